What follows belongs to an exercise in optimizing a design on an open flow for small area, a short achievable clock period and few clock cycles; a production flow would make more cautious choices.
Where RTL was checked, it was by simulation tests only, not by an equivalence proof against the original.
Order is by start time. A run may have started before the one above it ended, and the first run may already hold edits.
The series may have gaps, and a smaller design here may also do less where the tests do not look.
Function not checked in runs 2 to 6: the RTL went through the layout flow alone.

### run.sh
#!/bin/bash
# synth_recipe.tcl (not shown) runs the flow's synth.tcl, then flattens the netlist and writes it again
# the make line also repeats each setting of config.mk as NAME=value (left out here)
make -C /OpenROAD-flow-scripts/flow DESIGN_CONFIG=/design/flow/config.mk WORK_HOME=/design/flow/orfs CLKGATE_MAP_FILE= SYNTH_SCRIPT=/design/flow/synth_recipe.tcl finish
### config.mk
export PLATFORM = sky130hd
export DESIGN_NAME = atc_encode
export DESIGN_NICKNAME = atc_encode
export VERILOG_FILES = /design/flow/design.v
export SDC_FILE = /design/flow/constraint.sdc
export NUM_CORES = 4
export LEC_CHECK = 0
export CAP_MARGIN = 20
export CORE_MARGIN = 2
export CORE_UTILIZATION = 40
export PLACE_DENSITY = 0.6
export SLEW_MARGIN = 20
### constraint.sdc
create_clock -name core_clock -period 6.0 [get_ports {clk}]
set_input_delay 1.2000 -clock core_clock [delete_from_list [all_inputs] [get_ports {clk}]]
set_output_delay 1.2000 -clock core_clock [all_outputs]
set_load 0.01 [all_outputs]
### design.v
module atc_encode (
    input  wire        clk,
    input  wire        rst,           
    input  wire        wr_en,
    input  wire [8:0]  wr_addr,       
    input  wire [31:0] wr_data,
    input  wire        start,         
    output wire        busy,
    output reg  [31:0] result,
    output reg         err_src,       
    output reg  [7:0]  out_len,
    output reg         src_re,
    output reg  [7:0]  src_addr,
    input  wire [7:0]  src_rdata,
    output reg         dst_we,
    output reg  [7:0]  dst_addr,
    output reg  [7:0]  dst_wdata,
    output wire        txp_req,
    input  wire        txp_rsp_valid,
    input  wire        txp_rsp_ok,
    input  wire [7:0]  txp_rsp_val,
    input  wire [31:0] txp_rsp_err
);
    localparam [7:0]  TX_PWR_AUTO = 8'h80;
    localparam [31:0] R_OK      = 32'h0000_0000;
    localparam [31:0] R_MSGSIZE = 32'h0000_0004;
    localparam [31:0] R_RANGE   = 32'h0000_0080;
    localparam N_U16 = 14;
    localparam N_U32 = 7;
    reg [7:0]  max_len;
    reg [17:0] fs_present;
    reg [3:0]  fs_complete;
    reg [7:0]  fs_flags, fs_txp, fs_lerole;
    reg [15:0] fs_appear, fs_advitvl;
    reg [7:0]  fs_u16_count, fs_u32_count;
    reg [7:0]  v_off [0:7];    
    reg [7:0]  v_n   [0:7];
    reg [23:0] fs_devcls;
    reg [31:0] fs_itvl;
    reg [55:0] fs_leaddr;
    reg [15:0] u16 [0:N_U16-1];
    reg [31:0] u32 [0:N_U32-1];
    localparam [2:0] S_IDLE  = 3'd0,
                     S_SEL   = 3'd1,    
                     S_TXP   = 3'd2,    
                     S_HDR_L = 3'd3,    
                     S_HDR_T = 3'd4,    
                     S_PAY   = 3'd5,    
                     S_VREQ  = 3'd6,    
                     S_VWR   = 3'd7;    
    reg [2:0]  state;
    reg [4:0]  k;           
    reg [7:0]  n_r;         
    reg [7:0]  t_r;         
    reg [7:0]  j;           
    reg [7:0]  txp_val;     
    reg        txp_have;    
    assign busy    = (state != S_IDLE);
    assign txp_req = (state == S_TXP);
    reg  [7:0]  k_type;
    reg  [12:0] k_len;       
    reg         k_view;
    reg  [2:0]  k_vsel;
    always @* begin
        k_type = 8'h00;
        k_len  = 13'd0;
        k_view = 1'b0;
        k_vsel = 3'd0;
        case (k)
            5'd0:  begin k_type = 8'h01; k_len = 13'd1; end
            5'd1:  begin k_type = fs_complete[0] ? 8'h03 : 8'h02; k_len = {4'd0, fs_u16_count, 1'b0}; end
            5'd2:  begin k_type = fs_complete[1] ? 8'h05 : 8'h04; k_len = {3'd0, fs_u32_count, 2'b00}; end
            5'd3:  begin k_type = fs_complete[2] ? 8'h07 : 8'h06; k_len = {1'b0, v_n[0], 4'd0};
                         k_view = 1'b1; k_vsel = 3'd0; end
            5'd4:  begin k_type = fs_complete[3] ? 8'h09 : 8'h08; k_len = {5'd0, v_n[1]};
                         k_view = 1'b1; k_vsel = 3'd1; end
            5'd5:  begin k_type = 8'h0A; k_len = 13'd1; end
            5'd6:  begin k_type = 8'h0D; k_len = 13'd3; end
            5'd7:  begin k_type = 8'h12; k_len = 13'd4; end
            5'd8:  begin k_type = 8'h16; k_len = {5'd0, v_n[2]}; k_view = 1'b1; k_vsel = 3'd2; end
            5'd9:  begin k_type = 8'h17; k_len = {5'd0, v_n[3]} * 13'd6; k_view = 1'b1; k_vsel = 3'd3; end
            5'd10: begin k_type = 8'h19; k_len = 13'd2; end
            5'd11: begin k_type = 8'h1A; k_len = 13'd2; end
            5'd12: begin k_type = 8'h1B; k_len = 13'd7; end
            5'd13: begin k_type = 8'h1C; k_len = 13'd1; end
            5'd14: begin k_type = 8'h20; k_len = {5'd0, v_n[4]}; k_view = 1'b1; k_vsel = 3'd4; end
            5'd15: begin k_type = 8'h21; k_len = {5'd0, v_n[5]}; k_view = 1'b1; k_vsel = 3'd5; end
            5'd16: begin k_type = 8'h24; k_len = {5'd0, v_n[6]}; k_view = 1'b1; k_vsel = 3'd6; end
            5'd17: begin k_type = 8'hFF; k_len = {5'd0, v_n[7]}; k_view = 1'b1; k_vsel = 3'd7; end
            default: ;
        endcase
    end
    wire [7:0] k_off    = v_off[k_vsel];
    wire       k_fits   = ({5'd0, out_len} + 13'd2 + k_len) <= {5'd0, max_len};
    wire       k_inside = ({5'd0, k_off} + k_len) <= 13'd256;
    wire       k_auto   = (k == 5'd5) && (fs_txp == TX_PWR_AUTO) && !txp_have;
    reg [7:0] pay_byte;
    always @* begin
        pay_byte = 8'h00;
        case (k)
            5'd0:  pay_byte = fs_flags;
            5'd1:  pay_byte = (j[7:1] < N_U16) ? u16[j[4:1]][8*j[0] +: 8] : 8'h00;
            5'd2:  pay_byte = (j[7:2] < N_U32) ? u32[j[4:2]][8*j[1:0] +: 8] : 8'h00;
            5'd5:  pay_byte = txp_val;
            5'd6:  pay_byte = fs_devcls[8*j[1:0] +: 8];
            5'd7:  pay_byte = fs_itvl[8*j[1:0] +: 8];
            5'd10: pay_byte = fs_appear[8*j[0] +: 8];
            5'd11: pay_byte = fs_advitvl[8*j[0] +: 8];
            5'd12: pay_byte = fs_leaddr[8*j[2:0] +: 8];
            5'd13: pay_byte = fs_lerole;
            default: ;
        endcase
    end
    always @* begin
        src_re    = (state == S_VREQ);
        src_addr  = v_off[k_vsel] + j;
        dst_we    = 1'b0;
        dst_addr  = out_len;
        dst_wdata = 8'h00;
        case (state)
            S_HDR_L: begin dst_we = 1'b1; dst_addr = out_len;            dst_wdata = n_r + 8'd1; end
            S_HDR_T: begin dst_we = 1'b1; dst_addr = out_len + 8'd1;     dst_wdata = t_r; end
            S_PAY:   begin dst_we = 1'b1; dst_addr = out_len + 8'd2 + j; dst_wdata = pay_byte; end
            S_VWR:   begin dst_we = 1'b1; dst_addr = out_len + 8'd2 + j; dst_wdata = src_rdata; end
            default: ;
        endcase
    end
    integer i;
    always @(posedge clk) begin
        if (rst) begin
            state        <= S_IDLE;
            k            <= 5'd0;
            n_r          <= 8'd0;
            t_r          <= 8'd0;
            j            <= 8'd0;
            txp_val      <= 8'd0;
            txp_have     <= 1'b0;
            result       <= R_OK;
            err_src      <= 1'b0;
            out_len      <= 8'd0;
            max_len      <= 8'd0;
            fs_present   <= 18'd0;
            fs_complete  <= 4'd0;
            fs_flags     <= 8'd0;
            fs_txp       <= 8'd0;
            fs_lerole    <= 8'd0;
            fs_appear    <= 16'd0;
            fs_advitvl   <= 16'd0;
            fs_u16_count <= 8'd0;
            fs_u32_count <= 8'd0;
            fs_devcls    <= 24'd0;
            fs_itvl      <= 32'd0;
            fs_leaddr    <= 56'd0;
            for (i = 0; i < 8; i = i + 1) begin
                v_off[i] <= 8'd0;
                v_n[i]   <= 8'd0;
            end
            for (i = 0; i < N_U16; i = i + 1) u16[i] <= 16'd0;
            for (i = 0; i < N_U32; i = i + 1) u32[i] <= 32'd0;
        end else begin
            if (state == S_IDLE && wr_en) begin
                case (wr_addr)
                    9'h005: max_len <= wr_data[7:0];
                    9'h040: fs_present <= wr_data[17:0];
                    9'h041: fs_complete <= wr_data[3:0];
                    9'h042: begin
                        fs_flags  <= wr_data[7:0];
                        fs_txp    <= wr_data[15:8];
                        fs_lerole <= wr_data[23:16];
                    end
                    9'h043: begin
                        fs_appear  <= wr_data[15:0];
                        fs_advitvl <= wr_data[31:16];
                    end
                    9'h044: begin
                        fs_u16_count <= wr_data[7:0];
                        fs_u32_count <= wr_data[15:8];
                    end
                    9'h045, 9'h046, 9'h047, 9'h048, 9'h049, 9'h04A, 9'h04B, 9'h04C: begin
                        v_off[wr_addr[2:0] - 3'd5] <= wr_data[7:0];
                        v_n[wr_addr[2:0] - 3'd5]   <= wr_data[15:8];
                    end
                    9'h04D: fs_devcls <= wr_data[23:0];
                    9'h04E: fs_itvl <= wr_data;
                    9'h04F: fs_leaddr[31:0] <= wr_data;
                    9'h050: fs_leaddr[55:32] <= wr_data[23:0];
                    default: begin
                        if (wr_addr[8:4] == 5'h08 && wr_addr[3:0] < N_U16)
                            u16[wr_addr[3:0]] <= wr_data[15:0];
                        else if (wr_addr[8:3] == 6'h20 && wr_addr[2:0] < N_U32)
                            u32[wr_addr[2:0]] <= wr_data;
                    end
                endcase
            end
            case (state)
                S_IDLE: if (start) begin
                    out_len  <= 8'd0;
                    k        <= 5'd0;
                    txp_have <= 1'b0;
                    state    <= S_SEL;
                end
                S_SEL: begin
                    if (k == 5'd18) begin
                        result  <= R_OK;
                        err_src <= 1'b0;
                        state   <= S_IDLE;
                    end else if (!fs_present[k]) begin
                        k <= k + 5'd1;
                    end else if (k_auto) begin
                        state <= S_TXP;
                    end else if (!k_fits) begin
                        result  <= R_MSGSIZE;
                        err_src <= 1'b0;
                        state   <= S_IDLE;
                    end else if (k_view && !k_inside) begin
                        result  <= R_RANGE;
                        err_src <= 1'b0;
                        state   <= S_IDLE;
                    end else begin
                        if (k == 5'd5 && !txp_have) txp_val <= fs_txp;
                        n_r   <= k_len[7:0];
                        t_r   <= k_type;
                        state <= S_HDR_L;
                    end
                end
                S_TXP: if (txp_rsp_valid) begin
                    if (txp_rsp_ok) begin
                        txp_val  <= txp_rsp_val;
                        txp_have <= 1'b1;
                        state    <= S_SEL;
                    end else begin
                        result  <= txp_rsp_err;
                        err_src <= 1'b1;
                        state   <= S_IDLE;
                    end
                end
                S_HDR_L: state <= S_HDR_T;
                S_HDR_T: begin
                    j <= 8'd0;
                    if (n_r == 8'd0) begin
                        out_len <= out_len + 8'd2;
                        k       <= k + 5'd1;
                        state   <= S_SEL;
                    end else
                        state <= k_view ? S_VREQ : S_PAY;
                end
                S_PAY: begin
                    if (j == n_r - 8'd1) begin
                        out_len <= out_len + 8'd2 + n_r;
                        k       <= k + 5'd1;
                        state   <= S_SEL;
                    end else
                        j <= j + 8'd1;
                end
                S_VREQ: state <= S_VWR;
                S_VWR: begin
                    if (j == n_r - 8'd1) begin
                        out_len <= out_len + 8'd2 + n_r;
                        k       <= k + 5'd1;
                        state   <= S_SEL;
                    end else begin
                        j     <= j + 8'd1;
                        state <= S_VREQ;
                    end
                end
                default: state <= S_IDLE;
            endcase
        end
    end
endmodule
==> results of run 1 <==
## worst reg2reg max path, delay by kind of cell, from the launching register on
kind | cells | cell delay (ns)
compound gates | 10 | 1.68
xor+xnor | 1 | 0.14
fa+ha+maj | 5 | 1.41
buf+inv | 5 | 0.59
flops | 1 | 0.33
simple gates | 7 | 1.44
## Yosys cell counts, types with 23 or more instances
cell | n | area, um2
nor3_1 | 39 | 195
mux4_2 | 188 | 4230
inv_1 | 85 | 319
nand4_1 | 23 | 144
a222oi_1 | 25 | 250
xnor2_1 | 41 | 359
nand3_1 | 42 | 210
nand2_1 | 505 | 1900
ha_1 | 76 | 951
buf_1 | 31 | 116
edfxtp_1 | 608 | 18300
nor2_1 | 332 | 1250
o211ai_1 | 28 | 210
o21ai_0 | 77 | 385
and3_1 | 65 | 407
and2_1 | 316 | 1980
dfxtp_1 | 331 | 6630
mux2i_1 | 100 | 1000
a22o_1 | 57 | 499
a21oi_1 | 280 | 1400
clkbuf_1 | 252 | 946
## metrics by stage
| step | cell area [um2] | setup TNS, ns | setup WS (ns) |
|---|---|---|---|
| floorplan | 44200 | 0 | 0.00421 |
| CTS | 51000 | 0 | 0.0128 |
| finish | 51200 | 0 | 0.221 |
| global placement | 47500 | -3.94 | -0.152 |
| global route | 51200 | -0.138 | -0.0261 |
| detailed placement | 47600 | -4.75 | -0.185 |
## layer usage
layer | GRT usage | vias up
met4 | 0.0774 | 0
met3 | 0.0328 | 210
met2 | 0.371 | 1101
li1 | - | 14023
met1 | 0.327 | 15515
met5 | 0 | -
## kinds of logic (layout without fill, tap and decap cells)
| family | after synthesis | after routing | share of synthesized area |
|---|---|---|---|
| buf+inv | 379 | 584 | 0.0332 |
| other cells | 1 | 35 | 0.0000852 |
| xor+xnor | 60 | 60 | 0.0119 |
| fa+ha+maj | 82 | 82 | 0.0243 |
| compound gates | 623 | 623 | 0.0916 |
| mux | 297 | 297 | 0.121 |
| flops | 939 | 939 | 0.565 |
| simple gates | 1409 | 1409 | 0.153 |
## registers in the layout (all words and copies together) (netlist names), 16 cells and up, named ones only
register and count:
fs_advitvl 16, fs_appear 16, fs_devcls 24, fs_itvl 32, fs_leaddr 56, fs_present 18
result 32, u16 256, u32 256, v_n 64, v_off 64
## cell type report
| cell class | instances | area [um2] | share of cell area |
|---|---|---|---|
| sequential | 939 | 24900 | 0.487 |
| antenna | 3 | 7.51 | 0.000147 |
| clock inverter | 49 | 539 | 0.0105 |
| clock buffer | 140 | 2810 | 0.0548 |
| inverter | 86 | 323 | 0.00631 |
| multi-input combinational | 2503 | 18000 | 0.352 |
| tap | 1414 | 1770 | 0.0346 |
| timing repair buffer | 309 | 2820 | 0.0551 |
## timing repair
| action | CTS | global route |
|---|---|---|
| resized for setup | 24 | 34 |
| setup buffers | 2 | 9 |
| pin swaps | 2 | 8 |
| endpoints found under the setup margin | 44 | 54 |
| cloned | 1 | 0 |
## worst paths after layout
kind                 start            end  slack (ns)  cells after the start
max reg2reg           k[0]      result[3]        0.30                     28
min          fs_leaddr[21]  fs_leaddr[21]        0.45                      2
max                   k[4]    src_addr[7]        0.22                     19
min reg2reg  fs_leaddr[21]  fs_leaddr[21]        0.45                      2
==> flow_summary.json, run 1 <==
{
  "final_cell_mix": "edfxtp_1 (608), nand2_1 (504), dfxtp_1 (324), nor2_1 (321), and2_1 (316)",
  "path_buf_inv": 3,
  "synth_ff_type": "edfxtp_1",
  "io_buffer_count": 163,
  "highest_layer": "met4",
  "antenna_found_initial": 2,
  "min_period_ns": 5.78,
  "die_w_um": 336,
  "cts_tree": "done",
  "max_stage_delay_ns": 0.43,
  "syn_to_final_growth_pct": 16.2,
  "wirelength_um": 132000,
  "hold_class": "reg -> reg",
  "ys_ff_latch": 939,
  "first_pass_iters": 9,
  "cp_max_fo": 10,
  "synth_edf_count": 608,
  "rows": 121,
  "required_ns": 4.80,
  "hold_ws_ns": 0.452,
  "wl_per_cell_um": 24.3,
  "fin_nets": 4117,
  "max_freq_mhz": 173,
  "grt_overflow": 0,
  "setup_viol": 0,
  "critPathArrivalTime_ns": 4.58,
  "synth-warning-count": 1,
  "fin_skew_ns": 0.0574,
  "clk_pin_slew_ns": 0.07,
  "yosysUniqueCellTypes": 79,
  "start_kind": "flop",
  "drc_errors": 0,
  "grt_pass1_vias": 30200,
  "vias_per_cell": 5.67,
  "utilization": 0.470,
  "start_util": 0.404,
  "vias": 30849,
  "cts-buffers-inserted": 101,
  "cp_common_cell": "a21oi_2",
  "finalHoldViolations": 0,
  "syn_inst": 3790,
  "die_y_um": 336,
  "dp_cells": 5239,
  "cpMaxStageDelayCell": "dfxtp_1",
  "place_congestion": 0.923,
  "grt_pass1_wl_um": 197000,
  "synth_area_mm2": 0.0440,
  "drive_above_1_share": 0.147,
  "worst_pin_slew_ns": 1.21,
  "synth_seq_area_share": 0.565,
  "crit_chain": "buf_4 -> nor2b_1 -> and3_2 -> nor4_4 -> a21oi_2 -> nor2_4 -> buf_12 -> mux2_2 -> o211ai_1 -> o21ai_2 -> ha_1 -> a21o_1 -> a21oi_2 -> o21bai_1 -> a21oi_2 -> o21ai_0 -> xnor2_1 -> xnor2_1 -> clkbuf_2",
  "drv_cap": 0,
  "final_common_cell": "edfxtp_1",
  "final_cells": 5443,
  "clkLatencyLatePin_ns": 0.70,
  "pin_count": 164,
  "routed-wl-met3_um": 8530,
  "num-fill-cells": 9793,
  "grt_usage": 0.233,
  "coreArea_mm2": 0.109,
  "die_area_mm2": 0.113,
  "wl_met1_um": 57600,
  "cts_root_buffer": "clkbuf_16",
  "syn_avg_cell_area_um2": 11.6,
  "slew_headroom": 0.186,
  "cts.sinks": 939,
  "dr.first_iter.drc_count": 3118,
  "postRouteAntennaNets": 0,
  "hold_buffers": 0,
  "end_kind": "primary output",
  "cts_buffer_depth": 3,
  "crit_type": "reg -> out",
  "dpl.hpwl_um": 84700,
  "route.met2.wl_um": 61700,
  "grt_max_degree": 77,
  "slew_viol_final": 0,
  "period_share": 0.963,
  "status": "finished clean",
  "crit_family": "compound AO/OA/AOI/OAI gates",
  "htreeDepth": 3,
  "ys_async_sr_fraction": 0
}
Testbench counts, summed over its fixed seeds: cycles 67,737.
Power of run 1 is not shown: the default activity estimate is doubtful for this run.
==> inputs of run 2 (changes only) <==
==> design.v (replaced) <==
module atc_encode (
    input  wire        clk,
    input  wire        rst,           
    input  wire        wr_en,
    input  wire [8:0]  wr_addr,       
    input  wire [31:0] wr_data,
    input  wire        start,         
    output wire        busy,
    output reg  [31:0] result,
    output reg         err_src,       
    output reg  [7:0]  out_len,
    output reg         src_re,
    output reg  [7:0]  src_addr,
    input  wire [7:0]  src_rdata,
    output reg         dst_we,
    output reg  [7:0]  dst_addr,
    output reg  [7:0]  dst_wdata,
    output wire        txp_req,
    input  wire        txp_rsp_valid,
    input  wire        txp_rsp_ok,
    input  wire [7:0]  txp_rsp_val,
    input  wire [31:0] txp_rsp_err
);
    localparam [7:0]  TX_PWR_AUTO = 8'h80;
    localparam [31:0] R_OK      = 32'h0000_0000;
    localparam [31:0] R_MSGSIZE = 32'h0000_0004;
    localparam [31:0] R_RANGE   = 32'h0000_0080;
    localparam N_U16 = 14;
    localparam N_U32 = 7;
    reg busy_r;
    assign busy = busy_r;
    wire [31:0] wd   = wr_data & {32{~rst}};
    wire        wr_g = wr_en & ~busy_r;
    function wr_at(input [8:0] a);
        wr_at = rst | (wr_g & (wr_addr == a));
    endfunction
    reg [7:0]  max_len;
    reg [17:0] fs_present;
    reg [3:0]  fs_complete;
    reg [7:0]  fs_flags, fs_txp, fs_lerole;
    reg [15:0] fs_appear, fs_advitvl;
    reg [7:0]  fs_u16_count, fs_u32_count;
    reg [7:0]  v_off [0:7];    
    reg [7:0]  v_n   [0:7];    
    reg [8:0]  pta_n;          
    reg [23:0] fs_devcls;
    reg [31:0] fs_itvl;
    reg [55:0] fs_leaddr;
    reg [15:0] u16 [0:N_U16-1];
    reg [31:0] u32 [0:N_U32-1];
    wire [10:0] pta6 = {1'b0, wd[15:8], 2'b00} + {2'b00, wd[15:8], 1'b0};
    always @(posedge clk) begin
        if (wr_at(9'h005)) max_len <= wd[7:0];
        if (wr_at(9'h040)) fs_present <= wd[17:0];
        if (wr_at(9'h041)) fs_complete <= wd[3:0];
        if (wr_at(9'h042)) begin
            fs_flags  <= wd[7:0];
            fs_txp    <= wd[15:8];
            fs_lerole <= wd[23:16];
        end
        if (wr_at(9'h043)) begin
            fs_appear  <= wd[15:0];
            fs_advitvl <= wd[31:16];
        end
        if (wr_at(9'h044)) begin
            fs_u16_count <= wd[7:0];
            fs_u32_count <= wd[15:8];
        end
        if (wr_at(9'h048)) pta_n <= pta6[10:8] != 3'd0 ? 9'h100 : {1'b0, pta6[7:0]};
        if (wr_at(9'h04D)) fs_devcls <= wd[23:0];
        if (wr_at(9'h04E)) fs_itvl <= wd;
        if (wr_at(9'h04F)) fs_leaddr[31:0] <= wd;
        if (wr_at(9'h050)) fs_leaddr[55:32] <= wd[23:0];
    end
    genvar gi;
    generate
        for (gi = 0; gi < 8; gi = gi + 1) begin : g_view
            always @(posedge clk)
                if (wr_at(9'h045 + gi)) begin
                    v_off[gi] <= wd[7:0];
                    if (gi != 3) v_n[gi] <= wd[15:8];
                end
        end
        for (gi = 0; gi < N_U16; gi = gi + 1) begin : g_u16
            always @(posedge clk)
                if (wr_at(9'h080 + gi)) u16[gi] <= wd[15:0];
        end
        for (gi = 0; gi < N_U32; gi = gi + 1) begin : g_u32
            always @(posedge clk)
                if (wr_at(9'h100 + gi)) u32[gi] <= wd;
        end
    endgenerate
    reg [7:0] f_type [0:17];
    reg [8:0] f_n    [0:17];
    reg       f_view [0:17];
    reg [7:0] f_off  [0:17];
    reg [6:0] f_base [0:17];
    integer fi;
    always @* begin
        for (fi = 0; fi < 18; fi = fi + 1) begin
            f_view[fi] = 1'b0;
            f_off[fi]  = 8'd0;
            f_base[fi] = 7'd0;
        end
        f_type[0]  = 8'h01;                          f_n[0]  = 9'd1;  f_base[0]  = 7'd64;
        f_type[1]  = fs_complete[0] ? 8'h03 : 8'h02;
        f_n[1]  = {fs_u16_count[7], fs_u16_count[6:0], 1'b0};      f_base[1]  = 7'd0;
        f_type[2]  = fs_complete[1] ? 8'h05 : 8'h04;
        f_n[2]  = {|fs_u32_count[7:6], fs_u32_count[5:0], 2'b00};  f_base[2]  = 7'd32;
        f_type[3]  = fs_complete[2] ? 8'h07 : 8'h06;
        f_n[3]  = {|v_n[0][7:4], v_n[0][3:0], 4'd0};
        f_type[4]  = fs_complete[3] ? 8'h09 : 8'h08; f_n[4]  = {1'b0, v_n[1]};
        f_type[5]  = 8'h0A;                          f_n[5]  = 9'd1;  f_base[5]  = 7'd65;
        f_type[6]  = 8'h0D;                          f_n[6]  = 9'd3;  f_base[6]  = 7'd66;
        f_type[7]  = 8'h12;                          f_n[7]  = 9'd4;  f_base[7]  = 7'd69;
        f_type[8]  = 8'h16;                          f_n[8]  = {1'b0, v_n[2]};
        f_type[9]  = 8'h17;                          f_n[9]  = pta_n;
        f_type[10] = 8'h19;                          f_n[10] = 9'd2;  f_base[10] = 7'd73;
        f_type[11] = 8'h1A;                          f_n[11] = 9'd2;  f_base[11] = 7'd75;
        f_type[12] = 8'h1B;                          f_n[12] = 9'd7;  f_base[12] = 7'd77;
        f_type[13] = 8'h1C;                          f_n[13] = 9'd1;  f_base[13] = 7'd84;
        f_type[14] = 8'h20;                          f_n[14] = {1'b0, v_n[4]};
        f_type[15] = 8'h21;                          f_n[15] = {1'b0, v_n[5]};
        f_type[16] = 8'h24;                          f_n[16] = {1'b0, v_n[6]};
        f_type[17] = 8'hFF;                          f_n[17] = {1'b0, v_n[7]};
        f_view[3]  = 1'b1; f_off[3]  = v_off[0];
        f_view[4]  = 1'b1; f_off[4]  = v_off[1];
        f_view[8]  = 1'b1; f_off[8]  = v_off[2];
        f_view[9]  = 1'b1; f_off[9]  = v_off[3];
        f_view[14] = 1'b1; f_off[14] = v_off[4];
        f_view[15] = 1'b1; f_off[15] = v_off[5];
        f_view[16] = 1'b1; f_off[16] = v_off[6];
        f_view[17] = 1'b1; f_off[17] = v_off[7];
    end
    reg  [7:0] txp_val;        
    reg  [6:0] g;              
    reg  [7:0] pbyte;
    always @* begin
        pbyte = 8'h00;
        if (!g[6]) begin
            if (!g[5]) begin
                if (g[4:1] < N_U16) pbyte = u16[g[4:1]][8*g[0] +: 8];
            end else begin
                if (g[4:2] < N_U32) pbyte = u32[g[4:2]][8*g[1:0] +: 8];
            end
        end else begin
            case (g[4:0])
                5'd0:  pbyte = fs_flags;
                5'd1:  pbyte = (fs_txp == TX_PWR_AUTO) ? txp_val : fs_txp;
                5'd2:  pbyte = fs_devcls[7:0];
                5'd3:  pbyte = fs_devcls[15:8];
                5'd4:  pbyte = fs_devcls[23:16];
                5'd5:  pbyte = fs_itvl[7:0];
                5'd6:  pbyte = fs_itvl[15:8];
                5'd7:  pbyte = fs_itvl[23:16];
                5'd8:  pbyte = fs_itvl[31:24];
                5'd9:  pbyte = fs_appear[7:0];
                5'd10: pbyte = fs_appear[15:8];
                5'd11: pbyte = fs_advitvl[7:0];
                5'd12: pbyte = fs_advitvl[15:8];
                5'd13: pbyte = fs_leaddr[7:0];
                5'd14: pbyte = fs_leaddr[15:8];
                5'd15: pbyte = fs_leaddr[23:16];
                5'd16: pbyte = fs_leaddr[31:24];
                5'd17: pbyte = fs_leaddr[39:32];
                5'd18: pbyte = fs_leaddr[47:40];
                5'd19: pbyte = fs_leaddr[55:48];
                5'd20: pbyte = fs_lerole;
                default: ;
            endcase
        end
    end
    localparam [1:0] P_LEN = 2'd0,    
                     P_TYP = 2'd1,    
                     P_PAY = 2'd2,    
                     P_TXP = 2'd3;    
    reg  [1:0]  ph;
    reg         txp_req_r;
    reg  [17:0] rem;           
    reg         stale;         
    reg  [9:0]  room;          
    reg  [7:0]  cur_n;         
    reg  [7:0]  cnt;           
    reg  [7:0]  t_cur;
    reg         view_cur;
    reg         zf;            
    reg  [7:0]  pf;            
    reg  [7:0]  rc;            
    assign txp_req = txp_req_r;
    reg         nx_valid;
    reg  [17:0] nx_oh;
    reg  [8:0]  nx_n;
    reg  [7:0]  nx_type;
    reg         nx_view;
    reg  [7:0]  nx_off;
    reg  [6:0]  nx_base;
    reg         nx_auto;
    wire [17:0] rem_eff = busy_r ? rem : fs_present;
    wire [17:0] oh      = rem_eff & ~(rem_eff - 18'd1);
    reg  [8:0]  l_n;
    reg  [7:0]  l_type, l_off;
    reg         l_view;
    reg  [6:0]  l_base;
    always @* begin
        l_n = 9'd0; l_type = 8'd0; l_off = 8'd0; l_view = 1'b0; l_base = 7'd0;
        for (fi = 0; fi < 18; fi = fi + 1) begin
            l_n    = l_n    | ({9{oh[fi]}} & f_n[fi]);
            l_type = l_type | ({8{oh[fi]}} & f_type[fi]);
            l_off  = l_off  | ({8{oh[fi]}} & f_off[fi]);
            l_view = l_view | (oh[fi] & f_view[fi]);
            l_base = l_base | ({7{oh[fi]}} & f_base[fi]);
        end
    end
    wire       fits   = !room[9] && ({1'b0, nx_n} <= room);
    wire [8:0] vend   = {1'b0, nx_off} + {1'b0, nx_n[7:0]};
    wire       in_src = !vend[8] || (vend[7:0] == 8'd0);
    wire go       = start && !busy_r;
    wire len_step = (busy_r && ph == P_LEN) || (go && !stale);
    wire txp_step = busy_r && ph == P_TXP && txp_rsp_valid;
    wire [7:0] ptr = busy_r ? out_len : 8'd0;
    wire issue_len = (len_step && nx_valid && !nx_auto && fits && (!nx_view || in_src))
                  || (txp_step && txp_rsp_ok && fits);
    wire fetch     = busy_r && (ph == P_TYP || ph == P_PAY);
    always @(posedge clk) begin
        nx_valid <= |rem_eff;
        nx_oh    <= oh;
        nx_n     <= l_n;
        nx_type  <= l_type;
        nx_view  <= l_view;
        nx_off   <= l_off;
        nx_base  <= l_base;
        nx_auto  <= oh[5] && (fs_txp == TX_PWR_AUTO);
        stale    <= rst || busy_r || (wr_g && wr_addr[8:7] == 2'b00);
        if (rst) begin
            busy_r    <= 1'b0;
            ph        <= P_LEN;
            txp_req_r <= 1'b0;
            result    <= R_OK;
            err_src   <= 1'b0;
            out_len   <= 8'd0;
            dst_we    <= 1'b0;
            dst_addr  <= 8'd0;
            dst_wdata <= 8'd0;
            src_re    <= 1'b0;
            src_addr  <= 8'd0;
            rc        <= 8'd0;
            cnt       <= 8'd0;
            cur_n     <= 8'd0;
            t_cur     <= 8'd0;
            view_cur  <= 1'b0;
            txp_val   <= 8'd0;
            g         <= 7'd0;
            zf        <= 1'b0;
            pf        <= 8'd0;
            room      <= 10'd0;
            rem       <= 18'd0;
        end else begin
            dst_we <= 1'b0;
            if (!busy_r) begin
                room <= {2'b00, max_len} - 10'd2;
                rem  <= fs_present;
            end
            if (issue_len) begin
                src_addr <= nx_off;
                src_re   <= nx_view && nx_n[7:0] != 8'd0;
                rc       <= nx_view ? nx_n[7:0] - 8'd1 : 8'd0;
            end else if (rc != 8'd0) begin
                src_addr <= src_addr + 8'd1;
                src_re   <= 1'b1;
                rc       <= rc - 8'd1;
            end else
                src_re <= 1'b0;
            if (fetch) begin
                pf <= zf ? 8'h00 : pbyte;
                g  <= g + 7'd1;
                if (!g[6] && g[4:0] == 5'd27) zf <= 1'b1;
            end
            if (go && stale) begin
                busy_r  <= 1'b1;
                ph      <= P_LEN;
                out_len <= 8'd0;
            end
            if (len_step) begin
                if (!nx_valid) begin
                    result  <= R_OK;
                    err_src <= 1'b0;
                    out_len <= ptr;
                    busy_r  <= 1'b0;
                end else if (nx_auto) begin
                    txp_req_r <= 1'b1;
                    ph        <= P_TXP;
                    out_len   <= ptr;
                    busy_r    <= 1'b1;
                end else if (!fits || (nx_view && !in_src)) begin
                    result  <= fits ? R_RANGE : R_MSGSIZE;
                    err_src <= 1'b0;
                    out_len <= ptr;
                    busy_r  <= 1'b0;
                end
            end
            if (txp_step) begin
                txp_req_r <= 1'b0;
                txp_val   <= txp_rsp_val;
                if (!txp_rsp_ok) begin
                    result  <= txp_rsp_err;
                    err_src <= 1'b1;
                    busy_r  <= 1'b0;
                    ph      <= P_LEN;
                end else if (!fits) begin
                    result  <= R_MSGSIZE;
                    err_src <= 1'b0;
                    busy_r  <= 1'b0;
                    ph      <= P_LEN;
                end
            end
            if (issue_len) begin
                busy_r    <= 1'b1;
                ph        <= P_TYP;
                dst_we    <= 1'b1;
                dst_addr  <= ptr;
                dst_wdata <= nx_n[7:0] + 8'd1;
                out_len   <= ptr + 8'd1;
                rem       <= rem_eff & ~nx_oh;
                cur_n     <= nx_n[7:0];
                cnt       <= nx_n[7:0];
                t_cur     <= nx_type;
                view_cur  <= nx_view;
                g         <= nx_base;
                zf        <= 1'b0;
            end else if (busy_r && ph == P_TYP) begin
                dst_we    <= 1'b1;
                dst_addr  <= out_len;
                dst_wdata <= t_cur;
                out_len   <= out_len + 8'd1;
                room      <= room - {2'b00, cur_n} - 10'd2;
                ph        <= (cnt == 8'd0) ? P_LEN : P_PAY;
            end else if (busy_r && ph == P_PAY) begin
                dst_we    <= 1'b1;
                dst_addr  <= out_len;
                dst_wdata <= view_cur ? src_rdata : pf;
                out_len   <= out_len + 8'd1;
                cnt       <= cnt - 8'd1;
                if (cnt == 8'd1) ph <= P_LEN;
            end
        end
    end
endmodule
==> flow_summary.json, run 2 <==
{
  "status": "finished clean",
  "final_cells": 4582,
  "cts_tree": "done",
  "die_y_um": 322,
  "yosys-top-cells-count": "edfxtp_1 (790), nand2_1 (269), dfxtp_1 (205), nor2_1 (181), a21oi_1 (154)",
  "num-fill-cells": 8799,
  "grt_pass1_vias": 26197,
  "wl_per_cell_um": 27.6,
  "required_ns": 6.57,
  "clkLatencyLatePin_ns": 0.67,
  "antenna_found_initial": 7,
  "worst_pin_slew_ns": 1.11,
  "ys_ff_latch": 995,
  "drive_above_1_share": 0.111,
  "final_common_cell": "edfxtp_1",
  "syn_to_final_growth_pct": 17.1,
  "die_area_mm2": 0.104,
  "critPathArrivalTime_ns": 4.67,
  "first_pass_iters": 5,
  "wl_met1_um": 53300,
  "pin_count": 164,
  "syn_avg_cell_area_um2": 13.5,
  "fin_nets": 3356,
  "synth_top_area_frac": 0.587,
  "synth_edf_count": 790,
  "yosys.cell_count.top_type": "edfxtp_1",
  "cts-buffers-inserted": 103,
  "synth_top_area_cell": "edfxtp_1",
  "synth_ff_type": "edfxtp_1",
  "start_util": 0.404,
  "hold_buffers": 0,
  "io_buffer_count": 163,
  "postCtsResizedCells": 0,
  "route.met2.wl_um": 57200,
  "cts_root_buffer": "clkbuf_16",
  "clk_pin_slew_ns": 0.06,
  "grt_setup_unrepaired": "no",
  "drv_cap": 0,
  "drc_errors": 0,
  "top_regs": "u16 x224, u32 x224, v_off x64",
  "vias_per_cell": 5.97,
  "crit_type": "reg -> reg",
  "slew_headroom": 0.256,
  "vias": 27364,
  "yosysUniqueCellTypes": 91,
  "r2r_slack_ns": 1.91,
  "end_kind": "flop",
  "routed-wl-met3_um": 11600,
  "grt_pass1_wl_um": 182000,
  "finalHoldViolations": 0,
  "cp_max_fo": 67,
  "hold_class": "reg -> reg",
  "slew_viol_final": 0,
  "fin_skew_ns": 0.0202,
  "die_w_um": 322,
  "cts.sinks": 995,
  "synth_area_mm2": 0.0404,
  "synth_area_leaders": "edfxtp_1 (59%), dfxtp_1 (10%), nand2_1 (2.5%), a21oi_1 (1.9%), ha_1 (1.9%)",
  "period_share": 0.682,
  "wirelength_um": 126000,
  "grt_max_degree": 68,
  "dr.first_iter.drc_count": 2997,
  "ys_async_sr_fraction": 0,
  "post_cts_buffers": 0,
  "synth_seq_area_share": 0.688,
  "synth-warning-count": 10,
  "dpl.hpwl_um": 78700,
  "max_freq_mhz": 244,
  "syn_inst": 3006,
  "setup_tns_ns": 0,
  "dp_cells": 4389,
  "grt_overflow": 0,
  "coreArea_mm2": 0.100,
  "grt_usage": 0.240,
  "rows": 116,
  "start_kind": "flop",
  "min_period_ns": 4.09,
  "htreeDepth": 3,
  "setup_viol": 0,
  "postRouteAntennaNets": 0,
  "highest_layer": "met5",
  "final_cell_mix": "edfxtp_1 (790), nand2_1 (262), dfxtp_1 (200), nor2_1 (179), clkdlybuf4s50_1 (162)",
  "cts_buffer_depth": 3,
  "place_congestion": 0.877
}
run 2: final cells by class:
| cell class | count | area (um2) | area share |
|---|---|---|---|
| flip-flops and latches | 995 | 27800 | 0.588 |
| multi-input cells | 1766 | 11800 | 0.250 |
| clock inverters | 62 | 612 | 0.0129 |
| well taps | 1298 | 1620 | 0.0343 |
| inverters | 68 | 255 | 0.00539 |
| clock buffers | 129 | 2760 | 0.0582 |
| diodes | 1 | 2.50 | 0.0000528 |
| repair buffers | 263 | 2420 | 0.0511 |
run 2: cell families (layout without fill, tap and decap cells):
group           Yosys count  count (layout)  synth area share
compound gates          801             801             0.141
xor+xnor                 56              56            0.0121
fa+ha+maj                64              64            0.0204
buf+inv                 245             522            0.0259
flops                   995             995             0.688
mux                      91              91            0.0240
other cells               0               1                 0
simple gates            754             754            0.0883
run 2: per-stage QoR:
step	instance area, um2	utilization	setup slack, ns	hold slack [ns]
global route	47400	0.473	1.64	0.421
floorplan	40400	-	1.22	0.393
finish	47400	0.473	1.91	0.405
detailed placement	44000	0.439	1.34	0.399
CTS	47300	0.473	1.89	0.396
global placement	44000	0.439	1.37	0.395
run 2: final timing paths:
| kind | startpoint | cells past startpoint | end |
|---|---|---|---|
| max | nx_n[2] | 10 | out_len[6] |
| max reg2reg | nx_n[2] | 10 | out_len[6] |
| min | nx_oh[15] | 1 | rem[15] |
| min reg2reg | nx_oh[15] | 1 | rem[15] |
run 2: routing by layer:
metal  global-route usage  up-vias
li1                     -    12050
met1                0.338    13638
met2                0.373     1413
met3               0.0434      255
met4               0.0810        8
met5                    0        -
run 2: critical path: stages, from the launching register on:
cell,delay [ns]
dfxtp_1,0.68
ha_1,0.37
or2_2,0.31
a41o_1,0.28
a211o_1,0.27
o211a_2,0.18
a211oi_2,0.40
or2_4,0.76
buf_4,0.42
a21oi_1,0.07
nor4_1,0.23
Power of run 2 is not shown: the default activity estimate is doubtful for this run.
==> inputs of run 3 (changes only) <==
--- a/config.mk
+++ b/config.mk
@@ -10,3 +10,4 @@
 export CORE_UTILIZATION = 40
 export PLACE_DENSITY = 0.6
+export SETUP_SLACK_MARGIN = 3.6
 export SLEW_MARGIN = 20
==> flow_summary.json, run 3 <==
{
  "grt_setup_unrepaired": "yes",
  "dpl.hpwl_um": 80500,
  "regToRegStartpoint": "nx_n[0]",
  "postLayoutCellArea_mm2": 0.0548,
  "die_y_um": 322,
  "crit_chain": "ha_4 -> fa_2 -> a21o_1 -> a221oi_4 -> xnor2_2 -> nor2_4 -> a211oi_4 -> or2_4 -> buf_12 -> buf_16 -> nor2_1 -> a211oi_1",
  "reg2reg_to": "src_addr[1]",
  "gr-usage-met2": 0.438,
  "finalHoldViolations": 0,
  "yosys.cell_count.top_type": "edfxtp_1",
  "synth_ff_type": "edfxtp_1",
  "fin_ws_ns": 2.94,
  "clk_pin_slew_ns": 0.07,
  "start_util": 0.404,
  "setup_viol": 0,
  "postRouteAntennaNets": 0,
  "cts_root_buffer": "clkbuf_16",
  "cts_buffer_depth": 3,
  "synth_area_mm2": 0.0404,
  "yosys-top-cells-count": "edfxtp_1 (790), nand2_1 (269), dfxtp_1 (205), nor2_1 (181), a21oi_1 (154)",
  "cts.sinks": 995,
  "top_regs": "u16 x224, u32 x224, v_off x64",
  "synth_edf_count": 790,
  "syn_to_final_growth_pct": 35.5,
  "grt_overflow": 0,
  "final_common_cell": "edfxtp_1",
  "place_congestion": 0.886,
  "cp.depth": 12,
  "ys_async_sr_fraction": 0,
  "startpoint": "nx_n[0]",
  "synth_top_area_cell": "edfxtp_1",
  "start_kind": "flop",
  "wl_per_cell_um": 31.1,
  "cts-buffers-inserted": 101,
  "htreeDepth": 3,
  "grtUsageMet3": 0.0657,
  "coreArea_mm2": 0.100,
  "utilization": 0.547,
  "crit_type": "reg -> reg",
  "dpl_cell_area_mm2": 0.0445,
  "dp_worst_setup_slack_ns": 1.38,
  "hp-start": "nx_oh[4]",
  "synth_top_area_frac": 0.587,
  "path_buf_inv": 2,
  "first_pass_iters": 7,
  "vias_per_cell": 6.26,
  "vias": 30883,
  "r2r_slack_ns": 2.94,
  "drc_errors": 0,
  "rows": 116,
  "fin_nets": 3716,
  "wirelength_um": 154000,
  "die_w_um": 322,
  "slew_headroom": 0.270,
  "grt-busiest-layer": "met2",
  "syn_avg_cell_area_um2": 13.5,
  "reg2reg_depth": 12,
  "pin_count": 164,
  "synth_area_leaders": "edfxtp_1 (59%), dfxtp_1 (10%), nand2_1 (2.5%), a21oi_1 (1.9%), ha_1 (1.9%)",
  "synth_seq_area_share": 0.688,
  "drive_above_1_share": 0.336,
  "syn_inst": 3006,
  "slew_viol_final": 0,
  "worst_pin_slew_ns": 1.09,
  "setup_tns_ns": 0,
  "grt_usage": 0.282,
  "num-fill-cells": 7783,
  "io_buffer_count": 163,
  "status": "finished clean",
  "critPathArrivalTime_ns": 3.63,
  "hold_buffers": 0,
  "drv_cap": 0,
  "die_area_mm2": 0.104,
  "antenna_found_initial": 12,
  "dr.first_iter.drc_count": 4086,
  "final_cell_mix": "edfxtp_1 (790), buf_4 (234), nand2_1 (200), nor2_1 (141), dfxtp_1 (140)",
  "max_stage_delay_ns": 0.37,
  "crit_family": "compound AO/OA/AOI/OAI gates",
  "max_freq_mhz": 327,
  "ys_ff_latch": 995,
  "required_ns": 6.58,
  "fin_skew_ns": 0.0300,
  "cpMaxStageDelayCell": "dfxtp_4",
  "grt_use_met1": 0.371,
  "end_kind": "flop",
  "yosysUniqueCellTypes": 91,
  "clkLatencyLatePin_ns": 0.69,
  "cts_tree": "done",
  "hold_class": "reg -> reg",
  "grt_pass1_vias": 29517,
  "cp-endpoint": "src_addr[1]",
  "grt_pass1_wl_um": 211000,
  "grt_max_degree": 76,
  "min_period_ns": 3.06,
  "diodes": 0,
  "synth-warning-count": 10,
  "period_share": 0.509,
  "cp_max_fo": 11
}
[run 3: timing repair]
action                                  CTS  global route
endpoints found under the hold margin     0             0
setup buffers                           238            67
gates cloned                             52            19
pin swaps                               150           144
resized for setup                       863           220
setup endpoints to repair              1143           877
[run 3: metal layers]
layer	wire length (um)	vias to the layer above	share of wire
met2	69700	2155	0.45
met3	18700	473	0.12
met1	57000	15400	0.37
met5	98	-	0.00064
li1	-	12841	-
met4	8060	14	0.052
[run 3: area by class of cell]
class,count,area (um2),share of cell area
inverters,68,318,0.00580
repair buffers,595,6710,0.122
clock inverters,62,717,0.0131
repair inverters,3,48.8,0.000890
flip-flops and latches,995,28000,0.510
multi-input cells,1793,14800,0.270
well taps,1298,1620,0.0296
clock buffers,123,2640,0.0482
[run 3: through the flow]
stage	hold slack (ns)	std cells
3_5_place_dp	0.416	4375
5_1_grt	0.444	4937
3_3_place_gp	0.414	4373
4_1_cts	0.429	4850
6_report	0.430	4937
2_1_floorplan	0.409	3006
[run 3: worst min-delay path by stage]
stage,end,slack (ns),cells after the start
after floorplan,rem[10],0.41,1
final,rem[4],0.43,1
after detailed placement,rem[14],0.42,1
after global routing,rem[5],0.44,1
after global placement,rem[10],0.41,1
after CTS,rem[6],0.43,1
[run 3: cell families (layout without fill, tap and decap cells)]
kind of cell	Yosys count	in the layout	share of synthesized area
AO/OA/AOI/OAI	801	803	0.141
buffers and inverters	245	851	0.0259
XOR/XNOR	56	56	0.0121
adder cells (fa/ha/maj)	64	64	0.0204
AND/OR/NAND/NOR	754	779	0.0883
multiplexers	91	91	0.0240
flip-flops	995	995	0.688
[run 3: worst register-to-register path: cells and delay by family (launching register included)]
kind                       cells  cell delay, ns
AOI/OAI and AO/OA              4            1.13
xor gates and xnor gates       1            0.17
adders and majority gates      2            0.53
buffers and inverters          2            0.28
DFF                            1            0.37
and+or+nand+nor                3            0.47
Power of run 3 is not shown: the default activity estimate is doubtful for this run.
==> inputs of run 4 (changes only) <==
--- a/config.mk
+++ b/config.mk
@@ -10,4 +10,4 @@
 export CORE_UTILIZATION = 40
 export PLACE_DENSITY = 0.6
-export SETUP_SLACK_MARGIN = 3.6
+export SETUP_SLACK_MARGIN = 3.0
 export SLEW_MARGIN = 20
==> flow_summary.json, run 4 <==
{
  "grt_overflow": 0,
  "finalHoldViolations": 0,
  "ys_ff_latch": 995,
  "fin_nets": 3510,
  "cts_root_buffer": "clkbuf_16",
  "first_pass_iters": 8,
  "synth_area_mm2": 0.0404,
  "synth_top_area_cell": "edfxtp_1",
  "cts-buffers-inserted": 102,
  "clk_pin_slew_ns": 0.06,
  "fin_skew_ns": 0.0414,
  "drv_cap": 0,
  "setup_viol": 0,
  "postRouteAntennaNets": 0,
  "dr.first_iter.drc_count": 3644,
  "synth_area_leaders": "edfxtp_1 (59%), dfxtp_1 (10%), nand2_1 (2.5%), a21oi_1 (1.9%), ha_1 (1.9%)",
  "crit_type": "reg -> reg",
  "yosysUniqueCellTypes": 91,
  "drc_errors": 0,
  "regToRegStartpoint": "nx_n[0]",
  "syn_inst": 3006,
  "period_share": 0.516,
  "hold_depth": 1,
  "syn_to_final_growth_pct": 25.7,
  "slew_viol_final": 0,
  "drive_above_1_share": 0.212,
  "rows": 116,
  "end_kind": "flop",
  "htreeDepth": 3,
  "grt_pass1_wl_um": 191000,
  "die_w_um": 322,
  "grt_max_degree": 66,
  "synth_seq_area_share": 0.688,
  "start_util": 0.404,
  "setup_tns_ns": 0,
  "vias": 28862,
  "pin_count": 164,
  "critPathArrivalTime_ns": 3.67,
  "yosys-top-cells-count": "edfxtp_1 (790), nand2_1 (269), dfxtp_1 (205), nor2_1 (181), a21oi_1 (154)",
  "final_common_cell": "edfxtp_1",
  "top_regs": "u16 x224, u32 x224, v_off x64",
  "worst_pin_slew_ns": 1.25,
  "r2r_slack_ns": 2.90,
  "wl_per_cell_um": 28.8,
  "hp-start": "nx_oh[7]",
  "required_ns": 6.57,
  "hold_end": "rem[7]",
  "vias_per_cell": 6.10,
  "grt_pass1_vias": 27190,
  "die_area_mm2": 0.104,
  "hold_buffers": 0,
  "max_freq_mhz": 323,
  "cts.sinks": 995,
  "final_cell_mix": "edfxtp_1 (790), nand2_1 (219), dfxtp_1 (189), nor2_1 (158)",
  "place_congestion": 0.835,
  "antenna_found_initial": 15,
  "wirelength_um": 136000,
  "cp_max_fo": 5,
  "io_buffer_count": 163,
  "ys_async_sr_fraction": 0,
  "grt_usage": 0.252,
  "cts_buffer_depth": 3,
  "dpl.hpwl_um": 77600,
  "synth_top_area_frac": 0.587,
  "yosys.cell_count.top_type": "edfxtp_1",
  "grt_setup_unrepaired": "yes",
  "cts_tree": "done",
  "synth_ff_type": "edfxtp_1",
  "reg2reg_to": "src_addr[6]",
  "min_period_ns": 3.10,
  "hold_class": "reg -> reg",
  "slew_headroom": 0.164,
  "die_y_um": 322,
  "reg2reg_depth": 11,
  "synth-warning-count": 10,
  "start_kind": "flop",
  "syn_avg_cell_area_um2": 13.5,
  "status": "finished clean",
  "synth_edf_count": 790,
  "clkLatencyLatePin_ns": 0.69,
  "coreArea_mm2": 0.100
}
## run 4: final cells by class
class / instances / area (um2)
antenna: 3 / 7.51
clock buffer: 129 / 2800
clock inverter: 58 / 507
fill: 8431 / 49300
inverter: 68 / 299
multi-input combinational: 1775 / 13200
sequential: 995 / 27900
tap: 1298 / 1620
timing repair buffer: 407 / 4490
timing repair inverter: 2 / 27.5
## run 4: how the worst max path moves through the flow
| stage | startpoint | endpoint | slack, ns | cells after the start |
|---|---|---|---|---|
| floorplan | rst | pta_n[1] | 2.08 | 15 |
| global placement | wr_data[8] | pta_n[1] | 1.10 | 13 |
| detailed placement | wr_data[8] | pta_n[1] | 1.12 | 13 |
| CTS | nx_n[1] | result[21] | 2.92 | 14 |
| global route | nx_n[0] | out_len[2] | 2.81 | 13 |
| finish | nx_n[0] | src_addr[6] | 2.90 | 11 |
## run 4: critical path, cell delays in order, from the launching register on
cell and delay, ns:
dfxtp_4 0.38, ha_4 0.14, fa_2 0.44, or4_4 0.56, nor4_4 0.15, o211a_4 0.25
a211oi_4 0.10, or2_4 0.32, buf_6 0.16, clkbuf_16 0.16, buf_12 0.13, a311oi_1 0.21
## run 4: cell families after synthesis
family	after synthesis	synth area share
AOI/OAI and AO/OA	801	0.141
xor gates and xnor gates	56	0.0121
adders and majority gates	64	0.0204
buffers and inverters	245	0.0259
DFF	995	0.688
muxes	91	0.0240
and+or+nand+nor	754	0.0883
## run 4: through the flow
step | worst slack [ns] | instance area [um2] | util | cells | hold slack [ns]
after global placement | 1.10 | 44000 | 0.440 | 4380 | 0.395
final | 2.90 | 50800 | 0.508 | 4735 | 0.398
after floorplan | 2.08 | 40700 | - | 3006 | 0.393
after detailed placement | 1.12 | 44000 | 0.440 | 4380 | 0.400
after global routing | 2.81 | 50800 | 0.508 | 4732 | 0.417
after CTS | 2.92 | 49200 | 0.491 | 4663 | 0.398
## run 4: metal layers
metal  global-route usage  wire length (um)  part of all wire
met5                    0               102           0.00075
met1                0.346             54800              0.40
met2                0.399             62500              0.46
met3               0.0509             13900              0.10
met4               0.0863              4970             0.036
## run 4: repair_timing
item | in CTS | in global routing
setup buffers | 78 | 53
setup endpoints to repair | 970 | 577
cloned | 18 | 15
pin swaps | 31 | 84
gates resized for setup | 174 | 218
Power of run 4 is not shown: the default activity estimate is doubtful for this run.
==> inputs of run 5 (changes only) <==
--- a/design.v
+++ b/design.v
@@ -176,9 +176,9 @@
                      P_TXP = 2'd3;    
     reg  [1:0]  ph;
+    reg         hold;          
     reg         txp_req_r;
     reg  [17:0] rem;           
-    reg         stale;         
+    reg         stale_a, stale_b;
     reg  [9:0]  room;          
-    reg  [7:0]  cur_n;         
     reg  [7:0]  cnt;           
     reg  [7:0]  t_cur;
@@ -189,5 +189,4 @@
     assign txp_req = txp_req_r;
     reg         nx_valid;
-    reg  [17:0] nx_oh;
     reg  [8:0]  nx_n;
     reg  [7:0]  nx_type;
@@ -196,6 +195,11 @@
     reg  [6:0]  nx_base;
     reg         nx_auto;
-    wire [17:0] rem_eff = busy_r ? rem : fs_present;
-    wire [17:0] oh      = rem_eff & ~(rem_eff - 18'd1);
+    reg         nx_fit;        
+    reg         nx_in;         
+    wire        stale    = stale_a || stale_b;
+    wire        go       = start && !busy_r;
+    wire        fast     = go && !stale;
+    wire [17:0] src      = (busy_r || fast) ? rem : fs_present;
+    wire [17:0] oh       = src & ~(src - 18'd1);
     reg  [8:0]  l_n;
     reg  [7:0]  l_type, l_off;
@@ -212,27 +216,31 @@
         end
     end
-    wire       fits   = !room[9] && ({1'b0, nx_n} <= room);
-    wire [8:0] vend   = {1'b0, nx_off} + {1'b0, nx_n[7:0]};
-    wire       in_src = !vend[8] || (vend[7:0] == 8'd0);
-    wire go       = start && !busy_r;
-    wire len_step = (busy_r && ph == P_LEN) || (go && !stale);
-    wire txp_step = busy_r && ph == P_TXP && txp_rsp_valid;
-    wire [7:0] ptr = busy_r ? out_len : 8'd0;
-    wire issue_len = (len_step && nx_valid && !nx_auto && fits && (!nx_view || in_src))
-                  || (txp_step && txp_rsp_ok && fits);
+    wire [8:0] vend     = {1'b0, nx_off} + {1'b0, nx_n[7:0]};
+    wire       len_step = (busy_r && ph == P_LEN && !hold) || fast;
+    wire       txp_step = busy_r && ph == P_TXP && txp_rsp_valid;
+    wire [7:0] ptr      = busy_r ? out_len : 8'd0;
+    wire issue_len = (len_step && nx_valid && !nx_auto && nx_fit && nx_in)
+                  || (txp_step && txp_rsp_ok && nx_fit);
+    wire nx_upd    = (!busy_r && !fast) || issue_len;
     wire fetch     = busy_r && (ph == P_TYP || ph == P_PAY);
     always @(posedge clk) begin
-        nx_valid <= |rem_eff;
-        nx_oh    <= oh;
-        nx_n     <= l_n;
-        nx_type  <= l_type;
-        nx_view  <= l_view;
-        nx_off   <= l_off;
-        nx_base  <= l_base;
-        nx_auto  <= oh[5] && (fs_txp == TX_PWR_AUTO);
-        stale    <= rst || busy_r || (wr_g && wr_addr[8:7] == 2'b00);
+        stale_a <= rst || busy_r || (wr_g && wr_addr[8:7] == 2'b00);
+        stale_b <= stale_a;
+        if (nx_upd) begin
+            nx_valid <= |src;
+            nx_n     <= l_n;
+            nx_type  <= l_type;
+            nx_view  <= l_view;
+            nx_off   <= l_off;
+            nx_base  <= l_base;
+            nx_auto  <= oh[5] && (fs_txp == TX_PWR_AUTO);
+            rem      <= src & ~oh;
+        end
+        nx_fit <= !room[9] && ({1'b0, nx_n} <= room);
+        nx_in  <= !nx_view || !vend[8] || (vend[7:0] == 8'd0);
         if (rst) begin
             busy_r    <= 1'b0;
             ph        <= P_LEN;
+            hold      <= 1'b0;
             txp_req_r <= 1'b0;
             result    <= R_OK;
@@ -246,5 +254,4 @@
             rc        <= 8'd0;
             cnt       <= 8'd0;
-            cur_n     <= 8'd0;
             t_cur     <= 8'd0;
             view_cur  <= 1'b0;
@@ -254,11 +261,8 @@
             pf        <= 8'd0;
             room      <= 10'd0;
-            rem       <= 18'd0;
         end else begin
             dst_we <= 1'b0;
-            if (!busy_r) begin
-                room <= {2'b00, max_len} - 10'd2;
-                rem  <= fs_present;
-            end
+            hold   <= 1'b0;
+            if (!busy_r) room <= {2'b00, max_len} - 10'd2;
             if (issue_len) begin
                 src_addr <= nx_off;
@@ -279,4 +283,5 @@
                 busy_r  <= 1'b1;
                 ph      <= P_LEN;
+                hold    <= 1'b1;
                 out_len <= 8'd0;
             end
@@ -292,6 +297,6 @@
                     out_len   <= ptr;
                     busy_r    <= 1'b1;
-                end else if (!fits || (nx_view && !in_src)) begin
-                    result  <= fits ? R_RANGE : R_MSGSIZE;
+                end else if (!nx_fit || !nx_in) begin
+                    result  <= nx_fit ? R_RANGE : R_MSGSIZE;
                     err_src <= 1'b0;
                     out_len <= ptr;
@@ -307,5 +312,5 @@
                     busy_r  <= 1'b0;
                     ph      <= P_LEN;
-                end else if (!fits) begin
+                end else if (!nx_fit) begin
                     result  <= R_MSGSIZE;
                     err_src <= 1'b0;
@@ -321,6 +326,5 @@
                 dst_wdata <= nx_n[7:0] + 8'd1;
                 out_len   <= ptr + 8'd1;
-                rem       <= rem_eff & ~nx_oh;
-                cur_n     <= nx_n[7:0];
+                room      <= room - {2'b00, nx_n[7:0]} - 10'd2;
                 cnt       <= nx_n[7:0];
                 t_cur     <= nx_type;
@@ -333,5 +337,4 @@
                 dst_wdata <= t_cur;
                 out_len   <= out_len + 8'd1;
-                room      <= room - {2'b00, cur_n} - 10'd2;
                 ph        <= (cnt == 8'd0) ? P_LEN : P_PAY;
             end else if (busy_r && ph == P_PAY) begin
--- a/config.mk
+++ b/config.mk
@@ -10,4 +10,5 @@
 export CORE_UTILIZATION = 40
 export PLACE_DENSITY = 0.6
-export SETUP_SLACK_MARGIN = 3.0
+export SETUP_SLACK_MARGIN = 3.4
 export SLEW_MARGIN = 20
+export TNS_END_PERCENT = 100
==> flow_summary.json, run 5 <==
{
  "syn_inst": 3074,
  "top_regs": "u16 x224, u32 x224, v_off x64",
  "wl_met1_um": 56800,
  "fin_nets": 3737,
  "io_buffer_count": 163,
  "r2r_slack_ns": 3.19,
  "cts-buffers-inserted": 100,
  "reg2reg_depth": 13,
  "setup_tns_ns": 0,
  "synth_seq_area_share": 0.683,
  "highest_layer": "met5",
  "start_util": 0.403,
  "slew_headroom": 0.232,
  "grt_setup_unrepaired": "yes",
  "startpoint": "rst",
  "postRouteAntennaNets": 0,
  "grt_pass1_vias": 28834,
  "worst_pin_slew_ns": 1.15,
  "routed-wl-met3_um": 16300,
  "start_kind": "input pin",
  "grt_overflow": 0,
  "ys_ff_latch": 975,
  "synth-warning-count": 10,
  "drc_errors": 0,
  "synth_top_area_frac": 0.617,
  "hold_class": "reg -> reg",
  "die_area_mm2": 0.105,
  "dpl.hpwl_um": 80500,
  "cts_root_buffer": "clkbuf_16",
  "required_ns": 6.40,
  "pin_count": 164,
  "grt_usage": 0.270,
  "cts.sinks": 975,
  "yosys.cell_count.top_type": "edfxtp_1",
  "grt_max_degree": 66,
  "drive_above_1_share": 0.274,
  "place_congestion": 0.846,
  "cp_max_fo": 7,
  "htreeDepth": 3,
  "crit_type": "in -> reg",
  "rows": 117,
  "vias": 30794,
  "cts_buffer_depth": 3,
  "dr.first_iter.drc_count": 4058,
  "end_kind": "flop",
  "period_share": 0.541,
  "setup_viol": 0,
  "synth_edf_count": 841,
  "cts_tree": "done",
  "coreArea_mm2": 0.102,
  "fin_skew_ns": 0.0473,
  "synth_area_leaders": "edfxtp_1 (62%), dfxtp_1 (6.6%), a22oi_1 (2.4%), nand2_1 (2.1%), nor2_1 (2.0%)",
  "synth_ff_type": "edfxtp_1",
  "syn_avg_cell_area_um2": 13.3,
  "critPathArrivalTime_ns": 3.64,
  "reg2reg_to": "pf[1]",
  "antenna_found_initial": 6,
  "drv_cap": 0,
  "cp-endpoint": "pta_n[8]",
  "grt_pass1_wl_um": 204000,
  "ys_async_sr_fraction": 0,
  "min_period_ns": 3.24,
  "yosysUniqueCellTypes": 88,
  "clk_pin_slew_ns": 0.07,
  "die_w_um": 324,
  "first_pass_iters": 8,
  "synth_area_mm2": 0.0409,
  "status": "finished clean",
  "vias_per_cell": 6.13,
  "wirelength_um": 148000,
  "wl_per_cell_um": 29.4,
  "syn_to_final_growth_pct": 31.9,
  "clkLatencyLatePin_ns": 0.68,
  "route.met2.wl_um": 67900,
  "yosys-top-cells-count": "edfxtp_1 (841), nand2_1 (230), nor2_1 (215), a21oi_1 (158), o21ai_0 (147)",
  "synth_top_area_cell": "edfxtp_1",
  "regToRegStartpoint": "g[3]",
  "finalHoldViolations": 0,
  "final_common_cell": "edfxtp_1",
  "final_cell_mix": "edfxtp_1 (841), buf_4 (254), nand2_1 (190), nor2_1 (179), a21oi_1 (139)",
  "slew_viol_final": 0,
  "die_y_um": 324,
  "max_freq_mhz": 308
}
-- run 5: through the flow --
| stage | cell area [um2] | hold slack (ns) | std cells | worst slack, ns | utilization |
|---|---|---|---|---|---|
| 2_1_floorplan | 42200 | 0.390 | 3074 | 2.01 | - |
| 3_3_place_gp | 45200 | 0.439 | 4503 | 1.30 | 0.445 |
| 3_5_place_dp | 45300 | 0.436 | 4505 | 1.29 | 0.446 |
| 4_1_cts | 51900 | 0.446 | 4896 | 2.87 | 0.511 |
| 5_1_grt | 54000 | 0.440 | 5023 | 2.72 | 0.531 |
| 6_report | 54000 | 0.438 | 5024 | 2.76 | 0.531 |
-- run 5: what timing repair did --
| item | in CTS | in global routing |
|---|---|---|
| hold buffers | 0 | 0 |
| pin swaps | 73 | 115 |
| gates cloned | 25 | 10 |
| resized for setup | 408 | 212 |
| endpoints found under the setup margin | 1114 | 591 |
| setup buffers | 187 | 117 |
-- run 5: layout make-up --
class | count | area, um2
flip-flops and latches | 975 | 28000
repair buffers | 588 | 6410
diodes | 1 | 2.50
inverters | 71 | 307
well taps | 1368 | 1710
clock buffers | 121 | 2620
clock inverters | 58 | 523
fillers | 8299 | 47600
multi-input cells | 1842 | 14400
-- run 5: worst min-delay path by stage --
stage                  from       to  slack (ns)  cells past startpoint
CTS                 stale_a  stale_b        0.45                      0
global placement    stale_a  stale_b        0.44                      0
global route        stale_a  stale_b        0.44                      0
detailed placement  stale_a  stale_b        0.44                      0
floorplan           stale_a  stale_b        0.39                      0
finish              stale_a  stale_b        0.44                      0
-- run 5: kinds of logic after synthesis --
logic type	share of synthesized area
muxes	0.0213
buffers and inverters	0.0270
adders and majority gates	0.0207
DFF	0.683
AOI/OAI and AO/OA	0.142
xor gates and xnor gates	0.0109
and+or+nand+nor	0.0955
-- run 5: worst max-delay path, cell delays in order --
cell and delay, ns:
buf_16 0.13, nor2b_4 0.28, ha_4 0.20, inv_2 0.04, fa_2 0.35, nor2b_4 0.14, o21ai_2 0.08, buf_4 0.14
a21boi_2 0.21, o21ai_2 0.11, a2111oi_4 0.36, a41oi_4 0.11, or2_4 0.27
-- run 5: per-layer routing --
metal	global-route usage	vias to the layer above
li1	-	13037
met1	0.359	15340
met2	0.428	2012
met3	0.0605	399
met4	0.109	6
met5	0	-
Power of run 5 is not shown: the default activity estimate is doubtful for this run.
==> inputs of run 6 (changes only) <==
--- a/config.mk
+++ b/config.mk
@@ -12,3 +12,3 @@
 export SETUP_SLACK_MARGIN = 3.4
 export SLEW_MARGIN = 20
-export TNS_END_PERCENT = 100
+export TNS_END_PERCENT = 5
==> flow_summary.json, run 6 <==
{
  "gr-usage-met2": 0.397,
  "startpoint": "rst",
  "synth_top_area_frac": 0.617,
  "vias_per_cell": 6.05,
  "synth_edf_count": 841,
  "yosysUniqueCellTypes": 88,
  "worst_pin_slew_ns": 1.20,
  "final_common_cell": "edfxtp_1",
  "wirelength_um": 139000,
  "cts.sinks": 975,
  "die_area_mm2": 0.105,
  "io_buffer_count": 163,
  "cts_buffer_depth": 3,
  "cp-endpoint": "pta_n[8]",
  "ys_ff_latch": 975,
  "vias": 29377,
  "synth_top_area_cell": "edfxtp_1",
  "grt_overflow": 0,
  "max_freq_mhz": 332,
  "drive_above_1_share": 0.183,
  "synth_area_leaders": "edfxtp_1 (62%), dfxtp_1 (6.6%), a22oi_1 (2.4%), nand2_1 (2.1%), nor2_1 (2.0%)",
  "top_regs": "u16 x224, u32 x224, v_off x64",
  "grt_setup_unrepaired": "yes",
  "yosys-top-cells-count": "edfxtp_1 (841), nand2_1 (230), nor2_1 (215), a21oi_1 (158), o21ai_0 (147)",
  "ys_async_sr_fraction": 0,
  "start_kind": "input pin",
  "dpl.hpwl_um": 80300,
  "slew_viol_final": 0,
  "pin_count": 164,
  "cts_tree": "done",
  "min_period_ns": 3.02,
  "yosys.cell_count.top_type": "edfxtp_1",
  "setup_viol": 0,
  "grt_use_met1": 0.366,
  "final_cell_mix": "edfxtp_1 (841), nor2_1 (207), nand2_1 (206), buf_4 (173), a21oi_1 (155)",
  "dr.first_iter.drc_count": 3943,
  "reg2reg_to": "pf[0]",
  "crit_type": "in -> reg",
  "die_w_um": 324,
  "reg2reg_depth": 12,
  "drv_cap": 0,
  "wl_per_cell_um": 28.6,
  "place_congestion": 0.882,
  "grt-busiest-layer": "met2",
  "dp_worst_setup_slack_ns": 1.28,
  "cp_max_fo": 6,
  "grt_pass1_vias": 27632,
  "grtUsageMet3": 0.0487,
  "r2r_slack_ns": 3.06,
  "end_kind": "flop",
  "required_ns": 6.44,
  "syn_to_final_growth_pct": 23.6,
  "cts-buffers-inserted": 102,
  "die_y_um": 324,
  "grt_max_degree": 77,
  "fin_skew_ns": 0.0325,
  "postRouteAntennaNets": 0,
  "synth-warning-count": 10,
  "setup_tns_ns": 0,
  "cts_root_buffer": "clkbuf_16",
  "first_pass_iters": 6,
  "clkLatencyLatePin_ns": 0.70,
  "fin_nets": 3554,
  "grt_pass1_wl_um": 196000,
  "synth_ff_type": "edfxtp_1",
  "coreArea_mm2": 0.102,
  "hold_class": "reg -> reg",
  "synth_area_mm2": 0.0409,
  "status": "finished clean",
  "syn_avg_cell_area_um2": 13.3,
  "regToRegStartpoint": "g[0]",
  "clk_pin_slew_ns": 0.06,
  "synth_seq_area_share": 0.683,
  "slew_headroom": 0.199,
  "period_share": 0.503,
  "rows": 117,
  "fin_ws_ns": 2.98,
  "finalHoldViolations": 0,
  "drc_errors": 0,
  "htreeDepth": 3,
  "hold_buffers": 0,
  "start_util": 0.403,
  "critPathArrivalTime_ns": 3.46,
  "antenna_found_initial": 14,
  "grt_usage": 0.259,
  "syn_inst": 3074
}
run 6: cell count changes in the layout (fill, tap and decap cells not counted), sizes merged, moves of 4 or more:
cell           delta
clkbuf           +14
buf             -175
clkdlybuf4s15     -6
clkinvlp         -11
clkdlybuf4s50    +65
dlygate4sd2      -61
diode             +4
run 6: metal layers:
metal	wire (um)	vias to the layer above
met3	15800	313
met4	5510	8
met1	55800	14561
met5	48	-
met2	61800	1844
li1	-	12651
run 6: how the worst min path moves through the flow:
stage          startpoint  endpoint  slack, ns  cells past startpoint
6_report          stale_a   stale_b       0.44                      0
5_1_grt           stale_a   stale_b       0.46                      0
4_1_cts           stale_a   stale_b       0.44                      0
3_5_place_dp      stale_a   stale_b       0.43                      0
3_3_place_gp      stale_a   stale_b       0.42                      0
2_1_floorplan     stale_a   stale_b       0.39                      0
run 6: cells by family (layout without fill, tap and decap cells):
kind of cell | after synthesis | count (layout) | share of synthesized area
AOI/OAI and AO/OA | 840 | 842 | 0.142
xor gates and xnor gates | 51 | 51 | 0.0109
adders and majority gates | 64 | 64 | 0.0207
buffers and inverters | 266 | 665 | 0.0270
DFF | 975 | 975 | 0.683
muxes | 83 | 83 | 0.0213
other | 0 | 5 | 0
and+or+nand+nor | 795 | 799 | 0.0955
run 6: cell type report:
class | count | area [um2]
Tap cell | 1368 | 1710
Sequential cell | 975 | 28000
Inverter | 71 | 299
Timing Repair Buffer | 406 | 4170
Clock buffer | 140 | 2810
Fill cell | 8759 | 51000
Clock inverter | 48 | 475
Multi-Input combinational cell | 1839 | 13100
Antenna cell | 5 | 12.5
run 6: worst max-delay path, stage by stage:
cell and delay, ns:
buf_16 0.13, clkinv_8 0.07, nand2_8 0.05, clkinvlp_4 0.10, buf_12 0.11, ha_4 0.13
inv_2 0.04, fa_2 0.33, nor2b_2 0.15, o21ai_2 0.11, a21boi_4 0.18, o21ai_4 0.09
a2111oi_4 0.36, a41oi_4 0.11, or2_4 0.29
run 6: per-stage QoR:
step | hold slack [ns] | std cells | cell area, um2 | util
after floorplan | 0.390 | 3074 | 41100 | -
after global placement | 0.424 | 4516 | 44700 | 0.440
after detailed placement | 0.429 | 4516 | 44700 | 0.440
after CTS | 0.439 | 4825 | 50100 | 0.493
after global routing | 0.460 | 4849 | 50600 | 0.498
final | 0.437 | 4852 | 50600 | 0.498
run 6: timing repair:
item,CTS,global route
setup endpoints to repair,1351,1181
endpoints found under the hold margin,0,0
pin swaps,37,22
setup buffers,105,20
gates resized for setup,240,68
gates cloned,16,2
Power of run 6 is not shown: the default activity estimate is doubtful for this run.
==> inputs of run 7 (changes only) <==
==> design.v (replaced) <==
module atc_encode (
    input  wire        clk,
    input  wire        rst,           
    input  wire        wr_en,
    input  wire [8:0]  wr_addr,       
    input  wire [31:0] wr_data,
    input  wire        start,         
    output wire        busy,
    output reg  [31:0] result,
    output reg         err_src,       
    output reg  [7:0]  out_len,
    output reg         src_re,
    output reg  [7:0]  src_addr,
    input  wire [7:0]  src_rdata,
    output reg         dst_we,
    output reg  [7:0]  dst_addr,
    output reg  [7:0]  dst_wdata,
    output wire        txp_req,
    input  wire        txp_rsp_valid,
    input  wire        txp_rsp_ok,
    input  wire [7:0]  txp_rsp_val,
    input  wire [31:0] txp_rsp_err
);
    localparam [7:0]  TX_PWR_AUTO = 8'h80;
    localparam [31:0] R_OK      = 32'h0000_0000;
    localparam [31:0] R_MSGSIZE = 32'h0000_0004;
    localparam [31:0] R_RANGE   = 32'h0000_0080;
    localparam N_U16 = 14;
    localparam N_U32 = 7;
    reg busy_r;
    assign busy = busy_r;
    wire        wr_g = wr_en & ~busy_r;
    reg         wq_en;
    reg  [8:0]  wq_addr;
    reg  [31:0] wq_data;
    reg         rst_q;
    always @(posedge clk) begin
        rst_q   <= rst;
        wq_en   <= wr_g & ~rst;
        wq_addr <= wr_addr;
        wq_data <= wr_data;
    end
    wire [31:0] wd = wq_data & {32{~rst_q}};
    function wr_at(input [8:0] a);
        wr_at = rst_q | (wq_en & (wq_addr == a));
    endfunction
    reg [7:0]  max_len;
    reg [17:0] fs_present;
    reg [3:0]  fs_complete;
    reg [7:0]  fs_flags, fs_txp, fs_lerole;
    reg [15:0] fs_appear, fs_advitvl;
    reg [7:0]  fs_u16_count, fs_u32_count;
    reg [7:0]  v_off [0:7];    
    reg [7:0]  v_n   [0:7];    
    reg [23:0] fs_devcls;
    reg [31:0] fs_itvl;
    reg [55:0] fs_leaddr;
    reg [15:0] u16 [0:N_U16-1];
    reg [31:0] u32 [0:N_U32-1];
    always @(posedge clk) begin
        if (wr_at(9'h005)) max_len <= wd[7:0];
        if (wr_at(9'h040)) fs_present <= wd[17:0];
        if (wr_at(9'h041)) fs_complete <= wd[3:0];
        if (wr_at(9'h042)) begin
            fs_flags  <= wd[7:0];
            fs_txp    <= wd[15:8];
            fs_lerole <= wd[23:16];
        end
        if (wr_at(9'h043)) begin
            fs_appear  <= wd[15:0];
            fs_advitvl <= wd[31:16];
        end
        if (wr_at(9'h044)) begin
            fs_u16_count <= wd[7:0];
            fs_u32_count <= wd[15:8];
        end
        if (wr_at(9'h04D)) fs_devcls <= wd[23:0];
        if (wr_at(9'h04E)) fs_itvl <= wd;
        if (wr_at(9'h04F)) fs_leaddr[31:0] <= wd;
        if (wr_at(9'h050)) fs_leaddr[55:32] <= wd[23:0];
    end
    genvar gi;
    generate
        for (gi = 0; gi < 8; gi = gi + 1) begin : g_view
            always @(posedge clk)
                if (wr_at(9'h045 + gi)) begin
                    v_off[gi] <= wd[7:0];
                    v_n[gi]   <= wd[15:8];
                end
        end
        for (gi = 0; gi < N_U16; gi = gi + 1) begin : g_u16
            always @(posedge clk)
                if (wr_at(9'h080 + gi)) u16[gi] <= wd[15:0];
        end
        for (gi = 0; gi < N_U32; gi = gi + 1) begin : g_u32
            always @(posedge clk)
                if (wr_at(9'h100 + gi)) u32[gi] <= wd;
        end
    endgenerate
    reg [7:0] f_type [0:31];
    reg [8:0] f_n    [0:17];
    reg       f_view [0:17];
    reg [7:0] f_off  [0:17];
    reg [6:0] f_base [0:31];
    wire [10:0] pta6 = {1'b0, v_n[3], 2'b00} + {2'b00, v_n[3], 1'b0};
    integer fi;
    always @* begin
        for (fi = 18; fi < 32; fi = fi + 1) begin
            f_type[fi] = 8'd0;
            f_base[fi] = 7'd0;
        end
        for (fi = 0; fi < 18; fi = fi + 1) begin
            f_view[fi] = 1'b0;
            f_off[fi]  = 8'd0;
            f_base[fi] = 7'd0;
        end
        f_type[0]  = 8'h01;                          f_n[0]  = 9'd1;  f_base[0]  = 7'd64;
        f_type[1]  = fs_complete[0] ? 8'h03 : 8'h02;
        f_n[1]  = {fs_u16_count[7], fs_u16_count[6:0], 1'b0};      f_base[1]  = 7'd0;
        f_type[2]  = fs_complete[1] ? 8'h05 : 8'h04;
        f_n[2]  = {|fs_u32_count[7:6], fs_u32_count[5:0], 2'b00};  f_base[2]  = 7'd32;
        f_type[3]  = fs_complete[2] ? 8'h07 : 8'h06;
        f_n[3]  = {|v_n[0][7:4], v_n[0][3:0], 4'd0};
        f_type[4]  = fs_complete[3] ? 8'h09 : 8'h08; f_n[4]  = {1'b0, v_n[1]};
        f_type[5]  = 8'h0A;                          f_n[5]  = 9'd1;  f_base[5]  = 7'd65;
        f_type[6]  = 8'h0D;                          f_n[6]  = 9'd3;  f_base[6]  = 7'd66;
        f_type[7]  = 8'h12;                          f_n[7]  = 9'd4;  f_base[7]  = 7'd69;
        f_type[8]  = 8'h16;                          f_n[8]  = {1'b0, v_n[2]};
        f_type[9]  = 8'h17;                          f_n[9]  = {|pta6[10:8], pta6[7:0]};
        f_type[10] = 8'h19;                          f_n[10] = 9'd2;  f_base[10] = 7'd73;
        f_type[11] = 8'h1A;                          f_n[11] = 9'd2;  f_base[11] = 7'd75;
        f_type[12] = 8'h1B;                          f_n[12] = 9'd7;  f_base[12] = 7'd77;
        f_type[13] = 8'h1C;                          f_n[13] = 9'd1;  f_base[13] = 7'd84;
        f_type[14] = 8'h20;                          f_n[14] = {1'b0, v_n[4]};
        f_type[15] = 8'h21;                          f_n[15] = {1'b0, v_n[5]};
        f_type[16] = 8'h24;                          f_n[16] = {1'b0, v_n[6]};
        f_type[17] = 8'hFF;                          f_n[17] = {1'b0, v_n[7]};
        f_view[3]  = 1'b1; f_off[3]  = v_off[0];
        f_view[4]  = 1'b1; f_off[4]  = v_off[1];
        f_view[8]  = 1'b1; f_off[8]  = v_off[2];
        f_view[9]  = 1'b1; f_off[9]  = v_off[3];
        f_view[14] = 1'b1; f_off[14] = v_off[4];
        f_view[15] = 1'b1; f_off[15] = v_off[5];
        f_view[16] = 1'b1; f_off[16] = v_off[6];
        f_view[17] = 1'b1; f_off[17] = v_off[7];
    end
    reg  [7:0] txp_val;        
    reg  [6:0] g;              
    reg  [15:0] gq_lo;
    reg  [5:0]  gq_hi;
    reg  [3:0]  gq_b;
    reg  [7:0]  hb [0:20];
    always @* begin
        hb[0]  = fs_flags;
        hb[1]  = (fs_txp == TX_PWR_AUTO) ? txp_val : fs_txp;
        hb[2]  = fs_devcls[7:0];
        hb[3]  = fs_devcls[15:8];
        hb[4]  = fs_devcls[23:16];
        hb[5]  = fs_itvl[7:0];
        hb[6]  = fs_itvl[15:8];
        hb[7]  = fs_itvl[23:16];
        hb[8]  = fs_itvl[31:24];
        hb[9]  = fs_appear[7:0];
        hb[10] = fs_appear[15:8];
        hb[11] = fs_advitvl[7:0];
        hb[12] = fs_advitvl[15:8];
        hb[13] = fs_leaddr[7:0];
        hb[14] = fs_leaddr[15:8];
        hb[15] = fs_leaddr[23:16];
        hb[16] = fs_leaddr[31:24];
        hb[17] = fs_leaddr[39:32];
        hb[18] = fs_leaddr[47:40];
        hb[19] = fs_leaddr[55:48];
        hb[20] = fs_lerole;
    end
    reg  [7:0] pbyte;
    integer pi, bi;
    always @* begin
        pbyte = 8'h00;
        for (pi = 0; pi < N_U16; pi = pi + 1)
            for (bi = 0; bi < 2; bi = bi + 1)
                pbyte = pbyte | ({8{gq_lo[pi / 2] & gq_b[2 * (pi % 2) + bi]}} & u16[pi][8*bi +: 8]);
        for (pi = 0; pi < N_U32; pi = pi + 1)
            for (bi = 0; bi < 4; bi = bi + 1)
                pbyte = pbyte | ({8{gq_lo[8 + pi] & gq_b[bi]}} & u32[pi][8*bi +: 8]);
        for (pi = 0; pi < 21; pi = pi + 1)
            pbyte = pbyte | ({8{gq_hi[pi / 4] & gq_b[pi % 4]}} & hb[pi]);
    end
    localparam [1:0] P_LEN = 2'd0,    
                     P_TYP = 2'd1,    
                     P_PAY = 2'd2,    
                     P_TXP = 2'd3;    
    reg  [1:0]  ph;
    reg         hold;          
    reg         txp_req_r;
    reg  [17:0] rem;           
    reg         stale_a, stale_b, stale_c;
    reg  [9:0]  room;          
    reg  [7:0]  cnt;           
    reg  [4:0]  k_cur;         
    reg         view_cur;
    reg         zf;            
    reg  [7:0]  pf;            
    assign txp_req = txp_req_r;
    reg         nx_valid;
    reg  [8:0]  nx_n;
    reg  [4:0]  nx_k;
    reg         nx_view;
    reg  [7:0]  nx_off;
    reg         nx_auto;
    reg         nx_fit;        
    reg         nx_in;         
    wire        stale    = stale_a || stale_b || stale_c;
    wire        refresh  = stale && (hold || !busy_r);
    wire        go       = start && !busy_r;
    wire        fast     = go && !stale;
    wire [17:0] src      = refresh ? fs_present : rem;
    wire [17:0] oh       = src & ~(src - 18'd1);
    reg  [8:0]  l_n;
    reg  [7:0]  l_off;
    reg  [4:0]  l_k;
    reg         l_view;
    always @* begin
        l_n = 9'd0; l_k = 5'd0; l_off = 8'd0; l_view = 1'b0;
        for (fi = 0; fi < 18; fi = fi + 1) begin
            l_n    = l_n    | ({9{oh[fi]}} & f_n[fi]);
            l_k    = l_k    | ({5{oh[fi]}} & fi[4:0]);
            l_off  = l_off  | ({8{oh[fi]}} & f_off[fi]);
            l_view = l_view | (oh[fi] & f_view[fi]);
        end
    end
    wire [8:0] vend     = {1'b0, nx_off} + {1'b0, nx_n[7:0]};
    wire       len_step = (busy_r && ph == P_LEN && !hold) || fast || (hold && !stale);
    wire       txp_step = busy_r && ph == P_TXP && txp_rsp_valid;
    wire [7:0] ptr      = (busy_r && !hold) ? out_len : 8'd0;
    wire issue_len = (len_step && nx_valid && !nx_auto && nx_fit && nx_in)
                  || (txp_step && txp_rsp_ok && nx_fit);
    wire nx_upd    = refresh || issue_len;
    wire typ_step  = busy_r && ph == P_TYP;
    wire [6:0] g_nx = issue_len ? f_base[nx_k] : g + 7'd1;
    wire pay_step  = busy_r && ph == P_PAY;
    always @(posedge clk) begin
        stale_b <= stale_a;
        stale_c <= stale_b;
        if (nx_upd) begin
            nx_valid <= |src;
            nx_n     <= l_n;
            nx_k     <= l_k;
            nx_view  <= l_view;
            nx_off   <= l_off;
            nx_auto  <= oh[5] && (fs_txp == TX_PWR_AUTO);
            rem      <= src & ~oh;
        end
        nx_fit <= !room[9] && ({1'b0, nx_n} <= room);
        nx_in  <= !nx_view || !vend[8] || (vend[7:0] == 8'd0);
        if (issue_len)
            room <= room - {2'b00, nx_n[7:0]} - 10'd2;
        else if (!busy_r || hold)
            room <= {2'b00, max_len} - 10'd2;
        src_addr <= issue_len ? nx_off : src_addr + 8'd1;
        pf    <= zf ? 8'h00 : pbyte;
        g     <= g_nx;
        gq_lo <= g_nx[6] ? 16'd0 : 16'd1 << g_nx[5:2];
        gq_hi <= (g_nx[6] && !g_nx[5]) ? 6'd1 << g_nx[4:2] : 6'd0;
        gq_b  <= 4'd1 << g_nx[1:0];
        zf    <= !issue_len && (zf || (!g[6] && g[4:0] == 5'd27));
        if (issue_len) begin
            cnt      <= nx_n[7:0];
            k_cur    <= nx_k;
            view_cur <= nx_view;
        end else if (pay_step)
            cnt <= cnt - 8'd1;
        if (txp_step) txp_val <= txp_rsp_val;
        dst_addr  <= ptr;
        dst_wdata <= issue_len ? nx_n[7:0] + 8'd1 :
                     typ_step  ? f_type[k_cur] :
                     view_cur  ? src_rdata : pf;
    end
    always @(posedge clk) begin
        stale_a <= rst || (busy_r && !hold) || (wr_g && wr_addr[8:7] == 2'b00);
        if (rst) begin
            busy_r    <= 1'b0;
            ph        <= P_LEN;
            hold      <= 1'b0;
            txp_req_r <= 1'b0;
            result    <= R_OK;
            err_src   <= 1'b0;
            out_len   <= 8'd0;
            dst_we    <= 1'b0;
            src_re    <= 1'b0;
        end else begin
            dst_we <= issue_len || typ_step || pay_step;
            if (issue_len || typ_step || pay_step) out_len <= ptr + 8'd1;
            if (issue_len)
                src_re <= nx_view && nx_n[7:0] != 8'd0;
            else if (typ_step)
                src_re <= view_cur && cnt > 8'd1;
            else if (pay_step)
                src_re <= view_cur && cnt > 8'd2;
            else
                src_re <= 1'b0;
            if (go && stale) begin
                busy_r <= 1'b1;
                ph     <= P_LEN;
                hold   <= 1'b1;
            end
            if (hold && !stale) hold <= 1'b0;
            if (len_step) begin
                if (!nx_valid) begin
                    result  <= R_OK;
                    err_src <= 1'b0;
                    out_len <= ptr;
                    busy_r  <= 1'b0;
                end else if (nx_auto) begin
                    txp_req_r <= 1'b1;
                    ph        <= P_TXP;
                    out_len   <= ptr;
                    busy_r    <= 1'b1;
                end else if (!nx_fit || !nx_in) begin
                    result  <= nx_fit ? R_RANGE : R_MSGSIZE;
                    err_src <= 1'b0;
                    out_len <= ptr;
                    busy_r  <= 1'b0;
                end
            end
            if (txp_step) begin
                txp_req_r <= 1'b0;
                if (!txp_rsp_ok) begin
                    result  <= txp_rsp_err;
                    err_src <= 1'b1;
                    busy_r  <= 1'b0;
                    ph      <= P_LEN;
                end else if (!nx_fit) begin
                    result  <= R_MSGSIZE;
                    err_src <= 1'b0;
                    busy_r  <= 1'b0;
                    ph      <= P_LEN;
                end
            end
            if (issue_len) begin
                busy_r <= 1'b1;
                ph     <= P_TYP;
            end else if (typ_step)
                ph <= (cnt == 8'd0) ? P_LEN : P_PAY;
            else if (pay_step && cnt == 8'd1)
                ph <= P_LEN;
        end
    end
endmodule
==> flow/run.sh (new file) <==
#!/bin/bash
# Standard layout, with the port buffers made from buf_4 cells instead of the
# resizer's default choice, so that the I/O paths are not slowed by delay cells.
set -euo pipefail
export BUFFER_PORTS_ARGS="-buffer_cell sky130_fd_sc_hd__buf_4"
bash standard.sh > standard.log 2>&1
==> standard.sh (new file) <==
#!/bin/bash
# synth_recipe.tcl (not shown) runs the flow's synth.tcl, then flattens the netlist and writes it again
# the make line also repeats each setting of config.mk as NAME=value (left out here)
make -C /OpenROAD-flow-scripts/flow DESIGN_CONFIG=/design/flow/config.mk WORK_HOME=/design/flow/orfs CLKGATE_MAP_FILE= SYNTH_SCRIPT=/design/flow/synth_recipe.tcl "${@:-finish}"
--- a/config.mk
+++ b/config.mk
@@ -8,7 +8,7 @@
 export CAP_MARGIN = 20
 export CORE_MARGIN = 2
-export CORE_UTILIZATION = 40
-export PLACE_DENSITY = 0.6
-export SETUP_SLACK_MARGIN = 3.4
+export CORE_UTILIZATION = 60
+export PLACE_DENSITY = 0.75
+export SETUP_SLACK_MARGIN = 3.7
 export SLEW_MARGIN = 20
 export TNS_END_PERCENT = 5
removed: run.sh
==> flow_summary.json, run 7 <==
{
  "status": "finished clean",
  "die_w_um": 262,
  "synth_seq_area_share": 0.730,
  "fin_skew_ns": 0.0476,
  "synth_area_leaders": "edfxtp_1 (65%), dfxtp_1 (8.0%), a22oi_1 (4.1%), ha_1 (1.5%), a22o_1 (1.4%)",
  "wl_per_cell_um": 31.9,
  "first_pass_iters": 9,
  "syn_avg_cell_area_um2": 14.8,
  "grt_setup_unrepaired": "yes",
  "drc_errors": 0,
  "pin_count": 164,
  "grt_usage": 0.358,
  "antenna_found_initial": 4,
  "syn_to_final_growth_pct": 18.6,
  "coreArea_mm2": 0.0659,
  "ys_ff_latch": 1024,
  "drive_above_1_share": 0.217,
  "htreeDepth": 3,
  "crit_chain": "buf_6 -> nor2b_4 -> o21a_4 -> o21a_4 -> nor2_4 -> clkinv_8 -> mux2_4 -> clkinv_8 -> clkbuf_4 -> nor4_1",
  "reg2reg_to": "fs_itvl[21]",
  "multiInputGateArea_mm2": 0.0107,
  "place_congestion": 0.925,
  "start_kind": "input pin",
  "num-fill-cells": 4095,
  "cp_max_fo": 8,
  "synth_area_mm2": 0.0399,
  "worst_pin_slew_ns": 1.21,
  "cts_tree": "done",
  "die_y_um": 262,
  "dpl.hpwl_um": 71300,
  "final_cell_mix": "edfxtp_1 (864), buf_4 (303), a22oi_1 (220), dfxtp_1 (151), nand3_1 (107)",
  "yosys.cell_count.top_type": "edfxtp_1",
  "wirelength_um": 125000,
  "synth_top_area_cell": "edfxtp_1",
  "top_regs": "u16 x224, u32 x224",
  "hold_class": "reg -> reg",
  "setup_viol": 0,
  "max_freq_mhz": 381,
  "hold_buffers": 0,
  "clk_pin_slew_ns": 0.07,
  "synth_top_area_frac": 0.650,
  "crit_type": "in -> reg",
  "vias": 27831,
  "hp-start": "stale_a",
  "min_period_ns": 2.62,
  "period_share": 0.437,
  "die_area_mm2": 0.0686,
  "synth_edf_count": 864,
  "start_util": 0.606,
  "synth-warning-count": 11,
  "io_buffer_count": 163,
  "max_stage_delay_ns": 0.33,
  "postRouteAntennaNets": 0,
  "regToRegStartpoint": "wq_en",
  "dr.first_iter.drc_count": 4899,
  "cts_buffer_depth": 3,
  "dpl_cell_area_mm2": 0.0423,
  "cts-buffers-inserted": 98,
  "required_ns": 6.58,
  "finalHoldViolations": 0,
  "slew_viol_final": 0,
  "cts_root_buffer": "clkbuf_16",
  "setup_tns_ns": 0,
  "grt_max_degree": 53,
  "synth_ff_type": "edfxtp_1",
  "fin_nets": 3121,
  "yosysUniqueCellTypes": 87,
  "postLayoutCellArea_mm2": 0.0473,
  "grt_pass1_wl_um": 176000,
  "ys_async_sr_fraction": 0,
  "cpMaxStageDelayCell": "nor4_1",
  "grt_overflow": 0,
  "hold_depth": 0,
  "vias_per_cell": 7.09,
  "drv_cap": 0,
  "critPathArrivalTime_ns": 3.20,
  "cts.sinks": 1024,
  "clkLatencyLatePin_ns": 0.69,
  "grt_pass1_vias": 26615,
  "yosys-top-cells-count": "edfxtp_1 (864), a22oi_1 (220), dfxtp_1 (160), clkbuf_1 (119), nand3_1 (108)",
  "end_kind": "flop",
  "seq_area_mm2": 0.0292,
  "slew_headroom": 0.192,
  "r2r_slack_ns": 3.43,
  "reg2reg_depth": 6,
  "syn_inst": 2691,
  "rows": 94,
  "hold_end": "stale_b",
  "final_common_cell": "edfxtp_1"
}
-- run 7: cell types whose count changed after synthesis, sizes merged, moves of 24 or more --
cell / change
a21oi: -82
a22oi: +89
a211oi: -55
mux2: -26
nand3: +25
mux2i: -36
nand2: -125
o22ai: -24
dfxtp: +26
a22o: +43
a21o: +28
buf: -41
o21ai: -65
nor2: -110
-- run 7: through the flow --
step                std cells  worst slack [ns]  hold WS (ns)  utilization
CTS                      3869              3.41         0.397        0.706
detailed placement       3629              2.33         0.366        0.642
floorplan                2691              3.18         0.358            -
global placement         3628              2.46         0.362        0.642
global route             3920              3.37         0.401        0.718
finish                   3923              3.38         0.396        0.719
-- run 7: worst max-delay path by stage --
stage	startpoint	end	slack, ns	depth (start not counted)
after floorplan	txp_rsp_valid	gq_lo[4]	3.18	10
after global placement	stale_b	nx_n[4]	2.46	6
after detailed placement	start	result[27]	2.33	7
after CTS	gq_hi[4]	pf[3]	3.41	6
after global routing	nx_n[1]	room[9]	3.37	11
final	start	gq_hi[2]	3.38	10
-- run 7: timing repair --
action                     4_1_cts  5_1_grt
pin swaps                       20       18
resized for setup               99       88
setup endpoints to repair      833      872
setup buffers                   52       42
cloned                           4        8
-- run 7: final cells by class --
type                            count  area share
Sequential cell                  1024       0.616
Multi-Input combinational cell   1441       0.225
Clock buffer                      139      0.0598
Timing Repair Buffer              334      0.0587
Tap cell                          864      0.0228
Clock inverter                     45     0.00976
Inverter                           70     0.00661
Timing Repair inverter              3    0.000555
Antenna cell                        3    0.000159
-- run 7: cell families (layout without fill, tap and decap cells) --
family	Yosys count	in the layout	synth area share
flip-flops	1024	1024	0.730
AO/OA/AOI/OAI	745	746	0.139
AND/OR/NAND/NOR	572	574	0.0743
buffers and inverters	232	591	0.0237
adder cells (fa/ha/maj)	54	54	0.0181
XOR/XNOR	43	43	0.00943
multiplexers	21	24	0.00549
other	0	3	0
-- run 7: critical path: cells and delay by family --
kind                   cells  cell delay (ns)
muxes                      1             0.30
and+or+nand+nor            3             0.71
AOI/OAI and AO/OA          2             0.46
buffers and inverters      4             0.51
-- run 7: metal layers --
layer | global-route usage | share of wire | vias to the layer above
met5 | 0 | 0.00018 | -
met4 | 0.167 | 0.055 | 4
met2 | 0.559 | 0.46 | 2454
li1 | - | - | 11329
met3 | 0.0963 | 0.14 | 478
met1 | 0.472 | 0.35 | 13566
Testbench counts for the RTL of run 7, summed over its fixed seeds: cycles 32,200.
Power of run 7 is not shown: the default activity estimate is doubtful for this run.
==> inputs of run 8 (changes only) <==
--- a/config.mk
+++ b/config.mk
@@ -8,6 +8,6 @@
 export CAP_MARGIN = 20
 export CORE_MARGIN = 2
-export CORE_UTILIZATION = 60
-export PLACE_DENSITY = 0.75
+export CORE_UTILIZATION = 40
+export PLACE_DENSITY = 0.6
 export SETUP_SLACK_MARGIN = 3.7
 export SLEW_MARGIN = 20
==> flow_summary.json, run 8 <==
{
  "dr.first_iter.drc_count": 3942,
  "grt_pass1_wl_um": 187000,
  "setup_tns_ns": 0,
  "dpl.hpwl_um": 74300,
  "vias": 27117,
  "die_w_um": 320,
  "yosys.cell_count.top_type": "edfxtp_1",
  "wirelength_um": 133000,
  "start_util": 0.404,
  "io_buffer_count": 163,
  "die_area_mm2": 0.102,
  "vias_per_cell": 6.26,
  "max_stage_delay_ns": 0.57,
  "top_regs": "u16 x224, u32 x224",
  "setup_viol": 0,
  "fin_nets": 3109,
  "cts-buffers-inserted": 100,
  "cts_tree": "done",
  "synth_ff_type": "edfxtp_1",
  "slew_viol_final": 0,
  "synth_seq_area_share": 0.730,
  "antenna_found_initial": 6,
  "clkLatencyLatePin_ns": 0.69,
  "end_kind": "flop",
  "fin_skew_ns": 0.0335,
  "syn_inst": 2691,
  "drc_errors": 0,
  "status": "finished clean",
  "synth_area_leaders": "edfxtp_1 (65%), dfxtp_1 (8.0%), a22oi_1 (4.1%), ha_1 (1.5%), a22o_1 (1.4%)",
  "cpMaxStageDelayCell": "edfxtp_1",
  "hold_class": "reg -> reg",
  "final_cell_mix": "edfxtp_1 (864), buf_4 (285), a22oi_1 (218), dfxtp_1 (155), nand3_1 (105)",
  "worst_pin_slew_ns": 1.25,
  "ys_ff_latch": 1024,
  "path_buf_inv": 1,
  "syn_to_final_growth_pct": 20.1,
  "yosysUniqueCellTypes": 87,
  "synth-warning-count": 11,
  "rows": 115,
  "cp_max_fo": 6,
  "wl_per_cell_um": 30.6,
  "grt_usage": 0.252,
  "clk_pin_slew_ns": 0.07,
  "crit_chain": "buf_4 -> ha_1 -> nor2b_1 -> o21a_1 -> o21ai_1 -> a21oi_1 -> o21a_1 -> o211ai_1",
  "critPathArrivalTime_ns": 3.11,
  "synth_top_area_cell": "edfxtp_1",
  "cp_common_cell": "o21a_1",
  "hold_buffers": 0,
  "synth_area_mm2": 0.0399,
  "required_ns": 6.50,
  "crit_family": "compound AO/OA/AOI/OAI gates",
  "max_freq_mhz": 382,
  "postRouteAntennaNets": 0,
  "period_share": 0.436,
  "synth_edf_count": 864,
  "htreeDepth": 3,
  "slew_headroom": 0.163,
  "yosys-top-cells-count": "edfxtp_1 (864), a22oi_1 (220), dfxtp_1 (160), clkbuf_1 (119), nand3_1 (108)",
  "grt_pass1_vias": 26503,
  "grt_overflow": 0,
  "synth_top_area_frac": 0.650,
  "syn_avg_cell_area_um2": 14.8,
  "cts_buffer_depth": 3,
  "place_congestion": 0.873,
  "ys_async_sr_fraction": 0,
  "crit_type": "reg -> reg",
  "coreArea_mm2": 0.0987,
  "cts_root_buffer": "clkbuf_16",
  "grt_max_degree": 53,
  "drive_above_1_share": 0.214,
  "drv_cap": 0,
  "pin_count": 164,
  "finalHoldViolations": 0,
  "final_common_cell": "edfxtp_1",
  "cts.sinks": 1024,
  "first_pass_iters": 8,
  "min_period_ns": 2.62,
  "start_kind": "flop",
  "die_y_um": 320,
  "grt_setup_unrepaired": "yes"
}
[run 8: cell counts after synthesis]
Identical to the previous run, type by type.
[run 8: path summary, 6_finish.rpt]
kind | start | end | slack (ns) | cells after the start
worst max register to register | nx_n[2] | nx_in | 3.38 | 8
worst min register to register | stale_b | stale_c | 0.41 | 0
worst max-delay path | nx_n[2] | nx_in | 3.38 | 8
worst min-delay path | stale_b | stale_c | 0.41 | 0
[run 8: metrics by stage]
stage	cell area (um2)	setup slack (ns)	hold WS (ns)	std cells	utilization
after global routing	47900	3.36	0.408	4330	0.486
after floorplan	40000	3.18	0.358	2691	-
after detailed placement	42900	2.37	0.371	4058	0.435
final	47900	3.38	0.406	4332	0.486
after global placement	42800	2.49	0.367	4055	0.434
after CTS	47600	3.43	0.403	4321	0.483
[run 8: metal layers]
metal / vias up / part of all wire / global-route usage
met4: 4 / 0.036 / 0.0869
met5: - / 0.00018 / 0
met1: 13708 / 0.38 / 0.336
met2: 1808 / 0.47 / 0.415
li1: 11314 / - / -
met3: 283 / 0.11 / 0.0441
[run 8: worst reg2reg max path, cell delays in order (launching register included)]
cell and delay [ns]:
edfxtp_1 0.57, buf_4 0.25, ha_1 0.33, nor2b_1 0.14
o21a_1 0.18, o21ai_1 0.19, a21oi_1 0.12, o21a_1 0.18
o211ai_1 0.45
[run 8: area by class of cell]
type	instances	area, um2
fill	8427	50800
sequential	1024	29200
multi-input combinational	1440	10700
clock buffer	130	2750
timing repair buffer	320	2730
tap	1287	1610
clock inverter	55	687
inverter	70	312
timing repair inverter	4	32.5
antenna	2	5.00
[run 8: kinds of logic after synthesis]
logic type,after synthesis,synth area share
buffers and inverters,232,0.0237
flip-flops,1024,0.730
adder cells (fa/ha/maj),54,0.0181
AND/OR/NAND/NOR,572,0.0743
AO/OA/AOI/OAI,745,0.139
XOR/XNOR,43,0.00943
multiplexers,21,0.00549
[run 8: what timing repair did]
action	CTS	global route
pin swaps	50	9
gates resized for setup	150	27
endpoints found under the setup margin	1035	1014
gates cloned	10	1
setup buffers	68	5
Power of run 8 is not shown: the default activity estimate is doubtful for this run.
==> inputs of run 9 (changes only) <==
--- a/config.mk
+++ b/config.mk
@@ -9,4 +9,6 @@
 export CORE_MARGIN = 2
 export CORE_UTILIZATION = 40
+export CTS_BUF_LIST = sky130_fd_sc_hd__clkbuf_8
+export CTS_CLUSTER_SIZE = 30
 export PLACE_DENSITY = 0.6
 export SETUP_SLACK_MARGIN = 3.7
==> flow_summary.json, run 9 <==
{
  "status": "finished clean",
  "grt_max_degree": 53,
  "grt_overflow": 0,
  "reg2reg_to": "pf[0]",
  "hold_class": "reg -> reg",
  "end_kind": "flop",
  "crit_chain": "buf_4 -> and2_1 -> a32oi_1 -> nand3_1 -> or4_1 -> nor4b_2 -> a41oi_1",
  "yosysUniqueCellTypes": 87,
  "syn_avg_cell_area_um2": 14.8,
  "period_share": 0.434,
  "clk_pin_slew_ns": 0.06,
  "die_y_um": 320,
  "first_pass_iters": 8,
  "hp-start": "stale_b",
  "dpl_cell_area_mm2": 0.0429,
  "die_area_mm2": 0.102,
  "htreeDepth": 4,
  "synth-warning-count": 11,
  "rows": 115,
  "cts-buffers-inserted": 161,
  "synth_area_leaders": "edfxtp_1 (65%), dfxtp_1 (8.0%), a22oi_1 (4.1%), ha_1 (1.5%), a22o_1 (1.4%)",
  "hold_buffers": 0,
  "path_buf_inv": 1,
  "slew_headroom": 0.163,
  "place_congestion": 0.873,
  "setup_viol": 0,
  "antenna_found_initial": 7,
  "cpMaxStageDelayCell": "or4_1",
  "top_regs": "u16 x224, u32 x224",
  "cts_buffer_depth": 3,
  "drc_errors": 0,
  "cts_root_buffer": "clkbuf_8",
  "ys_async_sr_fraction": 0,
  "pin_count": 164,
  "setup_tns_ns": 0,
  "hold_ws_ns": 0.415,
  "fin_skew_ns": 0.0515,
  "syn_inst": 2691,
  "grt_usage": 0.253,
  "finalHoldViolations": 0,
  "synth_seq_area_share": 0.730,
  "regToRegStartpoint": "gq_b[1]",
  "grt-busiest-layer": "met2",
  "required_ns": 6.63,
  "grt_pass1_wl_um": 187000,
  "worst_pin_slew_ns": 1.25,
  "hold_depth": 0,
  "ys_ff_latch": 1024,
  "wirelength_um": 133000,
  "max_stage_delay_ns": 0.56,
  "grt_setup_unrepaired": "yes",
  "crit_family": "simple AND/OR/NAND/NOR gates",
  "grt_use_met1": 0.333,
  "slew_viol_final": 0,
  "crit_type": "reg -> reg",
  "io_buffer_count": 163,
  "final_cell_mix": "edfxtp_1 (864), buf_4 (287), a22oi_1 (218), clkbuf_8 (173), dfxtp_1 (140)",
  "fin_nets": 3159,
  "synth_top_area_frac": 0.650,
  "critPathArrivalTime_ns": 3.23,
  "yosys-top-cells-count": "edfxtp_1 (864), a22oi_1 (220), dfxtp_1 (160), clkbuf_1 (119), nand3_1 (108)",
  "syn_to_final_growth_pct": 18.5,
  "utilization": 0.479,
  "final_common_cell": "edfxtp_1",
  "dpl.hpwl_um": 74300,
  "gr-usage-met2": 0.414,
  "cp_max_fo": 18,
  "min_period_ns": 2.60,
  "synth_top_area_cell": "edfxtp_1",
  "reg2reg_depth": 7,
  "die_w_um": 320,
  "wl_per_cell_um": 30.1,
  "drive_above_1_share": 0.220,
  "yosys.cell_count.top_type": "edfxtp_1",
  "synth_ff_type": "edfxtp_1",
  "vias": 27350,
  "synth_area_mm2": 0.0399,
  "vias_per_cell": 6.17,
  "postLayoutCellArea_mm2": 0.0473,
  "postRouteAntennaNets": 0,
  "drv_cap": 0,
  "grtUsageMet3": 0.0521,
  "coreArea_mm2": 0.0987,
  "clkLatencyLatePin_ns": 0.85,
  "start_kind": "flop",
  "r2r_slack_ns": 3.40,
  "max_freq_mhz": 384,
  "hold_end": "stale_c",
  "start_util": 0.404,
  "grt_pass1_vias": 26793,
  "cts.sinks": 1024,
  "cts_tree": "done",
  "dr.first_iter.drc_count": 3936,
  "synth_edf_count": 864
}
run 9: area by class of cell:
class | instances | area (um2)
fillers | 8527 | 51400
flip-flops and latches | 1024 | 29200
multi-input cells | 1439 | 10500
repair buffers | 313 | 2610
clock buffers | 173 | 2380
well taps | 1287 | 1610
clock inverters | 121 | 747
inverters | 70 | 293
repair inverters | 1 | 8.76
diodes | 2 | 5.00
run 9: cell families (layout without fill, tap and decap cells):
| kind of cell | count (synthesis) | after routing | synth area share |
|---|---|---|---|
| AND/OR/NAND/NOR | 572 | 575 | 0.0743 |
| flip-flops | 1024 | 1024 | 0.730 |
| AO/OA/AOI/OAI | 745 | 745 | 0.139 |
| buffers and inverters | 232 | 678 | 0.0237 |
| XOR/XNOR | 43 | 43 | 0.00943 |
| multiplexers | 21 | 22 | 0.00549 |
| other | 0 | 2 | 0 |
| adder cells (fa/ha/maj) | 54 | 54 | 0.0181 |
run 9: layer usage:
metal | share of wire | up-vias
met3 | 0.11 | 307
met2 | 0.47 | 1818
met4 | 0.036 | 4
met1 | 0.38 | 13779
li1 | - | 11442
met5 | 0.00017 | -
run 9: worst max-delay path by stage:
stage / from / end / cells past startpoint / slack [ns]
6_report: gq_b[1] / pf[0] / 7 / 3.40
4_1_cts: busy_r / busy / 1 / 3.41
3_3_place_gp: txp_rsp_valid / gq_lo[8] / 9 / 2.49
5_1_grt: fs_present[2] / nx_k[0] / 8 / 3.33
2_1_floorplan: txp_rsp_valid / gq_lo[4] / 10 / 3.18
3_5_place_dp: busy_r / nx_n[4] / 7 / 2.37
run 9: what timing repair did:
action,CTS,global route
endpoints found under the hold margin,0,0
setup buffers,60,5
pin swaps,32,8
setup endpoints to repair,1035,997
resized for setup,118,17
gates cloned,6,2
run 9: metrics by stage:
step                cells  worst slack, ns
floorplan            2691             3.18
global route         4430             3.33
global placement     4055             2.49
finish               4430             3.40
CTS                  4418             3.41
detailed placement   4058             2.37
Power of run 9 is not shown: the default activity estimate is doubtful for this run.
==> inputs of run 10 (changes only) <==
--- a/config.mk
+++ b/config.mk
@@ -9,8 +9,6 @@
 export CORE_MARGIN = 2
 export CORE_UTILIZATION = 40
-export CTS_BUF_LIST = sky130_fd_sc_hd__clkbuf_8
-export CTS_CLUSTER_SIZE = 30
 export PLACE_DENSITY = 0.6
-export SETUP_SLACK_MARGIN = 3.7
+export SETUP_SLACK_MARGIN = 3.9
 export SLEW_MARGIN = 20
 export TNS_END_PERCENT = 5
==> flow_summary.json, run 10 <==
{
  "start_util": 0.404,
  "drv_cap": 0,
  "max_freq_mhz": 387,
  "yosys.area_share.xor_xnor": 0.00943,
  "synth_top_area_cell": "edfxtp_1",
  "hold_class": "reg -> reg",
  "required_ns": 6.54,
  "synth_ff_type": "edfxtp_1",
  "synth_area_leaders": "edfxtp_1 (65%), dfxtp_1 (8.0%), a22oi_1 (4.1%), ha_1 (1.5%), a22o_1 (1.4%)",
  "rows": 115,
  "wl_per_cell_um": 30.6,
  "dr.first_iter.drc_count": 4112,
  "grt_overflow": 0,
  "cp_max_fo": 10,
  "seq_area_mm2": 0.0292,
  "grt_pass1_vias": 26554,
  "die_y_um": 320,
  "drc_errors": 0,
  "cts_root_buffer": "clkbuf_16",
  "coreArea_mm2": 0.0987,
  "yosysUniqueCellTypes": 87,
  "synthSimpleGateAreaFrac": 0.0743,
  "crit_family": "simple AND/OR/NAND/NOR gates",
  "pin_count": 164,
  "yosys.cell_count.top_type": "edfxtp_1",
  "worst_pin_slew_ns": 1.24,
  "num-fill-cells": 8385,
  "final_common_cell": "edfxtp_1",
  "hold_depth": 0,
  "setup_tns_ns": 0,
  "synth_compound_gate_area_share": 0.139,
  "syn_avg_cell_area_um2": 14.8,
  "synth_edf_count": 864,
  "slew_viol_final": 0,
  "grt_usage": 0.252,
  "die_area_mm2": 0.102,
  "synth_comb_area_leader": "compound AO/OA/AOI/OAI gates",
  "fin_nets": 3139,
  "vias_per_cell": 6.25,
  "htreeDepth": 3,
  "synth.area.mux_share": 0.00549,
  "syn_to_final_growth_pct": 21.3,
  "synth_seq_area_share": 0.730,
  "slew_headroom": 0.171,
  "start_kind": "flop",
  "wirelength_um": 133000,
  "postLayoutCellArea_mm2": 0.0484,
  "crit_chain": "or4_4 -> or4_4 -> o32a_4 -> nor4b_4 -> buf_4 -> a32o_1 -> or3_1",
  "antenna_found_initial": 7,
  "cts.sinks": 1024,
  "min_period_ns": 2.58,
  "path_buf_inv": 1,
  "postRouteAntennaNets": 0,
  "setup_viol": 0,
  "place_congestion": 0.873,
  "synth_area_mm2": 0.0399,
  "synth-warning-count": 11,
  "dpl_cell_area_mm2": 0.0429,
  "diodes": 0,
  "grt_max_degree": 53,
  "top_regs": "u16 x224, u32 x224",
  "clk_pin_slew_ns": 0.06,
  "clkLatencyLatePin_ns": 0.69,
  "ys_async_sr_fraction": 0,
  "synth_top_area_frac": 0.650,
  "first_pass_iters": 10,
  "max_stage_delay_ns": 0.56,
  "grt_pass1_wl_um": 187000,
  "yosys-top-cells-count": "edfxtp_1 (864), a22oi_1 (220), dfxtp_1 (160), clkbuf_1 (119), nand3_1 (108)",
  "final_cell_mix": "edfxtp_1 (864), buf_4 (290), a22oi_1 (217), dfxtp_1 (149)",
  "ys_ff_latch": 1024,
  "synth_fa_ha_area_frac": 0.0181,
  "cp.depth": 7,
  "vias": 27235,
  "period_share": 0.431,
  "cpMaxStageDelayCell": "or4_4",
  "die_w_um": 320,
  "status": "finished clean",
  "syn_inst": 2691,
  "cts-buffers-inserted": 100,
  "grt_setup_unrepaired": "yes",
  "cp_common_cell": "or4_4",
  "cts_buffer_depth": 3,
  "fin_skew_ns": 0.0320,
  "cts_tree": "done",
  "drive_above_1_share": 0.226,
  "dpl.hpwl_um": 74300,
  "multiInputGateArea_mm2": 0.0108,
  "critPathArrivalTime_ns": 3.12,
  "reg2reg_depth": 7,
  "crit_type": "reg -> reg",
  "end_kind": "flop",
  "finalHoldViolations": 0,
  "io_buffer_count": 163
}
run 10: changes by cell type in the layout (fill, tap and decap cells not counted), sizes merged:
cell / delta
diode: -2
bufinv: +7
nand2: +2
buf: +32
mux2: +2
inv: -34
clkbuf: -41
clkinvlp: -9
clkinv: -27
run 10: path summary, 6_finish.rpt:
check                startpoint      end  slack (ns)
setup / recovery  fs_present[2]  nx_n[0]        3.42
hold / removal          stale_b  stale_c        0.40
setup reg to reg  fs_present[2]  nx_n[0]        3.42
hold reg to reg         stale_b  stale_c        0.40
run 10: routing by layer:
| metal | GRT usage | vias up | share of wire |
|---|---|---|---|
| met5 | 0 | - | 0.00023 |
| met4 | 0.0849 | 4 | 0.035 |
| met3 | 0.0432 | 278 | 0.10 |
| met2 | 0.417 | 1810 | 0.48 |
| met1 | 0.338 | 13757 | 0.38 |
| li1 | - | 11386 | - |
run 10: area by class of cell:
| cell class | count | area share |
|---|---|---|
| flip-flops and latches | 1024 | 0.602 |
| multi-input cells | 1443 | 0.222 |
| repair buffers | 347 | 0.0643 |
| inverters | 70 | 0.00643 |
| clock buffers | 130 | 0.0567 |
| clock inverters | 55 | 0.0142 |
| repair inverters | 4 | 0.000672 |
| well taps | 1287 | 0.0332 |
run 10: per-stage QoR:
step,worst slack [ns],hold WS (ns),std cells,util
CTS,3.44,0.403,4328,0.484
finish,3.42,0.401,4360,0.491
floorplan,3.18,0.358,2691,-
global route,3.35,0.408,4360,0.491
global placement,2.49,0.367,4055,0.434
detailed placement,2.37,0.371,4058,0.435
run 10: timing repair:
action                     in CTS  in global routing
hold buffers                    0                  0
resized for setup             159                 73
setup endpoints to repair    1320               1511
cloned                         13                  3
setup buffers                  72                 26
pin swaps                      51                 19
run 10: cell families after synthesis:
family | after synthesis
compound gates | 745
mux | 21
flops | 1024
fa+ha+maj | 54
buf+inv | 232
xor+xnor | 43
simple gates | 572
Power of run 10 is not shown: the default activity estimate is doubtful for this run.
==> inputs of run 11 (changes only) <==
--- a/config.mk
+++ b/config.mk
@@ -6,9 +6,10 @@
 export NUM_CORES = 4
 export LEC_CHECK = 0
+export ABC_AREA = 1
 export CAP_MARGIN = 20
 export CORE_MARGIN = 2
 export CORE_UTILIZATION = 40
 export PLACE_DENSITY = 0.6
-export SETUP_SLACK_MARGIN = 3.9
+export SETUP_SLACK_MARGIN = 3.7
 export SLEW_MARGIN = 20
 export TNS_END_PERCENT = 5
==> flow_summary.json, run 11 <==
{
  "status": "finished clean",
  "start_util": 0.404,
  "worst_pin_slew_ns": 1.25,
  "io_buffer_count": 163,
  "multiInputGateArea_mm2": 0.0111,
  "required_ns": 6.58,
  "setup_tns_ns": 0,
  "grt_overflow": 0,
  "path_buf_inv": 2,
  "ys_async_sr_fraction": 0,
  "fin_skew_ns": 0.0472,
  "pin_count": 164,
  "postRouteAntennaNets": 0,
  "period_share": 0.420,
  "synth_top_area_cell": "edfxtp_1",
  "grt_pass1_vias": 27023,
  "final_common_cell": "nand2_1",
  "synth_ff_type": "edfxtp_1",
  "yosys.cell_count.top_type": "nand2_1",
  "coreArea_mm2": 0.102,
  "reg2reg_depth": 10,
  "hold_depth": 0,
  "drv_cap": 0,
  "htreeDepth": 3,
  "crit_family": "simple AND/OR/NAND/NOR gates",
  "dr.first_iter.drc_count": 4719,
  "place_congestion": 0.916,
  "synth_area_mm2": 0.0412,
  "grt_max_degree": 55,
  "synth_seq_area_share": 0.708,
  "final_cell_mix": "nand2_1 (929), edfxtp_1 (864), inv_1 (363), buf_4 (297), nor2_1 (270)",
  "max_freq_mhz": 397,
  "wirelength_um": 142000,
  "grt_setup_unrepaired": "yes",
  "die_area_mm2": 0.106,
  "cts_root_buffer": "clkbuf_16",
  "hold_class": "reg -> reg",
  "vias": 29560,
  "dpl.hpwl_um": 87000,
  "synth_top_area_frac": 0.630,
  "yosysUniqueCellTypes": 56,
  "yosys-top-cells-count": "nand2_1 (944), edfxtp_1 (864), inv_1 (396), nor2_1 (325), dfxtp_1 (160)",
  "cpMaxStageDelayCell": "nor2_2",
  "cp_max_fo": 8,
  "clk_pin_slew_ns": 0.06,
  "hold_buffers": 0,
  "finalHoldViolations": 0,
  "fin_nets": 4081,
  "syn_to_final_growth_pct": 21.5,
  "max_stage_delay_ns": 0.40,
  "start_kind": "flop",
  "antenna_found_initial": 9,
  "synth-warning-count": 11,
  "cts.sinks": 1024,
  "syn_inst": 3547,
  "first_pass_iters": 6,
  "critPathArrivalTime_ns": 3.10,
  "num-fill-cells": 9031,
  "setup_viol": 0,
  "min_period_ns": 2.52,
  "ys_ff_latch": 1024,
  "cts_tree": "done",
  "crit_chain": "buf_12 -> nand2_1 -> inv_1 -> a22o_1 -> nor2_1 -> nand4_1 -> nor2_2 -> nand4_1 -> nor2_2 -> nor2_1",
  "slew_viol_final": 0,
  "synth_area_leaders": "edfxtp_1 (63%), nand2_1 (8.6%), dfxtp_1 (7.8%), inv_1 (3.6%), nor2_1 (3.0%)",
  "clkLatencyLatePin_ns": 0.75,
  "die_w_um": 325,
  "drive_above_1_share": 0.176,
  "top_regs": "u16 x224, u32 x224",
  "slew_headroom": 0.168,
  "seq_area_mm2": 0.0292,
  "grt_usage": 0.261,
  "die_y_um": 325,
  "wl_per_cell_um": 26.4,
  "cts-buffers-inserted": 106,
  "vias_per_cell": 5.48,
  "rows": 117,
  "drc_errors": 0,
  "cts_buffer_depth": 3,
  "crit_type": "reg -> reg",
  "end_kind": "flop",
  "cp.depth": 10,
  "syn_avg_cell_area_um2": 11.6,
  "grt_pass1_wl_um": 197000,
  "synth_edf_count": 864
}
run 11: cell types whose count changed after synthesis, sizes merged, moves of 17 or more:
cell	previous run	this run
inv	70	404
a21o	36	2
a31oi	26	8
a222oi	35	0
nand4	34	98
a22o	66	91
clkbuf	125	39
nand2	106	962
nor2b	46	0
nor2	106	334
nand3	108	135
o21ai	84	109
and3	17	0
a22oi	220	1
run 11: area by class of cell:
class	count	share of cell area
Clock buffer	132	0.0569
Sequential cell	1024	0.583
Tap cell	1368	0.0342
Timing Repair Buffer	330	0.0569
Multi-Input combinational cell	2062	0.223
Clock inverter	65	0.0128
Antenna cell	2	0.000100
Inverter	408	0.0334
run 11: cell families (layout without fill, tap and decap cells):
kind of cell,Yosys count,in the layout,share of synthesized area
and+or+nand+nor,1595,1601,0.163
adders and majority gates,54,54,0.0175
muxes,1,1,0.000243
other,0,2,0
AOI/OAI and AO/OA,365,365,0.0590
xor gates and xnor gates,41,41,0.00872
buffers and inverters,467,935,0.0441
DFF,1024,1024,0.708
run 11: final timing paths:
kind | from | to | slack, ns
min | stale_a | stale_b | 0.39
min reg2reg | stale_a | stale_b | 0.39
max | gq_b[2] | pf[0] | 3.48
max reg2reg | gq_b[2] | pf[0] | 3.48
run 11: what timing repair did:
item | CTS | global route
hold endpoints to repair | 0 | 0
gates resized for setup | 57 | 119
setup buffers | 32 | 56
pin swaps | 13 | 31
setup endpoints to repair | 999 | 515
gates cloned | 6 | 4
run 11: metrics by stage:
step / instances / hold slack [ns] / util / setup WS, ns / area (um2)
after CTS: 5329 / 0.389 / 0.480 / 3.35 / 48900
final: 5391 / 0.394 / 0.491 / 3.48 / 50000
after global routing: 5389 / 0.402 / 0.491 / 3.48 / 50000
after detailed placement: 5094 / 0.344 / 0.440 / 2.05 / 44800
after floorplan: 3547 / 0.331 / - / 3.22 / 41200
after global placement: 5094 / 0.335 / 0.440 / 2.17 / 44800
run 11: metal layers:
layer,part of all wire,vias to the layer above,global-route usage
met2,0.44,2042,0.394
li1,-,13013,-
met4,0.045,2,0.110
met1,0.39,14177,0.362
met5,0.000070,-,0
met3,0.12,326,0.0620
Power of run 11 is not shown: the default activity estimate is doubtful for this run.
==> inputs of run 12 (changes only) <==
--- a/config.mk
+++ b/config.mk
@@ -6,8 +6,9 @@
 export NUM_CORES = 4
 export LEC_CHECK = 0
-export ABC_AREA = 1
 export CAP_MARGIN = 20
 export CORE_MARGIN = 2
 export CORE_UTILIZATION = 40
+export CTS_BUF_LIST = sky130_fd_sc_hd__clkbuf_8 sky130_fd_sc_hd__clkbuf_16
+export CTS_CLUSTER_SIZE = 20
 export PLACE_DENSITY = 0.6
 export SETUP_SLACK_MARGIN = 3.7
==> flow_summary.json, run 12 <==
{
  "period_share": 0.437,
  "finalHoldViolations": 0,
  "syn_inst": 2691,
  "yosys.cell_count.top_type": "edfxtp_1",
  "syn_to_final_growth_pct": 20.1,
  "antenna_found_initial": 6,
  "final_cell_mix": "edfxtp_1 (864), buf_4 (285), a22oi_1 (218), dfxtp_1 (155), nand3_1 (105)",
  "start_kind": "flop",
  "vias_per_cell": 6.26,
  "cts_buffer_depth": 3,
  "status": "finished clean",
  "pin_count": 164,
  "dr.first_iter.drc_count": 4029,
  "drv_cap": 0,
  "cts-buffers-inserted": 100,
  "yosys-top-cells-count": "edfxtp_1 (864), a22oi_1 (220), dfxtp_1 (160), clkbuf_1 (119), nand3_1 (108)",
  "grt_setup_unrepaired": "yes",
  "end_kind": "flop",
  "grt_overflow": 0,
  "io_buffer_count": 163,
  "max_freq_mhz": 382,
  "wirelength_um": 132000,
  "slew_headroom": 0.206,
  "grt_pass1_wl_um": 187000,
  "slew_viol_final": 0,
  "setup_tns_ns": 0,
  "cts_tree": "done",
  "grt_pass1_vias": 26509,
  "synth_seq_area_share": 0.730,
  "synth_edf_count": 864,
  "drive_above_1_share": 0.214,
  "cp_max_fo": 6,
  "first_pass_iters": 6,
  "fin_skew_ns": 0.0365,
  "synth_area_leaders": "edfxtp_1 (65%), dfxtp_1 (8.0%), a22oi_1 (4.1%), ha_1 (1.5%), a22o_1 (1.4%)",
  "top_regs": "u16 x224, u32 x224",
  "die_w_um": 320,
  "fin_nets": 3109,
  "hold_buffers": 0,
  "cts.sinks": 1024,
  "place_congestion": 0.873,
  "crit_type": "reg -> reg",
  "synth_top_area_frac": 0.650,
  "die_y_um": 320,
  "ys_ff_latch": 1024,
  "start_util": 0.404,
  "die_area_mm2": 0.102,
  "coreArea_mm2": 0.0987,
  "critPathArrivalTime_ns": 3.12,
  "final_common_cell": "edfxtp_1",
  "postRouteAntennaNets": 0,
  "htreeDepth": 3,
  "clk_pin_slew_ns": 0.07,
  "vias": 27099,
  "syn_avg_cell_area_um2": 14.8,
  "ys_async_sr_fraction": 0,
  "dpl.hpwl_um": 74300,
  "cts_root_buffer": "clkbuf_16",
  "wl_per_cell_um": 30.5,
  "synth_ff_type": "edfxtp_1",
  "required_ns": 6.49,
  "grt_usage": 0.252,
  "min_period_ns": 2.62,
  "rows": 115,
  "yosysUniqueCellTypes": 87,
  "worst_pin_slew_ns": 1.19,
  "drc_errors": 0,
  "synth-warning-count": 11,
  "grt_max_degree": 53,
  "setup_viol": 0,
  "clkLatencyLatePin_ns": 0.69,
  "synth_area_mm2": 0.0399,
  "hold_class": "reg -> reg",
  "synth_top_area_cell": "edfxtp_1"
}
-- run 12: timing repair --
action / in CTS / in global routing
gates cloned: 10 / 1
endpoints found under the setup margin: 1035 / 1016
resized for setup: 150 / 27
setup buffers: 68 / 5
pin swaps: 50 / 9
-- run 12: final cells by class --
cell class / count / area (um2)
Clock inverter: 75 / 762
Timing Repair inverter: 4 / 32.5
Multi-Input combinational cell: 1440 / 10700
Sequential cell: 1024 / 29200
Clock buffer: 110 / 2670
Fill cell: 8426 / 50800
Inverter: 70 / 312
Tap cell: 1287 / 1610
Antenna cell: 1 / 2.50
Timing Repair Buffer: 320 / 2730
-- run 12: path summary, 6_finish.rpt --
path / cells after the start / slack [ns] / end / from
worst max register to register: 8 / 3.38 / nx_in / nx_n[2]
worst min-delay path: 0 / 0.40 / stale_c / stale_b
worst max-delay path: 8 / 3.38 / nx_in / nx_n[2]
worst min register to register: 0 / 0.40 / stale_c / stale_b
-- run 12: logic make-up after synthesis --
| family | synth area share |
|---|---|
| flops | 0.730 |
| compound gates | 0.139 |
| simple gates | 0.0743 |
| buf+inv | 0.0237 |
| fa+ha+maj | 0.0181 |
| xor+xnor | 0.00943 |
| mux | 0.00549 |
-- run 12: critical path, stage by stage (launching register included) --
cell and delay [ns]:
edfxtp_1 0.58, buf_4 0.25, ha_1 0.33, nor2b_1 0.14, o21a_1 0.18, o21ai_1 0.19
a21oi_1 0.12, o21a_1 0.18, o211ai_1 0.44
-- run 12: layer usage --
metal	track usage	part of all wire
met2	0.415	0.47
met5	0	0.00020
met4	0.0869	0.035
met1	0.336	0.38
met3	0.0441	0.11
-- run 12: through the flow --
stage / std cells / hold slack, ns / utilization / area [um2] / worst slack (ns)
floorplan: 2691 / 0.358 / - / 40000 / 3.18
global placement: 4055 / 0.367 / 0.434 / 42800 / 2.49
detailed placement: 4058 / 0.371 / 0.435 / 42900 / 2.37
CTS: 4321 / 0.403 / 0.483 / 47600 / 3.43
global route: 4330 / 0.408 / 0.486 / 47900 / 3.36
finish: 4331 / 0.402 / 0.486 / 47900 / 3.38
Power of run 12 is not shown: the default activity estimate is doubtful for this run.
==> inputs of run 13 (changes only) <==
--- a/design.v
+++ b/design.v
@@ -50,5 +50,7 @@
     reg [7:0]  fs_flags, fs_txp, fs_lerole;
     reg [15:0] fs_appear, fs_advitvl;
-    reg [7:0]  fs_u16_count, fs_u32_count;
+    reg [6:0]  fs_u16_count, fs_u32_count;
+    reg [4:0]  u128_n;
+    reg [5:0]  pta_n;
     reg [7:0]  v_off [0:7];    
     reg [7:0]  v_n   [0:7];    
@@ -72,6 +74,6 @@
         end
         if (wr_at(9'h044)) begin
-            fs_u16_count <= wd[7:0];
-            fs_u32_count <= wd[15:8];
+            fs_u16_count <= wd[7] ? 7'd127 : wd[6:0];
+            fs_u32_count <= (wd[15:14] != 2'b00) ? 7'd64 : {1'b0, wd[13:8]};
         end
         if (wr_at(9'h04D)) fs_devcls <= wd[23:0];
@@ -86,5 +88,10 @@
                 if (wr_at(9'h045 + gi)) begin
                     v_off[gi] <= wd[7:0];
-                    v_n[gi]   <= wd[15:8];
+                    if (gi == 0)
+                        u128_n <= (wd[15:12] != 4'd0) ? 5'd16 : {1'b0, wd[11:8]};
+                    else if (gi == 3)
+                        pta_n <= (wd[15:8] > 8'd42) ? 6'd43 : wd[13:8];
+                    else
+                        v_n[gi] <= wd[15:8];
                 end
         end
@@ -103,5 +110,5 @@
     reg [7:0] f_off  [0:17];
     reg [6:0] f_base [0:31];
-    wire [10:0] pta6 = {1'b0, v_n[3], 2'b00} + {2'b00, v_n[3], 1'b0};
+    wire [8:0] pta6 = {1'b0, pta_n, 2'b00} + {2'b00, pta_n, 1'b0};
     integer fi;
     always @* begin
@@ -117,9 +124,9 @@
         f_type[0]  = 8'h01;                          f_n[0]  = 9'd1;  f_base[0]  = 7'd64;
         f_type[1]  = fs_complete[0] ? 8'h03 : 8'h02;
-        f_n[1]  = {fs_u16_count[7], fs_u16_count[6:0], 1'b0};      f_base[1]  = 7'd0;
+        f_n[1]  = {1'b0, fs_u16_count, 1'b0};                     f_base[1]  = 7'd0;
         f_type[2]  = fs_complete[1] ? 8'h05 : 8'h04;
-        f_n[2]  = {|fs_u32_count[7:6], fs_u32_count[5:0], 2'b00};  f_base[2]  = 7'd32;
+        f_n[2]  = {fs_u32_count, 2'b00};                          f_base[2]  = 7'd32;
         f_type[3]  = fs_complete[2] ? 8'h07 : 8'h06;
-        f_n[3]  = {|v_n[0][7:4], v_n[0][3:0], 4'd0};
+        f_n[3]  = {u128_n, 4'd0};
         f_type[4]  = fs_complete[3] ? 8'h09 : 8'h08; f_n[4]  = {1'b0, v_n[1]};
         f_type[5]  = 8'h0A;                          f_n[5]  = 9'd1;  f_base[5]  = 7'd65;
@@ -127,5 +134,5 @@
         f_type[7]  = 8'h12;                          f_n[7]  = 9'd4;  f_base[7]  = 7'd69;
         f_type[8]  = 8'h16;                          f_n[8]  = {1'b0, v_n[2]};
-        f_type[9]  = 8'h17;                          f_n[9]  = {|pta6[10:8], pta6[7:0]};
+        f_type[9]  = 8'h17;                          f_n[9]  = pta6;
         f_type[10] = 8'h19;                          f_n[10] = 9'd2;  f_base[10] = 7'd73;
         f_type[11] = 8'h1A;                          f_n[11] = 9'd2;  f_base[11] = 7'd75;
--- a/config.mk
+++ b/config.mk
@@ -9,6 +9,6 @@
 export CORE_MARGIN = 2
 export CORE_UTILIZATION = 40
-export CTS_BUF_LIST = sky130_fd_sc_hd__clkbuf_8 sky130_fd_sc_hd__clkbuf_16
-export CTS_CLUSTER_SIZE = 20
+export CTS_BUF_LIST = sky130_fd_sc_hd__clkbuf_8
+export CTS_CLUSTER_SIZE = 30
 export PLACE_DENSITY = 0.6
 export SETUP_SLACK_MARGIN = 3.7
==> flow_summary.json, run 13 <==
{
  "ys_async_sr_fraction": 0,
  "period_share": 0.440,
  "htreeDepth": 4,
  "grt_pass1_wl_um": 189000,
  "min_period_ns": 2.64,
  "max_freq_mhz": 379,
  "synth_ff_type": "edfxtp_1",
  "end_kind": "flop",
  "grt_overflow": 0,
  "r2r_slack_ns": 3.36,
  "hold_class": "reg -> reg",
  "worst_pin_slew_ns": 1.17,
  "status": "finished clean",
  "coreArea_mm2": 0.0986,
  "clkLatencyLatePin_ns": 0.87,
  "fin_skew_ns": 0.0563,
  "max_stage_delay_ns": 0.60,
  "dpl.hpwl_um": 74300,
  "pin_count": 164,
  "syn_inst": 2729,
  "start_util": 0.404,
  "setup_viol": 0,
  "reg2reg_depth": 9,
  "grt_setup_unrepaired": "yes",
  "hold_ws_ns": 0.418,
  "drv_cap": 0,
  "grt_usage": 0.254,
  "yosys-top-cells-count": "edfxtp_1 (857), a22oi_1 (199), dfxtp_1 (160), nand2_1 (141), clkbuf_1 (121)",
  "postRouteAntennaNets": 0,
  "cts_tree": "done",
  "yosys.cell_count.top_type": "edfxtp_1",
  "drive_above_1_share": 0.232,
  "yosysUniqueCellTypes": 86,
  "synth_top_area_cell": "edfxtp_1",
  "first_pass_iters": 8,
  "dr.first_iter.drc_count": 3788,
  "grt_max_degree": 56,
  "ys_ff_latch": 1017,
  "die_area_mm2": 0.102,
  "place_congestion": 0.871,
  "finalHoldViolations": 0,
  "synth_area_leaders": "edfxtp_1 (65%), dfxtp_1 (8.0%), a22oi_1 (3.8%), nand3_1 (1.4%), ha_1 (1.4%)",
  "cts_buffer_depth": 3,
  "cts-buffers-inserted": 167,
  "hold_buffers": 0,
  "top_regs": "u16 x224, u32 x224, v_off x64",
  "num-fill-cells": 8319,
  "start_kind": "flop",
  "die_w_um": 320,
  "wirelength_um": 133000,
  "cpMaxStageDelayCell": "fa_2",
  "critPathArrivalTime_ns": 3.22,
  "setup_tns_ns": 0,
  "synth-warning-count": 11,
  "reg2reg_to": "room[9]",
  "synth_top_area_frac": 0.646,
  "antenna_found_initial": 7,
  "fin_nets": 3228,
  "syn_avg_cell_area_um2": 14.6,
  "vias": 27582,
  "startpoint": "nx_n[2]",
  "slew_viol_final": 0,
  "required_ns": 6.58,
  "synth_area_mm2": 0.0398,
  "crit_type": "reg -> reg",
  "die_y_um": 320,
  "io_buffer_count": 163,
  "drc_errors": 0,
  "synth_edf_count": 857,
  "wl_per_cell_um": 29.5,
  "cp-endpoint": "room[9]",
  "grt_pass1_vias": 27032,
  "synth_seq_area_share": 0.727,
  "cp_max_fo": 3,
  "final_common_cell": "edfxtp_1",
  "crit_chain": "ha_1 -> inv_1 -> fa_2 -> o21bai_4 -> a21oi_2 -> o21ai_2 -> o41ai_4 -> xnor2_1 -> a21oi_1",
  "slew_headroom": 0.217,
  "vias_per_cell": 6.13,
  "cts.sinks": 1017,
  "rows": 115,
  "syn_to_final_growth_pct": 20.4,
  "regToRegStartpoint": "nx_n[2]",
  "clk_pin_slew_ns": 0.06,
  "cts_root_buffer": "clkbuf_8",
  "final_cell_mix": "edfxtp_1 (857), buf_4 (293), a22oi_1 (197), clkbuf_8 (174), nand2_1 (136)"
}
[run 13: metrics by stage]
stage                     cell area [um2]  worst slack [ns]  cells  utilization
after floorplan                     39900              3.22   2729            -
after global placement              42800              2.60   4097        0.434
after detailed placement            42800              2.46   4098        0.434
after CTS                           47100              3.33   4467        0.478
after global routing                47900              3.30   4503        0.486
final                               47900              3.36   4503        0.486
[run 13: final cells by class]
class	instances	area [um2]	area share
Clock inverter	127	863	0.0180
Clock buffer	174	2390	0.0499
Timing Repair Buffer	340	3040	0.0635
Multi-Input combinational cell	1486	10800	0.225
Antenna cell	2	5.00	0.000104
Inverter	70	275	0.00574
Tap cell	1287	1610	0.0336
Sequential cell	1017	29000	0.605
[run 13: worst min-delay path by stage]
stage,startpoint,end,slack (ns),cells after the start
2_1_floorplan,stale_a,stale_b,0.36,0
3_3_place_gp,stale_b,stale_c,0.36,0
3_5_place_dp,stale_a,stale_b,0.37,0
4_1_cts,stale_a,stale_b,0.39,0
5_1_grt,wr_data[24],wq_data[24],0.41,1
6_report,stale_a,stale_b,0.42,0
[run 13: worst max-delay path: cells and delay by family, from the launching register on]
kind                     cells  cell delay (ns)
adder cells (fa/ha/maj)      2             0.81
AO/OA/AOI/OAI                5             0.76
flip-flops                   1             0.54
XOR/XNOR                     1             0.16
buffers and inverters        1             0.07
[run 13: logic make-up (layout without fill, tap and decap cells)]
logic type	after synthesis	after routing	share of synthesized area
AOI/OAI and AO/OA	672	673	0.127
buffers and inverters	228	711	0.0224
muxes	28	28	0.00741
DFF	1017	1017	0.727
and+or+nand+nor	694	695	0.0912
other	0	2	0
adders and majority gates	51	51	0.0172
xor gates and xnor gates	39	39	0.00858
[run 13: repair_timing]
item,CTS,global route
gates cloned,6,3
pin swaps,30,34
setup buffers,62,29
gates resized for setup,96,117
endpoints found under the setup margin,837,711
[run 13: per-layer routing]
| metal | up-vias | share of wire | GRT usage | routed length [um] |
|---|---|---|---|---|
| met5 | - | 0 | 0 | 0 |
| met4 | 0 | 0.038 | 0.0916 | 5070 |
| met3 | 324 | 0.11 | 0.0564 | 14000 |
| met2 | 1869 | 0.47 | 0.422 | 62800 |
| met1 | 13805 | 0.38 | 0.328 | 50900 |
| li1 | 11584 | - | - | - |
Testbench counts for the RTL of run 13, summed over its fixed seeds: cycles 32,200.
Power of run 13 is not shown: the default activity estimate is doubtful for this run.
==> inputs of run 14 (changes only) <==
--- a/config.mk
+++ b/config.mk
@@ -9,6 +9,4 @@
 export CORE_MARGIN = 2
 export CORE_UTILIZATION = 40
-export CTS_BUF_LIST = sky130_fd_sc_hd__clkbuf_8
-export CTS_CLUSTER_SIZE = 30
 export PLACE_DENSITY = 0.6
 export SETUP_SLACK_MARGIN = 3.7
==> flow_summary.json, run 14 <==
{
  "coreArea_mm2": 0.0986,
  "reg2reg_depth": 8,
  "max_freq_mhz": 392,
  "slew_viol_final": 0,
  "first_pass_iters": 8,
  "die_y_um": 320,
  "syn_avg_cell_area_um2": 14.6,
  "cp.depth": 8,
  "grtUsageMet3": 0.0476,
  "antenna_found_initial": 3,
  "clkLatencyLatePin_ns": 0.70,
  "required_ns": 6.51,
  "reg2reg_to": "pf[5]",
  "htreeDepth": 3,
  "cts-buffers-inserted": 100,
  "synth-warning-count": 11,
  "gr-usage-met2": 0.418,
  "yosys-top-cells-count": "edfxtp_1 (857), a22oi_1 (199), dfxtp_1 (160), nand2_1 (141), clkbuf_1 (121)",
  "grt-busiest-layer": "met2",
  "final_cell_mix": "edfxtp_1 (857), buf_4 (298), a22oi_1 (197), dfxtp_1 (145), nand2_1 (138)",
  "min_period_ns": 2.55,
  "dp_worst_setup_slack_ns": 2.46,
  "syn_to_final_growth_pct": 20.0,
  "pin_count": 164,
  "end_kind": "flop",
  "period_share": 0.426,
  "grt_setup_unrepaired": "yes",
  "drc_errors": 0,
  "hp-start": "stale_a",
  "synth_top_area_frac": 0.646,
  "grt_usage": 0.252,
  "worst_pin_slew_ns": 1.21,
  "ys_async_sr_fraction": 0,
  "synth_ff_type": "edfxtp_1",
  "slew_headroom": 0.193,
  "synth_seq_area_share": 0.727,
  "synth_edf_count": 857,
  "synth_top_area_cell": "edfxtp_1",
  "start_util": 0.404,
  "critPathArrivalTime_ns": 3.06,
  "max_stage_delay_ns": 0.57,
  "die_w_um": 320,
  "finalHoldViolations": 0,
  "yosys.cell_count.top_type": "edfxtp_1",
  "cp-endpoint": "pf[5]",
  "die_area_mm2": 0.102,
  "synth_area_leaders": "edfxtp_1 (65%), dfxtp_1 (8.0%), a22oi_1 (3.8%), nand3_1 (1.4%), ha_1 (1.4%)",
  "wl_per_cell_um": 30.0,
  "cts_buffer_depth": 3,
  "start_kind": "flop",
  "top_regs": "u16 x224, u32 x224, v_off x64",
  "fin_ws_ns": 3.45,
  "rows": 115,
  "hold_class": "reg -> reg",
  "grt_max_degree": 56,
  "dp_cells": 4098,
  "status": "finished clean",
  "ys_ff_latch": 1017,
  "grt_overflow": 0,
  "crit_type": "reg -> reg",
  "path_buf_inv": 2,
  "startpoint": "gq_lo[10]",
  "cp_max_fo": 18,
  "cpMaxStageDelayCell": "a222oi_1",
  "dr.first_iter.drc_count": 3694,
  "final_cells": 4382,
  "regToRegStartpoint": "gq_lo[10]",
  "cts_tree": "done",
  "num-fill-cells": 8302,
  "r2r_slack_ns": 3.45,
  "utilization": 0.485,
  "wirelength_um": 132000,
  "setup_tns_ns": 0,
  "place_congestion": 0.871,
  "cts_root_buffer": "clkbuf_16",
  "grt_use_met1": 0.328,
  "io_buffer_count": 163,
  "clk_pin_slew_ns": 0.06,
  "cp_common_cell": "buf_4",
  "vias": 27035,
  "postRouteAntennaNets": 0,
  "fin_nets": 3156,
  "grt_pass1_vias": 26544,
  "crit_family": "compound AO/OA/AOI/OAI gates",
  "drive_above_1_share": 0.216,
  "final_common_cell": "edfxtp_1",
  "setup_viol": 0,
  "grt_pass1_wl_um": 188000,
  "cts.sinks": 1017,
  "dpl.hpwl_um": 74300,
  "drv_cap": 0,
  "vias_per_cell": 6.17,
  "syn_inst": 2729,
  "yosysUniqueCellTypes": 86,
  "fin_skew_ns": 0.0549,
  "synth_area_mm2": 0.0398,
  "crit_chain": "buf_4 -> buf_4 -> a22oi_1 -> nand2_1 -> a221oi_1 -> nand4_1 -> a222oi_1 -> a21oi_2"
}
run 14: cell count changes in the layout (fill, tap and decap cells not counted), moves of 9 or more:
cell       delta
clkinv_1     -16
inv_1        -60
clkbuf_8    -163
nor4_2        +9
clkbuf_16   +102
clkbuf_1     +30
dfxtp_1      +10
run 14: layer usage:
metal  share of wire  vias to the layer above
met3            0.10                      301
met2            0.47                     1776
li1                -                    11387
met1            0.38                    13569
met5        0.000099                        -
met4           0.040                        2
run 14: worst min path at each step:
stage	end	slack [ns]	cells past startpoint
final	stale_b	0.38	0
after global placement	stale_c	0.36	0
after global routing	stale_b	0.40	0
after CTS	stale_b	0.38	0
after detailed placement	stale_b	0.37	0
after floorplan	stale_b	0.36	0
run 14: worst reg2reg max path: stages (launching register included):
cell and delay [ns]:
dfxtp_1 0.32, buf_4 0.24, buf_4 0.32, a22oi_1 0.24, nand2_1 0.08, a221oi_1 0.24, nand4_1 0.16, a222oi_1 0.57
a21oi_2 0.22
run 14: what timing repair did:
| item | in CTS | in global routing |
|---|---|---|
| gates cloned | 9 | 0 |
| pin swaps | 32 | 26 |
| setup buffers | 71 | 15 |
| endpoints found under the setup margin | 908 | 711 |
| hold buffers | 0 | 0 |
| gates resized for setup | 125 | 53 |
run 14: area by class of cell:
cell class / count / area (um2) / area share
clock buffers: 147 / 2900 / 0.0606
repair buffers: 331 / 2810 / 0.0589
clock inverters: 39 / 437 / 0.00913
inverters: 70 / 282 / 0.00589
well taps: 1287 / 1610 / 0.0337
repair inverters: 1 / 6.26 / 0.000131
diodes: 1 / 2.50 / 0.0000523
flip-flops and latches: 1017 / 29000 / 0.606
multi-input cells: 1489 / 10800 / 0.226
run 14: stage by stage:
stage                     hold slack (ns)  instance area [um2]
after CTS                           0.382                47400
after detailed placement            0.367                42800
final                               0.382                47800
after global placement              0.363                42800
after floorplan                     0.358                39900
after global routing                0.398                47800
run 14: cells by family (layout without fill, tap and decap cells):
family	after synthesis	in the layout	synth area share
multiplexers	28	31	0.00741
adder cells (fa/ha/maj)	51	51	0.0172
other	0	1	0
AO/OA/AOI/OAI	672	673	0.127
flip-flops	1017	1017	0.727
XOR/XNOR	39	39	0.00858
buffers and inverters	228	588	0.0224
AND/OR/NAND/NOR	694	695	0.0912
Power of run 14 is not shown: the default activity estimate is doubtful for this run.

==> what the ideal ports hide <==
The results above use ideal ports. As a check the final layouts listed here were re-extracted and re-timed, cells and wires unchanged.
Step 1 (the two cells are an assumption about what drives the block):
set clk [get_ports {clk}]
set_driving_cell -lib_cell sky130_fd_sc_hd__clkbuf_16 $clk
set_driving_cell -lib_cell sky130_fd_sc_hd__buf_2 [delete_from_list [all_inputs] $clk]
Step 2 adds t to the input delays and takes it off the output delays; t is the mean of the earliest and latest rising clock arrival at the registers after step 1. Input paths then give back, and output paths get back, about the clock's delay inside the block.
a / b / c = ideal / step 1 / step 2; a / b = the first two.
| run | t, ns | slack for setup (ns) | worst register clock-pin slew, ns |
|---|---|---|---|
| run 1 | 0.743 | 0.221 / 0.151 / 0.301 | 0.07 / 0.07 |
| run 2 | 0.732 | 1.905 / 1.905 / 1.307 | 0.07 / 0.07 |
| run 3 | 0.749 | 2.944 / 2.944 / 2.281 | 0.07 / 0.07 |
| run 4 | 0.737 | 2.904 / 2.865 / 2.128 | 0.07 / 0.07 |
| run 5 | 0.737 | 2.757 / 2.731 / 1.994 | 0.07 / 0.07 |
| run 6 | 0.750 | 2.985 / 2.764 / 2.014 | 0.07 / 0.07 |
| run 7 | 0.736 | 3.377 / 3.385 / 2.670 | 0.07 / 0.07 |
| run 8 | 0.740 | 3.383 / 3.383 / 2.737 | 0.07 / 0.07 |
| run 9 | 0.889 | 3.397 / 3.397 / 2.737 | 0.07 / 0.07 |
| run 10 | 0.742 | 3.416 / 3.416 / 2.712 | 0.07 / 0.07 |
| run 11 | 0.790 | 3.483 / 3.466 / 2.855 | 0.07 / 0.07 |
| run 12 | 0.740 | 3.379 / 3.379 / 2.720 | 0.07 / 0.07 |
| run 13 | 0.899 | 3.361 / 3.361 / 2.728 | 0.07 / 0.07 |
| run 14 | 0.746 | 3.447 / 3.447 / 2.832 | 0.07 / 0.07 |
After both steps setup and hold are still met in every run listed. The setup slack of run 6, which loses most, moves by -0.221 ns with the drivers and by -0.971 ns with both steps.
